What follows belongs to an exercise in optimizing a design on an open flow for small area, a short achievable clock period and few clock cycles per item; a production flow would make more cautious choices.
The RTL was checked by simulation tests, not by an equivalence proof against the original design.
Runs are listed by start time; runs that overlapped did not see each other's results, and the first one shown may already differ from the original design.
The series may have gaps, and a smaller design here may also do less where the tests do not look.
Power is estimated from default activity; no workload was simulated.

**run.sh**
```bash
#!/bin/bash
# synth_recipe.tcl (not shown) runs the flow's synth.tcl, then flattens the netlist and writes it again
# the make line also repeats each setting of config.mk as NAME=value (left out here)
make -C /OpenROAD-flow-scripts/flow DESIGN_CONFIG=/design/flow/config.mk WORK_HOME=/design/flow/orfs CLKGATE_MAP_FILE= SYNTH_SCRIPT=/design/flow/synth_recipe.tcl finish
```
**design.v**
```verilog
module obs_sio (
    input  wire         clk,
    input  wire         rst,
    input  wire         cmd_valid,
    input  wire [71:0]  cmd,
    output wire         cmd_ready,
    output reg          rsp_valid,
    output reg  [39:0]  rsp,
    output wire         bus_valid,
    output wire         bus_we,
    output wire [31:0]  bus_addr,
    output wire [31:0]  bus_wdata,
    input  wire         bus_ready,
    input  wire [31:0]  bus_rdata,
    output wire [161:0] pin_func,
    output wire [107:0] pin_pull,
    output wire         uart_enable,
    output wire [1:0]   uart_cntl,
    output wire [1:0]   uart_lcr,
    output wire [15:0]  uart_baud
);
    localparam K   = 6;                  
    localparam CAP = 1 << K;
    localparam [31:0] GPFSEL_BASE      = 32'hFE200000;
    localparam [31:0] GPSET_BASE       = 32'hFE20001C;
    localparam [31:0] GPCLR_BASE       = 32'hFE200028;
    localparam [31:0] GPPULL_BASE      = 32'hFE2000E4;
    localparam [31:0] UART_ENABLE_ADDR = 32'hFE215004;
    localparam [31:0] UART_DATA_ADDR   = 32'hFE215040;    
    localparam [31:0] UART_IER_ADDR    = 32'hFE215044;
    localparam [31:0] UART_LCR_ADDR    = 32'hFE21504C;
    localparam [31:0] UART_MCR_ADDR    = 32'hFE215050;
    localparam [31:0] UART_LSR_ADDR    = 32'hFE215054;
    localparam [31:0] UART_CNTL_ADDR   = 32'hFE215060;
    localparam [31:0] UART_BAUD_ADDR   = 32'hFE215068;
    localparam [31:0] MAX_PIN      = 32'd53;
    localparam [31:0] FUNC_OUTPUT  = 32'd1;
    localparam [31:0] FUNC_ALT5    = 32'd2;
    localparam [31:0] PULL_NONE    = 32'd0;
    localparam [31:0] ENABLE_ON    = 32'd1;
    localparam [31:0] LCR_8BIT     = 32'd3;
    localparam [31:0] CNTL_TXRX_EN = 32'd3;
    localparam [31:0] BAUD_DIVISOR = 32'd541;
    localparam [31:0] UART_PIN_A   = 32'd14;
    localparam [31:0] UART_PIN_B   = 32'd15;
    localparam        TXRDY_BIT    = 5;
    localparam        RXRDY_BIT    = 0;
    localparam [7:0] ST_FAIL    = 8'h00;
    localparam [7:0] ST_OK      = 8'h01;
    localparam [7:0] ST_ILLEGAL = 8'hFF;
    localparam [7:0] OP_RDREG  = 8'h01;
    localparam [7:0] OP_WRREG  = 8'h02;
    localparam [7:0] OP_SETFN  = 8'h10;
    localparam [7:0] OP_SETPL  = 8'h11;
    localparam [7:0] OP_SETLV  = 8'h12;
    localparam [7:0] OP_CFGA5  = 8'h13;
    localparam [7:0] OP_CFGOUT = 8'h14;
    localparam [7:0] OP_UINIT  = 8'h20;
    localparam [7:0] OP_WRB    = 8'h21;
    localparam [7:0] OP_WRC    = 8'h22;
    localparam [7:0] OP_DRAIN  = 8'h23;
    localparam [7:0] OP_TRYRD  = 8'h24;
    localparam [1:0] ARR_FSEL = 2'd0;
    localparam [1:0] ARR_PULL = 2'd1;
    localparam [1:0] ARR_SET  = 2'd2;
    localparam [1:0] ARR_CLR  = 2'd3;
    localparam [5:0] S_IDLE    = 6'd0,
                     S_RDREG   = 6'd1,
                     S_WRREG   = 6'd2,
                     S_SETFN   = 6'd3,
                     S_SETPL   = 6'd4,
                     S_SETLV   = 6'd5,
                     S_CFGA5   = 6'd6,
                     S_CFGOUT  = 6'd7,
                     S_FIN     = 6'd8,    
                     S_PFW1    = 6'd9,
                     S_PFW2    = 6'd10,
                     S_PFW3    = 6'd11,
                     S_CFG1    = 6'd12,
                     S_CFG2    = 6'd13,
                     S_CFG3    = 6'd14,
                     S_UI1     = 6'd15,
                     S_UI2     = 6'd16,
                     S_UI3     = 6'd17,
                     S_UI4     = 6'd18,
                     S_UI5     = 6'd19,
                     S_UI6     = 6'd20,
                     S_UI7     = 6'd21,
                     S_UI8     = 6'd22,
                     S_UI9     = 6'd23,
                     S_OPWRB   = 6'd24,
                     S_WRC1    = 6'd25,
                     S_WRC2    = 6'd26,
                     S_WB1     = 6'd27,
                     S_WB2     = 6'd28,
                     S_WB3     = 6'd29,
                     S_OPDR    = 6'd30,
                     S_DR1     = 6'd31,
                     S_DR2     = 6'd32,
                     S_DR3     = 6'd33,
                     S_DR4     = 6'd34,
                     S_PU1     = 6'd35,
                     S_PU2     = 6'd36,
                     S_TR1     = 6'd37,
                     S_TR2     = 6'd38,
                     S_TR3     = 6'd39;
    reg [5:0] state;
    reg [5:0] pfw_ret, cfg_ret, wrb_ret, drain_ret;
    reg [31:0] A, B;
    reg [31:0] pfw_pin, pfw_val;
    reg [1:0]  pfw_arr;
    reg [31:0] pfw_mask;
    reg [4:0]  pfw_sh;
    reg [31:0] pfw_addr;
    reg [31:0] pfw_tmp;
    reg        ok, ok1;
    reg [31:0] cfg_pin, cfg_fcode;
    reg [7:0]   ring [0:CAP-1];
    reg [K-1:0] wr, rd, nxt;
    reg [7:0]   wrb_b, wrc_c, pop;
    reg [31:0] sreg [0:19];
    function [5:0] sreg_decode;   
        input [31:0] a;
        begin
            sreg_decode = 6'd0;
            if      (a == GPFSEL_BASE + 32'd0)  sreg_decode = {1'b1, 5'd0};
            else if (a == GPFSEL_BASE + 32'd4)  sreg_decode = {1'b1, 5'd1};
            else if (a == GPFSEL_BASE + 32'd8)  sreg_decode = {1'b1, 5'd2};
            else if (a == GPFSEL_BASE + 32'd12) sreg_decode = {1'b1, 5'd3};
            else if (a == GPFSEL_BASE + 32'd16) sreg_decode = {1'b1, 5'd4};
            else if (a == GPFSEL_BASE + 32'd20) sreg_decode = {1'b1, 5'd5};
            else if (a == GPSET_BASE  + 32'd0)  sreg_decode = {1'b1, 5'd6};
            else if (a == GPSET_BASE  + 32'd4)  sreg_decode = {1'b1, 5'd7};
            else if (a == GPCLR_BASE  + 32'd0)  sreg_decode = {1'b1, 5'd8};
            else if (a == GPCLR_BASE  + 32'd4)  sreg_decode = {1'b1, 5'd9};
            else if (a == GPPULL_BASE + 32'd0)  sreg_decode = {1'b1, 5'd10};
            else if (a == GPPULL_BASE + 32'd4)  sreg_decode = {1'b1, 5'd11};
            else if (a == GPPULL_BASE + 32'd8)  sreg_decode = {1'b1, 5'd12};
            else if (a == GPPULL_BASE + 32'd12) sreg_decode = {1'b1, 5'd13};
            else if (a == UART_ENABLE_ADDR)     sreg_decode = {1'b1, 5'd14};
            else if (a == UART_IER_ADDR)        sreg_decode = {1'b1, 5'd15};
            else if (a == UART_LCR_ADDR)        sreg_decode = {1'b1, 5'd16};
            else if (a == UART_MCR_ADDR)        sreg_decode = {1'b1, 5'd17};
            else if (a == UART_CNTL_ADDR)       sreg_decode = {1'b1, 5'd18};
            else if (a == UART_BAUD_ADDR)       sreg_decode = {1'b1, 5'd19};
        end
    endfunction
    reg        acc_en, acc_we;
    reg [31:0] acc_addr, acc_wdata;
    always @(*) begin
        acc_en    = 1'b0;
        acc_we    = 1'b0;
        acc_addr  = 32'd0;
        acc_wdata = 32'd0;
        case (state)
            S_RDREG: begin acc_en = 1'b1; acc_addr = A; end
            S_WRREG: begin acc_en = 1'b1; acc_we = 1'b1; acc_addr = A; acc_wdata = B; end
            S_PFW2:  begin acc_en = 1'b1; acc_addr = pfw_addr; end
            S_PFW3:  begin
                acc_en = 1'b1; acc_we = 1'b1; acc_addr = pfw_addr;
                acc_wdata = (pfw_tmp & ~(pfw_mask << pfw_sh)) | (pfw_val << pfw_sh);
            end
            S_UI1:   begin acc_en = 1'b1; acc_we = 1'b1; acc_addr = UART_ENABLE_ADDR; acc_wdata = ENABLE_ON; end
            S_UI2:   begin acc_en = 1'b1; acc_we = 1'b1; acc_addr = UART_CNTL_ADDR;   acc_wdata = 32'd0; end
            S_UI3:   begin acc_en = 1'b1; acc_we = 1'b1; acc_addr = UART_IER_ADDR;    acc_wdata = 32'd0; end
            S_UI4:   begin acc_en = 1'b1; acc_we = 1'b1; acc_addr = UART_LCR_ADDR;    acc_wdata = LCR_8BIT; end
            S_UI5:   begin acc_en = 1'b1; acc_we = 1'b1; acc_addr = UART_MCR_ADDR;    acc_wdata = 32'd0; end
            S_UI6:   begin acc_en = 1'b1; acc_we = 1'b1; acc_addr = UART_BAUD_ADDR;   acc_wdata = BAUD_DIVISOR; end
            S_UI9:   begin acc_en = 1'b1; acc_we = 1'b1; acc_addr = UART_CNTL_ADDR;   acc_wdata = CNTL_TXRX_EN; end
            S_DR2:   begin acc_en = 1'b1; acc_addr = UART_LSR_ADDR; end
            S_PU1:   begin acc_en = 1'b1; acc_addr = UART_LSR_ADDR; end
            S_PU2:   begin acc_en = 1'b1; acc_we = 1'b1; acc_addr = UART_DATA_ADDR; acc_wdata = {24'd0, pop}; end
            S_TR2:   begin acc_en = 1'b1; acc_addr = UART_LSR_ADDR; end
            S_TR3:   begin acc_en = 1'b1; acc_addr = UART_DATA_ADDR; end
            default: ;
        endcase
    end
    wire [5:0]  acc_dec  = sreg_decode(acc_addr);
    wire        acc_int  = acc_dec[5];
    wire [4:0]  acc_idx  = acc_dec[4:0];
    assign bus_valid = acc_en & ~acc_int;
    assign bus_we    = acc_we;
    assign bus_addr  = acc_addr;
    assign bus_wdata = acc_wdata;
    wire        acc_done  = acc_en & (acc_int | bus_ready);
    wire [31:0] acc_rdata = acc_int ? sreg[acc_idx] : bus_rdata;
    wire [7:0]  c_op = cmd[71:64];
    wire [31:0] c_a  = cmd[63:32];
    wire [31:0] c_b  = cmd[31:0];
    reg        c_legal;
    reg [5:0]  c_first;
    always @(*) begin
        c_legal = 1'b0;
        c_first = S_IDLE;
        case (c_op)
            OP_RDREG:  begin c_legal = (c_b == 32'd0);                   c_first = S_RDREG;  end
            OP_WRREG:  begin c_legal = 1'b1;                             c_first = S_WRREG;  end
            OP_SETFN:  begin c_legal = 1'b1;                             c_first = S_SETFN;  end
            OP_SETPL:  begin c_legal = 1'b1;                             c_first = S_SETPL;  end
            OP_SETLV:  begin c_legal = 1'b1;                             c_first = S_SETLV;  end
            OP_CFGA5:  begin c_legal = (c_b == 32'd0);                   c_first = S_CFGA5;  end
            OP_CFGOUT: begin c_legal = (c_b == 32'd0);                   c_first = S_CFGOUT; end
            OP_UINIT:  begin c_legal = (cmd[63:0] == 64'd0);             c_first = S_UI1;    end
            OP_WRB:    begin c_legal = (cmd[63:40] == 24'd0) && (c_b == 32'd0); c_first = S_OPWRB; end
            OP_WRC:    begin c_legal = (cmd[63:40] == 24'd0) && (c_b == 32'd0); c_first = S_WRC1;  end
            OP_DRAIN:  begin c_legal = (cmd[63:0] == 64'd0);             c_first = S_OPDR;   end
            OP_TRYRD:  begin c_legal = (cmd[63:0] == 64'd0);             c_first = S_TR1;    end
            default:   ;
        endcase
    end
    assign cmd_ready = (state == S_IDLE);
    wire [5:0]  p1_pin = pfw_pin[5:0];
    reg  [31:0] p1_mask;
    reg  [31:0] p1_base;
    reg  [2:0]  p1_idx;
    reg  [4:0]  p1_sh;
    wire [5:0]  p1_q10 = p1_pin / 6'd10;
    wire [5:0]  p1_r10 = p1_pin % 6'd10;
    wire        p1_ok  = (pfw_pin <= MAX_PIN) && (pfw_val <= p1_mask);
    always @(*) begin
        case (pfw_arr)
            ARR_FSEL: begin     
                p1_mask = 32'd7;
                p1_base = GPFSEL_BASE;
                p1_idx  = p1_q10[2:0];
                p1_sh   = p1_r10[4:0] * 5'd3;
            end
            ARR_PULL: begin     
                p1_mask = 32'd3;
                p1_base = GPPULL_BASE;
                p1_idx  = {1'b0, p1_pin[5:4]};
                p1_sh   = {p1_pin[3:0], 1'b0};
            end
            ARR_SET: begin      
                p1_mask = 32'd1;
                p1_base = GPSET_BASE;
                p1_idx  = {2'b00, p1_pin[5]};
                p1_sh   = p1_pin[4:0];
            end
            default: begin
                p1_mask = 32'd1;
                p1_base = GPCLR_BASE;
                p1_idx  = {2'b00, p1_pin[5]};
                p1_sh   = p1_pin[4:0];
            end
        endcase
    end
    integer i;
    always @(posedge clk) begin
        rsp_valid <= 1'b0;
        if (rst) begin
            state     <= S_IDLE;
            wr        <= {K{1'b0}};
            rd        <= {K{1'b0}};
            rsp       <= {ST_FAIL, 32'd0};
            for (i = 0; i < 20; i = i + 1)
                sreg[i] <= 32'd0;
        end else begin
            if (acc_en && acc_we && acc_int)
                sreg[acc_idx] <= acc_wdata;
            case (state)
                S_IDLE: begin
                    if (cmd_valid) begin
                        A   <= c_a;
                        B   <= c_b;
                        if (c_legal) begin
                            state <= c_first;
                        end else begin
                            rsp       <= {ST_ILLEGAL, 32'd0};
                            rsp_valid <= 1'b1;
                        end
                    end
                end
                S_RDREG: if (acc_done) begin
                    rsp <= {ST_OK, acc_rdata}; rsp_valid <= 1'b1; state <= S_IDLE;
                end
                S_WRREG: if (acc_done) begin
                    rsp <= {ST_OK, 32'd0}; rsp_valid <= 1'b1; state <= S_IDLE;
                end
                S_SETFN: begin
                    pfw_pin <= A; pfw_val <= B; pfw_arr <= ARR_FSEL;
                    pfw_ret <= S_FIN; state <= S_PFW1;
                end
                S_SETPL: begin
                    pfw_pin <= A; pfw_val <= B; pfw_arr <= ARR_PULL;
                    pfw_ret <= S_FIN; state <= S_PFW1;
                end
                S_SETLV: begin
                    if (B > 32'd1) begin
                        rsp <= {ST_FAIL, 32'd0}; rsp_valid <= 1'b1; state <= S_IDLE;
                    end else begin
                        pfw_pin <= A; pfw_val <= 32'd1;
                        pfw_arr <= (B == 32'd1) ? ARR_SET : ARR_CLR;
                        pfw_ret <= S_FIN; state <= S_PFW1;
                    end
                end
                S_CFGA5: begin
                    cfg_pin <= A; cfg_fcode <= FUNC_ALT5; cfg_ret <= S_FIN; state <= S_CFG1;
                end
                S_CFGOUT: begin
                    cfg_pin <= A; cfg_fcode <= FUNC_OUTPUT; cfg_ret <= S_FIN; state <= S_CFG1;
                end
                S_FIN: begin
                    rsp <= {(ok ? ST_OK : ST_FAIL), 32'd0}; rsp_valid <= 1'b1; state <= S_IDLE;
                end
                S_PFW1: begin
                    if (!p1_ok) begin
                        ok    <= 1'b0;
                        state <= pfw_ret;
                    end else begin
                        pfw_mask <= p1_mask;
                        pfw_sh   <= p1_sh;
                        pfw_addr <= p1_base + {27'd0, p1_idx, 2'b00};
                        state    <= S_PFW2;
                    end
                end
                S_PFW2: if (acc_done) begin
                    pfw_tmp <= acc_rdata; state <= S_PFW3;
                end
                S_PFW3: if (acc_done) begin
                    ok <= 1'b1; state <= pfw_ret;
                end
                S_CFG1: begin
                    pfw_pin <= cfg_pin; pfw_val <= PULL_NONE; pfw_arr <= ARR_PULL;
                    pfw_ret <= S_CFG2; state <= S_PFW1;
                end
                S_CFG2: begin
                    ok1 <= ok;
                    pfw_pin <= cfg_pin; pfw_val <= cfg_fcode; pfw_arr <= ARR_FSEL;
                    pfw_ret <= S_CFG3; state <= S_PFW1;
                end
                S_CFG3: begin
                    ok <= ok1 & ok; state <= cfg_ret;
                end
                S_UI1: if (acc_done) state <= S_UI2;
                S_UI2: if (acc_done) state <= S_UI3;
                S_UI3: if (acc_done) state <= S_UI4;
                S_UI4: if (acc_done) state <= S_UI5;
                S_UI5: if (acc_done) state <= S_UI6;
                S_UI6: if (acc_done) state <= S_UI7;
                S_UI7: begin
                    cfg_pin <= UART_PIN_A; cfg_fcode <= FUNC_ALT5; cfg_ret <= S_UI8; state <= S_CFG1;
                end
                S_UI8: begin
                    cfg_pin <= UART_PIN_B; cfg_fcode <= FUNC_ALT5; cfg_ret <= S_UI9; state <= S_CFG1;
                end
                S_UI9: if (acc_done) begin
                    rsp <= {ST_OK, 32'd0}; rsp_valid <= 1'b1; state <= S_IDLE;
                end
                S_OPWRB: begin
                    ok <= 1'b1; wrb_b <= A[7:0]; wrb_ret <= S_FIN; state <= S_WB1;
                end
                S_WRC1: begin
                    ok    <= 1'b1;
                    wrc_c <= A[7:0];
                    if (A[7:0] == 8'h0A) begin
                        wrb_b <= 8'h0D; wrb_ret <= S_WRC2; state <= S_WB1;
                    end else begin
                        state <= S_WRC2;
                    end
                end
                S_WRC2: begin
                    wrb_b <= wrc_c; wrb_ret <= S_FIN; state <= S_WB1;
                end
                S_WB1: begin
                    nxt <= wr + 1'b1; state <= S_WB2;
                end
                S_WB2: begin
                    if (nxt == rd) begin
                        drain_ret <= S_WB2; state <= S_DR1;
                    end else begin
                        state <= S_WB3;
                    end
                end
                S_WB3: begin
                    ring[wr] <= wrb_b; wr <= nxt; state <= wrb_ret;
                end
                S_OPDR: begin
                    ok <= 1'b1; drain_ret <= S_FIN; state <= S_DR1;
                end
                S_DR1: state <= (rd == wr) ? drain_ret : S_DR2;
                S_DR2: if (acc_done) state <= acc_rdata[TXRDY_BIT] ? S_DR3 : drain_ret;
                S_DR3: begin
                    pop <= ring[rd]; state <= S_PU1;
                end
                S_DR4: begin
                    rd <= rd + 1'b1; state <= S_DR1;
                end
                S_PU1: if (acc_done && acc_rdata[TXRDY_BIT]) state <= S_PU2;
                S_PU2: if (acc_done) state <= S_DR4;
                S_TR1: begin
                    drain_ret <= S_TR2; state <= S_DR1;
                end
                S_TR2: if (acc_done) begin
                    if (!acc_rdata[RXRDY_BIT]) begin
                        rsp <= {ST_FAIL, 32'd0}; rsp_valid <= 1'b1; state <= S_IDLE;
                    end else begin
                        state <= S_TR3;
                    end
                end
                S_TR3: if (acc_done) begin
                    rsp <= {ST_OK, 24'd0, acc_rdata[7:0]}; rsp_valid <= 1'b1; state <= S_IDLE;
                end
                default: state <= S_IDLE;
            endcase
        end
    end
    genvar p;
    generate
        for (p = 0; p <= 53; p = p + 1) begin : g_pin
            assign pin_func[3*p +: 3] = sreg[p / 10][3*(p % 10) +: 3];
            assign pin_pull[2*p +: 2] = sreg[10 + p / 16][2*(p % 16) +: 2];
        end
    endgenerate
    assign uart_enable = sreg[14][0];
    assign uart_lcr    = sreg[16][1:0];
    assign uart_cntl   = sreg[18][1:0];
    assign uart_baud   = sreg[19][15:0];
endmodule
```
**config.mk**
```make
export PLATFORM = sky130hd
export DESIGN_NAME = obs_sio
export DESIGN_NICKNAME = obs_sio
export VERILOG_FILES = /design/flow/design.v
export SDC_FILE = /design/flow/constraint.sdc
export NUM_CORES = 4
export LEC_CHECK = 0
export CAP_MARGIN = 20
export CORE_MARGIN = 2
export CORE_UTILIZATION = 35
export SLEW_MARGIN = 20
```
**constraint.sdc**
```tcl
create_clock -name core_clock -period 7.0 [get_ports {clk}]
set_input_delay 1.4000 -clock core_clock [delete_from_list [all_inputs] [get_ports {clk}]]
set_output_delay 1.4000 -clock core_clock [all_outputs]
set_load 0.01 [all_outputs]
```
==> run notes, run 1 <==
Internal approximately 14 mW; synth warn 1; I/O Buffers just over 500; post-cts hold buffer count 0; final hold vios 0; grt ovf 0; Final min period roughly 6700 ps; most frequent cells in the layout edfxtp_1, nor2_1, clkdlybuf4s50_1, nand2_1, mux2i_1; drt first pass iters 6; clk slew on worst S/H paths around 60 ps; vias per cell between 5 and 6; Total Power ~18 mW; number of DRC markers in iteration 0 5,510; Worst Path Arrival 5280 ps; Skew-Pair Late Insertion Delay approximately 840 ps; initial antenna violation count 11; root buf cell clkbuf_16; sequential area share after synthesis about two thirds; combinational cell fraction of total power ~2.9%; register area approximately 43,000 um^2; # nets final roughly 5,400; Switching Power about 4.0 mW; worst-case reg-to-reg path depth 14; CP Capture Type output port; die area approximately 190,000 um^2; Die H roughly 440 um; Routed WL around 240,000 um; skew final between 70 and 80 ps; period utilisation layout between 90 and 100%; r2r startpoint state[3]; GP Congestion 0.966; Rows about 160; post-route ant nets 0; Worst EP required around 5600 ps; H-tree depth 4; Mapped Cells 5,085; CP max FO 22; DR vias 45,000; Total Routing Usage GR about 24%; Clock Sinks 1,457; Final Util between 40% and 50%; r2r setup slk approximately 800 ps; vias in the first global route 43,400; Final Max Tran Viols 0; Worst-Margin Slew about 1200 ps; min-delay src rsp[16]; Distinct cells, synth a little over 100; first-pass GRT wire length 331,000 um; share of layout cells above drive strength 1 13.1%; status finished clean; Yosys reg bits roughly 1,500; Cell Area, Synth around 66,000 um^2; fin worst setup slack around 320 ps; worst min path class reg2reg; fill cell count roughly 17,000; critical setup path kind reg2out; CP startpoint kind flip-flop; worst setup path startpoint state[3]; Setup WS pre-CTS ~940 ps; area grow syn2layout 17.9%; Peak VDD IR roughly 0.26 mV; final setup vio count 0; CTS tree built; switching share of power a little over a fifth; Max-slew headroom about a fifth; Setup Fix Bufs, Post-CTS 0; clock tree buffer depth 3; Num CTS Buffers about 160; Initial Util a little over a third; # DRC 0; cts repair resizes 0; largest net degree at the start of global routing just under 90; RSZ-0062 raised after global routing false; Pwr Density around 240 nW/um^2; FMAX between 100 and 150 MHz; Top Ports roughly 510; Net Count, Synth approximately 5,200; Multi-input gate area around 20,000 um^2; Die W roughly 440 um; post-synthesis async set-or-reset flop share 0%; clock power share between 40% and 50%; Pleak approximately 26 nW; Fin Setup TNS 0 ps; commonest non-fill, non-tap cell in the layout edfxtp_1; WL/cell about 30 um; Synth Area per Inst 13.0 um^2; top_reg_cell synth edfxtp_1; HPWL Detailed between 150,000 and 200,000 um; Core ar. approximately 190,000 um^2; Max-Cap Viols 0; Reg power frac ~53%; Hold Path Stages 1; hold_ws approximately 490 ps; number of enable flip-flop cells after synthesis around 1,400
-- power by group through the flow --
| stage | combinational [mW] | sequential, mW | clock [mW] |
|---|---|---|---|
| floorplan | 0.240 | 9.87 | 0 |
| global placement | 0.521 | 9.94 | 0 |
| detailed placement | 0.525 | 9.94 | 0 |
| CTS | 0.526 | 9.75 | 8.28 |
| global route | 0.550 | 9.76 | 8.60 |
| finish | 0.529 | 9.75 | 8.18 |
-- state kept, by name (all words and copies together), names as in the netlist, 4 cells and up --
register,cells
pfw_tmp,32
B,32
ring,512
wr,6
pop,8
rd,6
pfw_addr,6
drain_ret,4
sreg,640
wrc_c,8
cfg_pin,32
pfw_sh,5
nxt,6
pfw_val,32
rsp,34
A,32
pfw_pin,32
state,6
wrb_b,8
-- cells in the mapped netlist (54+ instances only) --
cell type  count  share of area (%)
edfxtp_1    1404                 64
nor2_1       851                4.8
nand2_1      486                2.8
clkbuf_1     263                1.5
buf_4        216                2.4
mux2i_1      202                3.0
mux4_2       182                6.2
nand3_1      163                1.2
a21oi_1      139                1.0
o21ai_0      115               0.87
and2_1        69               0.65
inv_1         65               0.37
a31oi_1       55               0.52
buf_2         54               0.41
-- worst max-delay path, stage by stage, from the launching register on --
cell,delay [ps]
dfxtp_1,920
buf_4,310
nor4_2,70
and3_1,240
nor4_4,730
inv_4,160
xnor2_1,190
and4_1,320
a21oi_1,290
nand4_1,170
nor2_1,450
clkdlybuf4s50_1,640
-- path summary, 6_finish.rpt --
check	endpoint
worst max-delay path	bus_valid
worst min-delay path	rsp[16]
worst max register to register	rsp[0]
worst min register to register	rsp[16]
-- routing by layer --
layer  global-route usage [%]  share of wire [%]
met4                     15.1                7.2
met1                     29.9                 37
met3                     4.31                8.1
met2                     38.8                 47
met5                        0                  0
-- final cells by class --
type	instances	area share [%]
clock inverter	91	1.20
tap	2495	3.99
antenna	7	0.0224
inverter	71	0.344
clock buffer	194	5.25
multi-input combinational	2972	25.6
timing repair buffer	667	8.27
sequential	1457	55.3
-- through the flow --
| step | instances | cell area, um^2 |
|---|---|---|
| floorplan | 5085 | 66300 |
| global placement | 7658 | 73000 |
| detailed placement | 7659 | 73000 |
| CTS | 7944 | 78100 |
| global route | 7953 | 78200 |
| finish | 7954 | 78200 |
-- kinds of logic after synthesis --
logic type / count (synthesis) / share of synthesized area, %
and+or+nand+nor: 1864 / 12.4
DFF: 1457 / 65.2
buffers and inverters: 656 / 5.11
AOI/OAI and AO/OA: 627 / 6.43
muxes: 434 / 10.1
xor gates and xnor gates: 31 / 0.438
adders and majority gates: 16 / 0.325
Testbench counts, summed over its fixed seeds: cycles 117,157, commands 12,000.
==> inputs of run 2 (changes only) <==
==> design.v (replaced) <==
module obs_sio (
    input  wire         clk,
    input  wire         rst,
    input  wire         cmd_valid,
    input  wire [71:0]  cmd,
    output wire         cmd_ready,
    output reg          rsp_valid,
    output wire [39:0]  rsp,
    output reg          bus_valid,
    output reg          bus_we,
    output reg  [31:0]  bus_addr,
    output wire [31:0]  bus_wdata,
    input  wire         bus_ready,
    input  wire [31:0]  bus_rdata,
    output wire [161:0] pin_func,
    output wire [107:0] pin_pull,
    output wire         uart_enable,
    output wire [1:0]   uart_cntl,
    output wire [1:0]   uart_lcr,
    output wire [15:0]  uart_baud
);
    localparam [31:0] UART_DATA_ADDR = 32'hFE215040;
    localparam [31:0] UART_LSR_ADDR  = 32'hFE215054;
    function [31:0] sreg_addr;
        input integer i;
        begin
            case (i)
                0: sreg_addr = 32'hFE200000;  1: sreg_addr = 32'hFE200004;
                2: sreg_addr = 32'hFE200008;  3: sreg_addr = 32'hFE20000C;
                4: sreg_addr = 32'hFE200010;  5: sreg_addr = 32'hFE200014;
                6: sreg_addr = 32'hFE20001C;  7: sreg_addr = 32'hFE200020;
                8: sreg_addr = 32'hFE200028;  9: sreg_addr = 32'hFE20002C;
                10: sreg_addr = 32'hFE2000E4; 11: sreg_addr = 32'hFE2000E8;
                12: sreg_addr = 32'hFE2000EC; 13: sreg_addr = 32'hFE2000F0;
                14: sreg_addr = 32'hFE215004; 15: sreg_addr = 32'hFE215044;
                16: sreg_addr = 32'hFE21504C; 17: sreg_addr = 32'hFE215050;
                18: sreg_addr = 32'hFE215060; default: sreg_addr = 32'hFE215068;
            endcase
        end
    endfunction
    reg        busy;                  
    reg        st_ext;                
    reg        st_dl;                 
    reg        st_dp;                 
    reg        st_dw;                 
    reg        st_tl;                 
    reg        st_td;                 
    reg        st_lf;                 
    reg        k_dr, k_try, k_wrb;    
    reg        lf;                    
    reg        rsp_ok, rsp_ill;
    reg [31:0] dat;                   
    reg [639:0] sreg;          
    reg [7:0]  ring [0:63];
    reg [5:0]  wr, rd;
    assign cmd_ready = ~busy;
    assign bus_wdata = dat;
    assign rsp       = {{7{rsp_ill}}, rsp_ill | rsp_ok, dat};
    wire [7:0]  c_op = cmd[71:64];
    wire [31:0] c_a  = cmd[63:32];
    wire [31:0] c_b  = cmd[31:0];
    wire acc = cmd_valid & ~busy;
    wire is_rd  = c_op == 8'h01;
    wire is_wr  = c_op == 8'h02;
    wire is_fn  = c_op == 8'h10;
    wire is_pl  = c_op == 8'h11;
    wire is_lv  = c_op == 8'h12;
    wire is_a5  = c_op == 8'h13;
    wire is_out = c_op == 8'h14;
    wire is_ui  = c_op == 8'h20;
    wire is_wrb = c_op == 8'h21;
    wire is_wrc = c_op == 8'h22;
    wire is_dr  = c_op == 8'h23;
    wire is_try = c_op == 8'h24;
    wire b_zero  = c_b == 32'd0;
    wire a_zero  = c_a == 32'd0;
    wire ahi_0   = c_a[31:8] == 24'd0;
    wire legal = (is_rd & b_zero) | is_wr | is_fn | is_pl | is_lv |
                 ((is_a5 | is_out) & b_zero) |
                 ((is_ui | is_dr | is_try) & a_zero & b_zero) |
                 ((is_wrb | is_wrc) & ahi_0 & b_zero);
    reg [19:0] hit;
    integer h;
    always @(*)
        for (h = 0; h < 20; h = h + 1)
            hit[h] = (c_a == sreg_addr(h));
    wire ext = ~|hit;
    wire        pin_ok = (c_a[31:6] == 26'd0) && (c_a[5:0] <= 6'd53);
    wire [63:0] pdec   = 64'd1 << c_a[5:0];
    wire fn_go  = acc & is_fn & pin_ok & (c_b[31:3] == 29'd0);
    wire pl_go  = acc & is_pl & pin_ok & (c_b[31:2] == 30'd0);
    wire cfg_go = acc & (is_a5 | is_out) & b_zero & pin_ok;
    wire set_go = acc & is_lv & pin_ok & (c_b == 32'd1);
    wire clr_go = acc & is_lv & pin_ok & b_zero;
    wire ui_go  = acc & is_ui & a_zero & b_zero;
    wire wreg   = acc & is_wr;
    wire [2:0] fval = is_fn ? c_b[2:0] : (is_a5 ? 3'd2 : 3'd1);
    wire [1:0] pval = is_pl ? c_b[1:0] : 2'd0;
    wire [2:0] fsel_d = is_ui ? 3'd2 : fval;
    wire [53:0] fsel_en, pull_en, set_en, clr_en;
    genvar gp;
    generate
        for (gp = 0; gp < 54; gp = gp + 1) begin : g_fen
            if (gp == 14 || gp == 15) begin : g_u
                assign fsel_en[gp] = ((fn_go | cfg_go) & pdec[gp]) | ui_go;
                assign pull_en[gp] = ((pl_go | cfg_go) & pdec[gp]) | ui_go;
            end else begin : g_n
                assign fsel_en[gp] = (fn_go | cfg_go) & pdec[gp];
                assign pull_en[gp] = (pl_go | cfg_go) & pdec[gp];
            end
            assign set_en[gp] = set_go & pdec[gp];
            assign clr_en[gp] = clr_go & pdec[gp];
        end
    endgenerate
    function [31:0] ui_val;
        input integer i;
        begin
            case (i)
                14: ui_val = 32'd1;
                16: ui_val = 32'd3;
                18: ui_val = 32'd3;
                19: ui_val = 32'd541;
                default: ui_val = 32'd0;
            endcase
        end
    endfunction
    genvar gr, gb;
    generate
        for (gr = 0; gr < 20; gr = gr + 1) begin : g_sr
            for (gb = 0; gb < 32; gb = gb + 1) begin : g_bit
                wire fe, fd;
                if (gr < 6 && gb < 30 && (10 * gr + gb / 3) < 54) begin : g_fs
                    assign fe = fsel_en[10 * gr + gb / 3];
                    assign fd = fsel_d[gb % 3];
                end else if (gr >= 6 && gr < 8 && (32 * (gr - 6) + gb) < 54) begin : g_set
                    assign fe = set_en[32 * (gr - 6) + gb];
                    assign fd = 1'b1;
                end else if (gr >= 8 && gr < 10 && (32 * (gr - 8) + gb) < 54) begin : g_clr
                    assign fe = clr_en[32 * (gr - 8) + gb];
                    assign fd = 1'b1;
                end else if (gr >= 10 && gr < 14 && (16 * (gr - 10) + gb / 2) < 54) begin : g_pl
                    assign fe = pull_en[16 * (gr - 10) + gb / 2];
                    assign fd = pval[gb % 2];
                end else if (gr >= 14) begin : g_ui
                    assign fe = ui_go;
                    assign fd = ui_val(gr) >> gb;
                end else begin : g_none
                    assign fe = 1'b0;
                    assign fd = 1'b0;
                end
                always @(posedge clk)
                    if (rst)
                        sreg[32 * gr + gb] <= 1'b0;
                    else if ((wreg & hit[gr]) | fe)
                        sreg[32 * gr + gb] <= is_wr ? c_b[gb] : fd;
            end
        end
    endgenerate
    reg [31:0] sreg_rd;
    integer q;
    always @(*) begin
        sreg_rd = 32'd0;
        for (q = 0; q < 20; q = q + 1)
            sreg_rd = sreg_rd | (sreg[32 * q +: 32] & {32{hit[q]}});
    end
    wire [5:0] wr1   = wr + 6'd1;
    wire [5:0] rd1   = rd + 6'd1;
    wire       full  = (wr1 == rd);
    wire       empty = (wr == rd);
    wire       c_lf  = c_a[7:0] == 8'h0A;
    wire [7:0] ring_wd = busy ? 8'h0A : ((is_wrc & c_lf) ? 8'h0D : c_a[7:0]);
    always @(posedge clk)
        if (~busy | st_lf)
            ring[wr] <= ring_wd;
    wire [7:0] ring_q = ring[rd];
    wire done = bus_valid & bus_ready;
    task go_idle;
        begin
            busy <= 1'b0; bus_valid <= 1'b0;
            st_ext <= 1'b0; st_dl <= 1'b0; st_dp <= 1'b0; st_dw <= 1'b0;
            st_tl <= 1'b0; st_td <= 1'b0; st_lf <= 1'b0;
        end
    endtask
    task respond;
        input ok;
        input ill;
        begin
            rsp_valid <= 1'b1; rsp_ok <= ok; rsp_ill <= ill;
        end
    endtask
    task lsr_read;
        input dl;
        input tl;
        begin
            busy <= 1'b1; bus_valid <= 1'b1; bus_we <= 1'b0; bus_addr <= UART_LSR_ADDR;
            st_ext <= 1'b0; st_dl <= dl; st_dp <= 1'b0; st_dw <= 1'b0;
            st_tl <= tl; st_td <= 1'b0; st_lf <= 1'b0;
        end
    endtask
    always @(posedge clk) begin
        rsp_valid <= 1'b0;
        if (st_dl | st_dp)
            dat <= {24'd0, ring_q};
        if (rst) begin
            go_idle;
            wr <= 6'd0;
            rd <= 6'd0;
        end else if (~busy) begin
            if (acc) begin
                dat <= ((is_wr & ext) ? c_b : 32'd0) |
                       ((is_rd & b_zero) ? sreg_rd : 32'd0);
                if (!legal) begin
                    respond(1'b0, 1'b1);
                end else if ((is_rd | is_wr) & ext) begin
                    busy <= 1'b1; st_ext <= 1'b1;
                    bus_valid <= 1'b1; bus_we <= is_wr; bus_addr <= c_a;
                end else if (is_wrb | is_wrc) begin
                    k_dr <= 1'b0; k_try <= 1'b0; k_wrb <= 1'b1;
                    lf <= is_wrc & c_lf;
                    if (full) begin
                        lsr_read(1'b1, 1'b0);
                    end else begin
                        wr <= wr1;
                        if (is_wrc & c_lf) begin
                            busy <= 1'b1; st_lf <= 1'b1;
                        end else
                            respond(1'b1, 1'b0);
                    end
                end else if (is_dr) begin
                    k_dr <= 1'b1; k_try <= 1'b0; k_wrb <= 1'b0;
                    if (empty) respond(1'b1, 1'b0);
                    else       lsr_read(1'b1, 1'b0);
                end else if (is_try) begin
                    k_dr <= 1'b0; k_try <= 1'b1; k_wrb <= 1'b0;
                    lsr_read(~empty, empty);
                end else begin
                    respond(is_rd | is_wr | is_ui | fn_go | pl_go | cfg_go |
                            set_go | clr_go, 1'b0);
                end
            end
        end else begin
            if (st_lf) begin
                lf <= 1'b0;
                if (full) begin
                    lsr_read(1'b1, 1'b0);
                end else begin
                    wr <= wr1;
                    dat <= 32'd0;
                    go_idle;
                    respond(1'b1, 1'b0);
                end
            end
            if (done) begin
                if (st_ext) begin
                    dat <= bus_we ? 32'd0 : bus_rdata;
                    go_idle;
                    respond(1'b1, 1'b0);
                end
                if (st_dp) begin
                    if (bus_rdata[5]) begin
                        st_dp <= 1'b0; st_dw <= 1'b1;
                        bus_we <= 1'b1; bus_addr <= UART_DATA_ADDR;
                    end
                end
                if (st_dw) begin
                    rd <= rd1;
                    if (rd1 != wr) begin
                        lsr_read(1'b1, 1'b0);
                    end else if (k_dr) begin
                        dat <= 32'd0;
                        go_idle;
                        respond(1'b1, 1'b0);
                    end else if (k_try) begin
                        lsr_read(1'b0, 1'b1);
                    end else begin
                        wr <= wr1;
                        if (lf) begin
                            busy <= 1'b1; bus_valid <= 1'b0;
                            st_dw <= 1'b0; st_lf <= 1'b1;
                        end else begin
                            dat <= 32'd0;
                            go_idle;
                            respond(1'b1, 1'b0);
                        end
                    end
                end
                if (st_dl) begin
                    if (bus_rdata[5]) begin
                        st_dl <= 1'b0; st_dp <= 1'b1;
                    end else if (k_dr) begin
                        dat <= 32'd0;
                        go_idle;
                        respond(1'b1, 1'b0);
                    end else if (k_try) begin
                        lsr_read(1'b0, 1'b1);
                    end else if (full) begin
                        lsr_read(1'b1, 1'b0);
                    end else begin
                        wr <= wr1;
                        if (lf) begin
                            busy <= 1'b1; bus_valid <= 1'b0;
                            st_dl <= 1'b0; st_lf <= 1'b1;
                        end else begin
                            dat <= 32'd0;
                            go_idle;
                            respond(1'b1, 1'b0);
                        end
                    end
                end
                if (st_tl) begin
                    if (bus_rdata[0]) begin
                        st_tl <= 1'b0; st_td <= 1'b1;
                        bus_addr <= UART_DATA_ADDR;
                    end else begin
                        dat <= 32'd0;
                        go_idle;
                        respond(1'b0, 1'b0);
                    end
                end
                if (st_td) begin
                    dat <= {24'd0, bus_rdata[7:0]};
                    go_idle;
                    respond(1'b1, 1'b0);
                end
            end
        end
    end
    genvar g;
    generate
        for (g = 0; g <= 53; g = g + 1) begin : g_pin
            assign pin_func[3*g +: 3] = sreg[32 * (g / 10) + 3 * (g % 10) +: 3];
            assign pin_pull[2*g +: 2] = sreg[32 * (10 + g / 16) + 2 * (g % 16) +: 2];
        end
    endgenerate
    assign uart_enable = sreg[32 * 14];
    assign uart_lcr    = sreg[32 * 16 +: 2];
    assign uart_cntl   = sreg[32 * 18 +: 2];
    assign uart_baud   = sreg[32 * 19 +: 16];
endmodule
==> run notes, run 2 <==
post-cts hold buffer count 0; finished layout cell area ~67,000 um^2; CP Capture Type flip-flop; Top Ports ~510; Peak VDD IR 0.261 mV; HPWL Detailed between 150,000 and 200,000 um; period utilisation layout 77.0%; Hold Path Stages 2; Final Max Tran Viols 0; RSZ-0062 raised after global routing false; # DRC 0; status finished clean; Max-Cap Viols 0; Total Routing Usage GR a little under 30%; number of DRC markers in iteration 0 8,368; Total Power between 15 and 20 mW; CTS tree built; post-synth top area cell edfxtp_1; Core ar. approximately 160,000 um^2; Rows approximately 150; cell with the most instances after synthesis nand2_1; root buf cell clkbuf_16; H-tree depth 4; WL/cell approximately 33 um; fin worst setup slack roughly 1600 ps; Yosys reg bits 1,250; first-pass GRT wire length roughly 360,000 um; critical setup path kind in2reg; Max-slew headroom roughly 16%; Final Util a little over two fifths; CP startpoint kind input port; FMAX 186 MHz; skew final 45.6 ps; Clock Sinks 1,250; Final min period between 5000 and 6000 ps; grt ovf 0; CP max FO 16; Net Count, Synth between 5,000 and 6,000; vias in the first global route between 40,000 and 50,000; most frequent cells in the layout nand2_1, dfxtp_1, edfxtp_1, a21oi_1, clkdlybuf4s50_1; Fin Setup TNS 0 ps; Worst-Margin Slew between 1000 and 1500 ps; largest registers sreg: 640 flops, ring: 512 flops; Worst Path Arrival around 6100 ps; Die H roughly 410 um; Mapped Cells between 5,000 and 6,000; Skew-Pair Late Insertion Delay between 800 and 900 ps; Commonest cells post-synth nand2_1, dfxtp_1, edfxtp_1; drt first pass iters 15; clk slew on worst S/H paths 60 ps; Worst EP required just under 8000 ps; Largest Register sreg; max reg flops 640; # nets final ~5,700; vias per cell between 6 and 7; Inst Count DP ~7,600; Distinct cells, synth between 80 and 90; worst min path class reg2reg; synth top area cells edfxtp_1, dfxtp_1, mux4_2, nand2_1, a21oi_1; commonest non-fill, non-tap cell in the layout nand2_1; top cell type's share of synthesized area 29.0%; final setup vio count 0; fill cell count roughly 15,000; clock tree buffer depth 3; hold_ws approximately 450 ps; top_reg_cell synth dfxtp_1; number of enable flip-flop cells after synthesis between 500 and 600; GP Congestion between 1 and 1.5; DR vias 48,800; Cell Area, Synth between 50,000 and 60,000 um^2; Setup Fix Bufs, Post-CTS 0; post-route ant nets 0; worst-case reg-to-reg path depth 10; I/O Buffers about 510; synth warn 1; cts repair resizes 0; Routed WL about 260,000 um; Num CTS Buffers 140; Initial Util 35.3%; Setup WS pre-CTS between 900 and 1000 ps; Non-Filler Instances between 7,000 and 8,000; share of layout cells above drive strength 1 between 10% and 20%; Placement Cell Area 62,500 um^2; post-synthesis async set-or-reset flop share 0%; Pleak 21.8 nW; area grow syn2layout 18.1%; Die W ~400 um; largest net degree at the start of global routing 193; final hold vios 0; sequential area share after synthesis approximately 54%; Synth Area per Inst just over 10 um^2; die area 166,000 um^2; initial antenna violation count 29; Pwr Density 232 nW/um^2
==> run 2: power by group <==
group	total (mW)	switching [mW]	internal [mW]	leakage, nW
sequential	7.61	0.00356	7.60	10.6
clock	7.52	3.31	4.21	2.26
combinational	0.456	0.337	0.120	8.96
total	15.6	3.65	11.9	21.8
==> run 2: cell type report <==
type	instances	area, um^2	area share [%]
flip-flops and latches	1250	30500	45.4
multi-input cells	3517	22600	33.6
repair buffers	689	6620	9.85
clock buffers	186	3850	5.72
well taps	2160	2700	4.02
clock inverters	68	827	1.23
inverters	21	86.3	0.128
diodes	3	7.51	0.0112
==> run 2: worst paths after layout <==
path | start | end | slack, ps
max | cmd[41] | dat[1] | 1610
min | sreg[485] | sreg[485] | 450
max reg2reg | busy | sreg[581] | 2860
min reg2reg | sreg[485] | sreg[485] | 450
==> run 2: kinds of logic after synthesis <==
family,after synthesis,synth area share (%)
fa+ha+maj,2,0.0440
compound gates,1503,16.7
xor+xnor,21,0.323
simple gates,1730,14.0
buf+inv,767,7.34
mux,261,7.99
flops,1250,53.6
==> run 2: layer usage <==
layer | global-route usage (%) | wire length, um
met4 | 16.0 | 16400
met1 | 38.9 | 98200
met3 | 9.85 | 34300
met2 | 43.4 | 108000
met5 | 0 | 296
==> run 2: worst max-delay path, stage by stage <==
cell,delay (ps)
clkdlybuf4s50_1,430
or4_4,610
or4_1,680
buf_4,280
or4_1,1000
nor2_2,550
buf_4,400
a221oi_1,140
and4_1,210
o22ai_1,260
a211o_1,150
Testbench counts for the RTL of run 2, summed over its fixed seeds: cycles 37,465, commands 12,000.
==> inputs of run 3 (changes only) <==
--- a/design.v
+++ b/design.v
@@ -149,10 +149,8 @@
                     assign fd = 1'b0;
                 end
                 always @(posedge clk)
-                    if (rst)
-                        sreg[32 * gr + gb] <= 1'b0;
-                    else if ((wreg & hit[gr]) | fe)
-                        sreg[32 * gr + gb] <= is_wr ? c_b[gb] : fd;
+                    if (rst | (wreg & hit[gr]) | fe)
+                        sreg[32 * gr + gb] <= ~rst & (is_wr ? c_b[gb] : fd);
             end
         end
     endgenerate
--- a/config.mk
+++ b/config.mk
@@ -5,7 +5,9 @@
 export SDC_FILE = /design/flow/constraint.sdc
 export NUM_CORES = 4
 export LEC_CHECK = 0
+export ABC_CLOCK_PERIOD_IN_PS = 3500
 export CAP_MARGIN = 20
 export CORE_MARGIN = 2
 export CORE_UTILIZATION = 35
+export SETUP_SLACK_MARGIN = 3.5
 export SLEW_MARGIN = 20
==> run notes, run 3 <==
Skew-Pair Late Insertion Delay 820 ps; area grow syn2layout 29.0%; Mapped Cells roughly 3,700; Final min period roughly 3700 ps; Die W slightly below 400 um; Max-slew headroom 18.8%; number of enable flip-flop cells after synthesis between 1,000 and 1,500; number of DRC markers in iteration 0 7,607; CP max FO 6; grt ovf 0; HPWL Detailed around 160,000 um; Final Max Tran Viols 0; post-cts hold buffer count 0; Total Power between 15 and 20 mW; # nets final roughly 4,300; DR vias slightly above 40,000; Inst Count DP slightly below 6,000; fraction of met1 tracks used by global routing between 30 and 40%; CTS tree built; initial antenna violation count 25; finished layout cell area around 70,000 um^2; CP startpoint kind input port; post-synth top area cell edfxtp_1; Commonest cells post-synth edfxtp_1, buf_4, o21ai_0; largest registers sreg: 640 flops, ring: 512 flops; final hold vios 0; period utilisation layout between 50% and 60%; clock tree buffer depth 3; Total Routing Usage GR a little under a third; die area ~160,000 um^2; skew final 68.5 ps; root buf cell clkbuf_16; Routed WL between 200,000 and 300,000 um; commonest non-fill, non-tap cell in the layout edfxtp_1; Peak VDD IR roughly 0.2 mV; top cell type's share of synthesized area between 60 and 70%; drt first pass iters 10; Die H a little under 400 um; Core ar. ~150,000 um^2; Yosys reg bits 1,250; sequential area share after synthesis around 68%; Fin Setup TNS 0 ps; Cell Area, Synth ~54,000 um^2; critical setup path kind in2reg; Num CTS Buffers 120; Placement Cell Area ~61,000 um^2; Initial Util a little over a third; final setup vio count 0; I/O Buffers a little over 500; FMAX approximately 270 MHz; synth warn 1; GRT busiest layer met2; CP Capture Type flip-flop; GP Congestion between 0.9 and 1; Worst Path Arrival between 4000 and 5000 ps; first-pass GRT wire length approximately 330,000 um; top_reg_cell synth edfxtp_1; Worst-Margin Slew 1220 ps; most frequent cells in the layout edfxtp_1, clkdlybuf4s50_1, nor2_1, buf_4, nand2_1; vias per cell about 6.4; max reg flops 640; clk slew on worst S/H paths roughly 70 ps; RSZ-0062 raised after global routing true; synth top area cells edfxtp_1, mux4_2, buf_4, o21ai_0, dfxtp_1; H-tree depth 3; Largest Register sreg; post-route ant nets 0; worst min path class reg2reg; Distinct cells, synth slightly above 90; met3 usage in global routing 13.7%; Synth Area per Inst about 15 um^2; cell with the most instances after synthesis edfxtp_1; Rows 144; post-synthesis async set-or-reset flop share 0%; Max-Cap Viols 0; Net Count, Synth approximately 3,800; met2 GRT Util 46.2%; status finished clean; Pwr Density ~240 nW/um^2; WL/cell 39.9 um; share of layout cells above drive strength 1 around 27%; Worst EP required roughly 7500 ps; largest net degree at the start of global routing just over 70; Pleak between 20 and 25 nW; Top Ports approximately 510; Clock Sinks roughly 1,300; Non-Filler Instances between 6,000 and 7,000; # DRC 0; vias in the first global route approximately 38,000
-- run 3: cell count changes in the layout (fill, tap and decap cells not counted), moves of 50 or more --
| cell | delta |
|---|---|
| buf_6 | +50 |
| o21ai_4 | +74 |
| nand3b_1 | -89 |
| o21ai_0 | -245 |
| buf_12 | +51 |
| mux2i_1 | -69 |
| o21ai_2 | +103 |
| edfxtp_1 | +640 |
| nand3_1 | -189 |
| clkdlybuf4s50_1 | -67 |
| dfxtp_1 | -645 |
| a21oi_1 | -463 |
| nand2_1 | -674 |
-- run 3: through the flow --
| step | util, % | hold WS [ps] | worst slack (ps) |
|---|---|---|---|
| CTS | 44.2 | 480 | 3380 |
| floorplan | - | 482 | 2480 |
| finish | 45.5 | 476 | 3270 |
| detailed placement | 39.3 | 470 | 1000 |
| global route | 45.5 | 508 | 3330 |
| global placement | 39.3 | 469 | 1060 |
-- run 3: power breakdown --
| part | internal, mW | switching, mW | leakage [nW] |
|---|---|---|---|
| logic | 0.373 | 0.638 | 9.26 |
| registers | 8.41 | 0.195 | 11.6 |
| clock network | 3.99 | 3.01 | 2.02 |
-- run 3: cell type report --
cell class,instances,area [um^2]
Inverter,62,264
Antenna cell,14,35.0
Multi-Input combinational cell,1862,16600
Sequential cell,1250,37000
Timing Repair Buffer,865,9480
Fill cell,13400,84000
Clock buffer,142,3160
Timing Repair inverter,2,17.5
Tap cell,2044,2560
Clock inverter,85,1000
-- run 3: cell families (layout without fill, tap and decap cells) --
group	count (synthesis)	after routing	share of synthesized area [%]
xor+xnor	16	16	0.258
compound gates	924	929	11.6
flops	1250	1250	68.0
fa+ha+maj	2	2	0.0461
other cells	0	14	0
buf+inv	629	1156	6.77
mux	171	171	6.50
simple gates	731	744	6.78
-- run 3: final timing paths --
path / start / endpoint / slack (ps) / cells after the start
max: cmd_valid / sreg[225] / 3270 / 7
min: dat[17] / dat[17] / 480 / 2
max reg2reg: flip-flop / dat[0] / 3600 / 7
min reg2reg: dat[17] / dat[17] / 480 / 2
-- run 3: critical path: stages --
cell             delay, ps
clkdlybuf4s50_1        620
nand2_1                570
nor2_4                  90
buf_4                  210
buf_4                  190
a21oi_2                950
o21ai_1                190
-- run 3: layer usage --
layer | wire, um | up-vias
li1 | - | 15400
met1 | 80100 | 20100
met2 | 110000 | 3829
met3 | 39800 | 1142
met4 | 22200 | 22
met5 | 189 | -
-- run 3: repair_timing --
action / CTS / global route
endpoints found under the hold margin: 0 / 0
resized for setup: 479 / 361
gates cloned: 34 / 18
endpoints found under the setup margin: 1181 / 796
setup buffers: 143 / 56
pin swaps: 75 / 101
Testbench counts for the RTL of run 3, summed over its fixed seeds: cycles 37,465, commands 12,000.
==> inputs of run 4 (changes only) <==
--- a/design.v
+++ b/design.v
@@ -12,12 +12,12 @@
     output wire [31:0]  bus_wdata,
     input  wire         bus_ready,
     input  wire [31:0]  bus_rdata,
-    output wire [161:0] pin_func,
-    output wire [107:0] pin_pull,
-    output wire         uart_enable,
-    output wire [1:0]   uart_cntl,
-    output wire [1:0]   uart_lcr,
-    output wire [15:0]  uart_baud
+    output reg  [161:0] pin_func,
+    output reg  [107:0] pin_pull,
+    output reg          uart_enable,
+    output reg  [1:0]   uart_cntl,
+    output reg  [1:0]   uart_lcr,
+    output reg  [15:0]  uart_baud
 );
     localparam [31:0] UART_DATA_ADDR = 32'hFE215040;
     localparam [31:0] UART_LSR_ADDR  = 32'hFE215054;
@@ -39,6 +39,7 @@
         end
     endfunction
     reg        busy;                  
+    reg        rdy;                   
     reg        st_ext;                
     reg        st_dl;                 
     reg        st_dp;                 
@@ -48,18 +49,18 @@
     reg        st_lf;                 
     reg        k_dr, k_try, k_wrb;    
     reg        lf;                    
-    reg        rsp_ok, rsp_ill;
+    reg        rsp_s0, rsp_ill;       
     reg [31:0] dat;                   
-    reg [639:0] sreg;          
+    wire [639:0] sreg;         
     reg [7:0]  ring [0:63];
     reg [5:0]  wr, rd;
-    assign cmd_ready = ~busy;
+    assign cmd_ready = rdy;
     assign bus_wdata = dat;
-    assign rsp       = {{7{rsp_ill}}, rsp_ill | rsp_ok, dat};
+    assign rsp       = {{7{rsp_ill}}, rsp_s0, dat};
     wire [7:0]  c_op = cmd[71:64];
     wire [31:0] c_a  = cmd[63:32];
     wire [31:0] c_b  = cmd[31:0];
-    wire acc = cmd_valid & ~busy;
+    wire acc = cmd_valid & rdy;
     wire is_rd  = c_op == 8'h01;
     wire is_wr  = c_op == 8'h02;
     wire is_fn  = c_op == 8'h10;
@@ -142,39 +143,86 @@
                     assign fe = pull_en[16 * (gr - 10) + gb / 2];
                     assign fd = pval[gb % 2];
                 end else if (gr >= 14) begin : g_ui
+                    localparam [31:0] UV = ui_val(gr);
                     assign fe = ui_go;
-                    assign fd = ui_val(gr) >> gb;
+                    assign fd = UV[gb];
                 end else begin : g_none
                     assign fe = 1'b0;
                     assign fd = 1'b0;
                 end
-                always @(posedge clk)
-                    if (rst | (wreg & hit[gr]) | fe)
-                        sreg[32 * gr + gb] <= ~rst & (is_wr ? c_b[gb] : fd);
+                wire ne = rst | (wreg & hit[gr]) | fe;
+                wire nd = ~rst & (is_wr ? c_b[gb] : fd);
+                if (gr < 6 && gb < 30 && (10 * gr + gb / 3) < 54) begin : g_pf
+                    always @(posedge clk)
+                        if (ne) pin_func[30 * gr + gb] <= nd;
+                    assign sreg[32 * gr + gb] = pin_func[30 * gr + gb];
+                end else if (gr >= 10 && gr < 14 && (16 * (gr - 10) + gb / 2) < 54) begin : g_pp
+                    always @(posedge clk)
+                        if (ne) pin_pull[32 * (gr - 10) + gb] <= nd;
+                    assign sreg[32 * gr + gb] = pin_pull[32 * (gr - 10) + gb];
+                end else if (gr == 14 && gb == 0) begin : g_en
+                    always @(posedge clk)
+                        if (ne) uart_enable <= nd;
+                    assign sreg[32 * gr + gb] = uart_enable;
+                end else if (gr == 16 && gb < 2) begin : g_lcr
+                    always @(posedge clk)
+                        if (ne) uart_lcr[gb] <= nd;
+                    assign sreg[32 * gr + gb] = uart_lcr[gb];
+                end else if (gr == 18 && gb < 2) begin : g_cntl
+                    always @(posedge clk)
+                        if (ne) uart_cntl[gb] <= nd;
+                    assign sreg[32 * gr + gb] = uart_cntl[gb];
+                end else if (gr == 19 && gb < 16) begin : g_baud
+                    always @(posedge clk)
+                        if (ne) uart_baud[gb] <= nd;
+                    assign sreg[32 * gr + gb] = uart_baud[gb];
+                end else begin : g_q
+                    reg q;
+                    always @(posedge clk)
+                        if (ne) q <= nd;
+                    assign sreg[32 * gr + gb] = q;
+                end
             end
         end
     endgenerate
+    wire [6:0]  rkey = {c_a[12], c_a[7:2]};
+    wire [31:0] rd_term [0:19];
+    genvar gq;
+    generate
+        for (gq = 0; gq < 20; gq = gq + 1) begin : g_rd
+            localparam [31:0] AD = sreg_addr(gq);
+            assign rd_term[gq] = sreg[32 * gq +: 32] & {32{rkey == {AD[12], AD[7:2]}}};
+        end
+    endgenerate
     reg [31:0] sreg_rd;
     integer q;
     always @(*) begin
         sreg_rd = 32'd0;
         for (q = 0; q < 20; q = q + 1)
-            sreg_rd = sreg_rd | (sreg[32 * q +: 32] & {32{hit[q]}});
+            sreg_rd = sreg_rd | rd_term[q];
     end
     wire [5:0] wr1   = wr + 6'd1;
     wire [5:0] rd1   = rd + 6'd1;
     wire       full  = (wr1 == rd);
     wire       empty = (wr == rd);
     wire       c_lf  = c_a[7:0] == 8'h0A;
-    wire [7:0] ring_wd = busy ? 8'h0A : ((is_wrc & c_lf) ? 8'h0D : c_a[7:0]);
-    always @(posedge clk)
-        if (~busy | st_lf)
-            ring[wr] <= ring_wd;
+    reg [7:0] wbuf;
+    reg [5:0] waddr;
+    always @(posedge clk) begin
+        ring[waddr] <= wbuf;
+        if (~busy) begin
+            wbuf  <= (is_wrc & c_lf) ? 8'h0D : c_a[7:0];
+            waddr <= wr;
+        end else if (st_lf) begin
+            wbuf  <= 8'h0A;
+            waddr <= wr;
+        end
+    end
     wire [7:0] ring_q = ring[rd];
     wire done = bus_valid & bus_ready;
     task go_idle;
         begin
-            busy <= 1'b0; bus_valid <= 1'b0;
+            busy <= 1'b0; rdy <= 1'b1; bus_valid <= 1'b0;
             st_ext <= 1'b0; st_dl <= 1'b0; st_dp <= 1'b0; st_dw <= 1'b0;
             st_tl <= 1'b0; st_td <= 1'b0; st_lf <= 1'b0;
         end
@@ -183,14 +231,14 @@
         input ok;
         input ill;
         begin
-            rsp_valid <= 1'b1; rsp_ok <= ok; rsp_ill <= ill;
+            rsp_valid <= 1'b1; rsp_s0 <= ok | ill; rsp_ill <= ill;
         end
     endtask
     task lsr_read;
         input dl;
         input tl;
         begin
-            busy <= 1'b1; bus_valid <= 1'b1; bus_we <= 1'b0; bus_addr <= UART_LSR_ADDR;
+            busy <= 1'b1; rdy <= 1'b0; bus_valid <= 1'b1; bus_we <= 1'b0; bus_addr <= UART_LSR_ADDR;
             st_ext <= 1'b0; st_dl <= dl; st_dp <= 1'b0; st_dw <= 1'b0;
             st_tl <= tl; st_td <= 1'b0; st_lf <= 1'b0;
         end
@@ -206,11 +254,11 @@
         end else if (~busy) begin
             if (acc) begin
                 dat <= ((is_wr & ext) ? c_b : 32'd0) |
-                       ((is_rd & b_zero) ? sreg_rd : 32'd0);
+                       ((is_rd & b_zero & ~ext) ? sreg_rd : 32'd0);
                 if (!legal) begin
                     respond(1'b0, 1'b1);
                 end else if ((is_rd | is_wr) & ext) begin
-                    busy <= 1'b1; st_ext <= 1'b1;
+                    busy <= 1'b1; rdy <= 1'b0; st_ext <= 1'b1;
                     bus_valid <= 1'b1; bus_we <= is_wr; bus_addr <= c_a;
                 end else if (is_wrb | is_wrc) begin
                     k_dr <= 1'b0; k_try <= 1'b0; k_wrb <= 1'b1;
@@ -220,7 +268,7 @@
                     end else begin
                         wr <= wr1;
                         if (is_wrc & c_lf) begin
-                            busy <= 1'b1; st_lf <= 1'b1;
+                            busy <= 1'b1; rdy <= 1'b0; st_lf <= 1'b1;
                         end else
                             respond(1'b1, 1'b0);
                     end
@@ -273,7 +321,7 @@
                     end else begin
                         wr <= wr1;
                         if (lf) begin
-                            busy <= 1'b1; bus_valid <= 1'b0;
+                            busy <= 1'b1; rdy <= 1'b0; bus_valid <= 1'b0;
                             st_dw <= 1'b0; st_lf <= 1'b1;
                         end else begin
                             dat <= 32'd0;
@@ -296,7 +344,7 @@
                     end else begin
                         wr <= wr1;
                         if (lf) begin
-                            busy <= 1'b1; bus_valid <= 1'b0;
+                            busy <= 1'b1; rdy <= 1'b0; bus_valid <= 1'b0;
                             st_dl <= 1'b0; st_lf <= 1'b1;
                         end else begin
                             dat <= 32'd0;
@@ -323,15 +371,4 @@
             end
         end
     end
-    genvar g;
-    generate
-        for (g = 0; g <= 53; g = g + 1) begin : g_pin
-            assign pin_func[3*g +: 3] = sreg[32 * (g / 10) + 3 * (g % 10) +: 3];
-            assign pin_pull[2*g +: 2] = sreg[32 * (10 + g / 16) + 2 * (g % 16) +: 2];
-        end
-    endgenerate
-    assign uart_enable = sreg[32 * 14];
-    assign uart_lcr    = sreg[32 * 16 +: 2];
-    assign uart_cntl   = sreg[32 * 18 +: 2];
-    assign uart_baud   = sreg[32 * 19 +: 16];
 endmodule
==> flow/run.sh (new file) <==
#!/bin/bash
set -euo pipefail
export BUFFER_PORTS_ARGS="-buffer_cell sky130_fd_sc_hd__buf_2"
bash standard.sh > flow_make.log 2>&1
==> standard.sh (new file) <==
#!/bin/bash
# synth_recipe.tcl (not shown) runs the flow's synth.tcl, then flattens the netlist and writes it again
# the make line also repeats each setting of config.mk as NAME=value (left out here)
make -C /OpenROAD-flow-scripts/flow DESIGN_CONFIG=/design/flow/config.mk WORK_HOME=/design/flow/orfs CLKGATE_MAP_FILE= SYNTH_SCRIPT=/design/flow/synth_recipe.tcl "${@:-finish}"
removed: run.sh
==> run notes, run 4 <==
Worst-Margin Slew 1320 ps; top_reg_cell synth edfxtp_1; combinational cell fraction of total power under 10%; final setup vio count 0; CP max FO 23; max reg flops about 500; Commonest cells post-synth edfxtp_1, o21ai_0, nor2_1; DR vias about 40,000; Synth Area per Inst around 15 um^2; met2 GRT Util a little over two fifths; root buf cell clkbuf_16; post-cts hold buffer count 0; CP Capture Type flip-flop; fraction of met1 tracks used by global routing between 30% and 40%; drt first pass iters 10; largest net degree at the start of global routing 65; number of DRC markers in iteration 0 7,230; grt ovf 0; Pleak approximately 21 nW; Net Count, Synth 3,593; Skew-Pair Late Insertion Delay 810 ps; Fin Setup TNS 0 ps; post-route ant nets 0; FMAX roughly 270 MHz; commonest non-fill, non-tap cell in the layout edfxtp_1; vias in the first global route roughly 37,000; Initial Util a little over a third; Reg power frac between 50% and 60%; Non-Filler Instances roughly 6,000; GP Congestion 0.986; GRT busiest layer met2; Max-slew headroom approximately an eighth; Yosys reg bits roughly 1,300; die area ~150,000 um^2; clk slew on worst S/H paths roughly 60 ps; Distinct cells, synth 91; Worst EP required 7630 ps; Peak VDD IR between 0.2 and 0.25 mV; Internal between 10 and 15 mW; sequential area share after synthesis a little under three quarters; clock tree buffer depth 3; area grow syn2layout 20.4%; Pwr Density ~260 nW/um^2; Max-Cap Viols 0; top cell type's share of synthesized area 68.7%; final hold vios 0; share of layout cells above drive strength 1 between 20% and 30%; Total Routing Usage GR 29.7%; synth top area cells edfxtp_1, mux4_2, a22oi_1, o21ai_0, dfxtp_1; Final min period about 3700 ps; Top Ports approximately 500; Final Max Tran Viols 0; min-delay src wr[4]; Die H about 400 um; Num CTS Buffers 133; most frequent cells in the layout edfxtp_1, buf_2, o21ai_0, a22oi_1, nor2_1; I/O Buffers just over 500; skew final roughly 54 ps; number of enable flip-flop cells after synthesis about 1,200; initial antenna violation count 46; met3 usage in global routing 13.0%; Final Util between 40% and 50%; switching share of power between 20% and 30%; Inst Count DP around 6,000; status finished clean; Worst Path Arrival ~4300 ps; Rows ~140; Switching Power 3.94 mW; largest registers ring: 512 flops, g_sr.g_bit.genblk2.genblk1.genblk1.genblk1.genblk1.g_q.q: 349 flops, pin_func: 162 flops; H-tree depth 4; CTS tree built; critical setup path kind in2reg; # nets final ~4,100; worst min path class reg2reg; CP startpoint kind input port; cell with the most instances after synthesis edfxtp_1; Die W around 390 um; # DRC 0; Largest Register ring; period utilisation layout a little over half; Routed WL about 240,000 um; first-pass GRT wire length between 300,000 and 400,000 um; Clock Sinks 1,265; Mapped Cells between 3,000 and 4,000; HPWL Detailed between 150,000 and 200,000 um; worst setup path startpoint cmd[44]; RSZ-0062 raised after global routing true; post-synth top area cell edfxtp_1; synth warn 1; WL/cell 38.3 um; fill cell count between 10,000 and 15,000; post-synthesis async set-or-reset flop share 0%; Core ar. 150,000 um^2; Cell Area, Synth around 53,000 um^2; vias per cell around 6.4; clock power share between 40% and 50%
-- run 4: cell count changes in the layout (fill, tap and decap cells not counted), sizes merged, moves of 32 or more --
cell,previous run,this run
clkdlybuf4s50,438,0
a221oi,63,23
buf,352,665
nand2,189,156
a22oi,156,206
inv,64,96
-- run 4: final timing paths --
kind                            slack (ps)  cells after the start        to
worst max-delay path                  3320                      9    dat[8]
worst min-delay path                   530                      0  waddr[4]
worst max register to register        3700                      8    dat[4]
worst min register to register         530                      0  waddr[4]
-- run 4: cell type report --
class	instances	area, um^2	area share (%)
tap	2016	2520	3.98
timing repair inverter	1	6.26	0.00988
multi-input combinational	1850	14700	23.2
inverter	88	367	0.579
timing repair buffer	665	3940	6.22
sequential	1265	37400	59.0
antenna	18	45.0	0.0711
clock buffer	161	3530	5.57
clock inverter	79	832	1.31
-- run 4: power groups by stage --
| stage | clock network [mW] | logic, mW | registers, mW |
|---|---|---|---|
| after floorplan | 0 | 0.231 | 8.82 |
| after global placement | 0 | 0.729 | 8.86 |
| after detailed placement | 0 | 0.740 | 8.86 |
| after CTS | 7.22 | 0.767 | 8.70 |
| after global routing | 7.50 | 0.823 | 8.71 |
| final | 7.21 | 0.812 | 8.71 |
-- run 4: stage by stage --
step | cell area, um^2 | hold slack [ps] | total power, mW | worst slack, ps
6_report | 63300 | 533 | 16.7 | 3320
5_1_grt | 63300 | 546 | 17.0 | 3450
4_1_cts | 62800 | 531 | 16.7 | 3450
3_5_place_dp | 57800 | 526 | 9.60 | 1230
3_3_place_gp | 57800 | 501 | 9.58 | 1400
2_1_floorplan | 52800 | 403 | 9.05 | 3050
-- run 4: cell families after synthesis --
group	after synthesis	share of synthesized area [%]
flops	1265	71.0
compound gates	932	12.3
fa+ha+maj	2	0.0476
mux	157	6.41
simple gates	736	6.84
buf+inv	371	3.02
xor+xnor	20	0.333
-- run 4: per-layer routing --
metal	vias up	wire length (um)
met5	-	242
met1	19600	76800
met2	3717	101000
met3	892	38900
li1	15100	-
met4	40	18200
-- run 4: worst max-delay path: stages --
cell       delay [ps]
buf_4             250
or3_2             280
buf_6             360
nor2b_4           160
buf_4             290
a22oi_1           510
nand4_1           170
o41ai_1           620
o2111ai_1         200
-- run 4: timing repair --
item	CTS	global route
gates resized for setup	109	103
setup buffers	27	19
hold endpoints to repair	0	0
endpoints found under the setup margin	744	495
pin swaps	15	9
cloned	3	1
Testbench counts for the RTL of run 4, summed over its fixed seeds: cycles 37,465, commands 12,000.
==> inputs of run 5 (changes only) <==
--- a/config.mk
+++ b/config.mk
@@ -5,9 +5,10 @@
 export SDC_FILE = /design/flow/constraint.sdc
 export NUM_CORES = 4
 export LEC_CHECK = 0
-export ABC_CLOCK_PERIOD_IN_PS = 3500
+export ABC_CLOCK_PERIOD_IN_PS = 2500
 export CAP_MARGIN = 20
 export CORE_MARGIN = 2
 export CORE_UTILIZATION = 35
-export SETUP_SLACK_MARGIN = 3.5
+export SETUP_SLACK_MARGIN = 4.0
 export SLEW_MARGIN = 20
+export TNS_END_PERCENT = 10
==> run notes, run 5 <==
Worst-Margin Slew ~1200 ps; hold_ws between 500 and 600 ps; CP Capture Type flip-flop; post-route ant nets 0; I/O Buffers 506; critical setup path kind in2reg; Die W 392 um; status finished clean; final hold vios 0; Distinct cells, synth 91; Net Count, Synth 3,593; crit-path cells buf_6 -> nand2_1 -> nor3_2 -> nand2_1 -> o21ai_0; Die H 392 um; Max-slew headroom roughly a fifth; CP peak stage delay about 850 ps; # DRC 0; RSZ-0062 raised after global routing true; Commonest cells post-synth edfxtp_1, o21ai_0, nor2_1; Skew-Pair Late Insertion Delay slightly below 800 ps; Top Ports between 500 and 600; die area 153,000 um^2; Yosys reg bits ~1,300; Worst Path Arrival 3990 ps; CTS tree built; Inst Count DP slightly below 6,000; Initial Util between 30% and 40%; period utilisation layout around 50%; top cell type's share of synthesized area about 69%; Pleak 22.2 nW; CP dominant cell by count nand2_1; FF-to-FF End dat[5]; vias in the first global route 37,800; vias per cell roughly 6.6; Final min period around 3500 ps; Max-Cap Viols 0; CP startpoint kind input port; clock tree buffer depth 3; skew final approximately 54 ps; Rows ~140; commonest non-fill, non-tap cell in the layout edfxtp_1; Clock Sinks 1,265; GP Congestion a little over 1; Final Max Tran Viols 0; clk slew on worst S/H paths approximately 60 ps; cell with the most instances after synthesis edfxtp_1; Num CTS Buffers between 100 and 150; number of DRC markers in iteration 0 approximately 8,000; Core ar. around 150,000 um^2; r2r setup slk approximately 3800 ps; Setup WS pre-CTS between 1500 and 2000 ps; Total Routing Usage GR 30.8%; final setup vio count 0; # nets final ~4,200; Fin Setup TNS 0 ps; synth warn 1; number of enable flip-flop cells after synthesis about 1,200; post-synth top area cell edfxtp_1; Cell Area, Synth between 50,000 and 60,000 um^2; share of layout cells above drive strength 1 between 30% and 40%; Peak VDD IR 0.252 mV; sequential area share after synthesis 71.0%; worst min path class reg2reg; FMAX around 280 MHz; Largest Register ring; synth top area cells edfxtp_1, mux4_2, a22oi_1, o21ai_0, dfxtp_1; DR vias slightly above 40,000; max reg flops between 500 and 600; slowest CP cell nor3_2; Worst EP required roughly 7500 ps; initial antenna violation count 30; largest registers ring: 512 flops, g_sr.g_bit.genblk2.genblk1.genblk1.genblk1.genblk1.g_q.q: 349 flops, pin_func: 162 flops; Synth Area per Inst 15.1 um^2; drt first pass iters 14; Mapped Cells between 3,000 and 4,000; CP max FO 22; top_reg_cell synth edfxtp_1; Routed WL around 250,000 um; first-pass GRT wire length between 300,000 and 400,000 um; worst setup path startpoint cmd[37]; Non-Filler Instances around 6,300; Total Power 16.7 mW; largest net degree at the start of global routing 65; HPWL Detailed ~160,000 um; post-synthesis async set-or-reset flop share 0%; fin worst setup slack between 3000 and 4000 ps; H-tree depth 4; root buf cell clkbuf_16; worst-case reg-to-reg path depth 8; grt ovf 0; most frequent cells in the layout edfxtp_1, buf_2, a22oi_1, nor2_1, buf_4; WL/cell approximately 39 um; area grow syn2layout 25.9%; Pwr Density roughly 250 nW/um^2
==> run 5: worst min-delay path by stage <==
stage	slack [ps]	from	end	depth (start not counted)
final	530	st_td	st_td	2
after global routing	550	wr[5]	waddr[5]	0
after CTS	530	st_td	st_td	2
after detailed placement	520	st_td	st_td	2
after global placement	510	wr[5]	wr[5]	2
after floorplan	400	wr[3]	waddr[3]	0
==> run 5: logic make-up (layout without fill, tap and decap cells) <==
logic type      after synthesis  in the layout  synth area share (%)
compound gates              932            942                  12.3
xor+xnor                     20             20                 0.333
fa+ha+maj                     2              2                0.0476
buf+inv                     371           1113                  3.02
flops                      1265           1265                  71.0
mux                         157            157                  6.41
other cells                   0             15                     0
simple gates                736            740                  6.84
==> run 5: timing repair <==
action,4_1_cts,5_1_grt
pin swaps,32,58
gates cloned,20,15
setup buffers,75,62
resized for setup,308,272
endpoints found under the setup margin,1086,1141
hold buffers,0,0
==> run 5: routing by layer <==
layer | vias up | track usage (%) | wire length [um]
met4 | 24 | 19.0 | 21500
met3 | 1148 | 17.3 | 45300
li1 | 15400 | - | -
met5 | - | 0 | 194
met2 | 4263 | 44.4 | 102000
met1 | 20500 | 35.2 | 78300
==> run 5: layout make-up <==
class	count	area [um^2]
Fill cell	13300	83400
Sequential cell	1265	37400
Multi-Input combinational cell	1861	15700
Timing Repair Buffer	782	6000
Clock buffer	181	3710
Tap cell	2016	2520
Clock inverter	62	509
Inverter	88	340
Antenna cell	15	37.5
==> run 5: worst max-delay path, delay by kind of cell <==
family          cells  cell delay (ps)
compound gates      1              430
simple gates        3             1900
buf+inv             1              230
==> run 5: where the power goes <==
part | total, mW | internal [mW] | switching, mW
Combinational | 0.950 | 0.271 | 0.679
Clock | 7.02 | 3.93 | 3.09
Sequential | 8.72 | 8.52 | 0.199
==> run 5: through the flow <==
step / area [um^2] / util [%]
global route: 66200 / 44.3
finish: 66200 / 44.3
global placement: 57700 / 38.6
floorplan: 52700 / -
CTS: 64100 / 42.9
detailed placement: 57800 / 38.6
==> inputs of run 6 (changes only) <==
==> config.mk (replaced) <==
export PLATFORM = sky130hd
export DESIGN_NAME = obs_sio
export DESIGN_NICKNAME = obs_sio
export VERILOG_FILES = /design/flow/design.v
export SDC_FILE = /design/flow/constraint.sdc
export NUM_CORES = 4
export LEC_CHECK = 0
export ABC_CLOCK_PERIOD_IN_PS = 1800
export CAP_MARGIN = 20
export CORE_MARGIN = 2
export CORE_UTILIZATION = 35
export SETUP_SLACK_MARGIN = 3.8
export SLEW_MARGIN = 20
==> run notes, run 6 <==
max reg flops between 500 and 600; Routed WL around 240,000 um; final hold vios 0; clock tree buffer depth 3; Final min period roughly 3400 ps; I/O Buffers about 510; Rows 142; die area 153,000 um^2; Peak VDD IR between 0.2 and 0.25 mV; Initial Util 35.2%; post-cts hold buffer count 0; GP Congestion just under 1; Distinct cells, synth 91; Largest Register ring; synth top area cells edfxtp_1, mux4_2, a22oi_1, o21ai_0, dfxtp_1; # nets final 4,186; grt ovf 0; WL/cell between 30 and 40 um; post-route ant nets 0; CP max FO 55; cell with the most instances after synthesis edfxtp_1; area grow syn2layout 24.7%; period utilisation layout between 40% and 50%; Pwr Density between 200 and 300 nW/um^2; Cell Area, Synth roughly 53,000 um^2; final setup vio count 0; share of layout cells above drive strength 1 between 30 and 40%; Skew-Pair Late Insertion Delay ~790 ps; Yosys reg bits ~1,300; root buf cell clkbuf_16; # DRC 0; Max-slew headroom around a quarter; Commonest cells post-synth edfxtp_1, o21ai_0, nor2_1; CP startpoint kind input port; clk slew on worst S/H paths around 60 ps; Total Power around 17 mW; Total Routing Usage GR 30.6%; top cell type's share of synthesized area approximately 70%; Synth Area per Inst between 15 and 20 um^2; Worst-Margin Slew approximately 1100 ps; Pleak between 20 and 25 nW; RSZ-0062 raised after global routing true; number of enable flip-flop cells after synthesis approximately 1,200; Worst EP required approximately 7500 ps; Die W between 300 and 400 um; Top Ports about 510; largest net degree at the start of global routing 79; drt first pass iters 12; critical setup path kind in2reg; H-tree depth 4; Net Count, Synth around 3,600; first-pass GRT wire length ~320,000 um; number of DRC markers in iteration 0 approximately 7,300; finished layout cell area 65,600 um^2; synth warn 1; largest registers ring: 512 flops, g_sr.g_bit.genblk2.genblk1.genblk1.genblk1.genblk1.g_q.q: 349 flops, pin_func: 162 flops; status finished clean; vias in the first global route roughly 37,000; Core ar. between 100,000 and 150,000 um^2; Placement Cell Area 57,900 um^2; vias per cell 6.47; Fin Setup TNS 0 ps; Max-Cap Viols 0; worst min path class reg2reg; HPWL Detailed around 160,000 um; DR vias 40,200; commonest non-fill, non-tap cell in the layout edfxtp_1; most frequent cells in the layout edfxtp_1, buf_2, a22oi_1, nor2_1; initial antenna violation count 22; top_reg_cell synth edfxtp_1; Worst Path Arrival between 3000 and 4000 ps; CP Capture Type flip-flop; CTS tree built; Final Max Tran Viols 0; skew final ~41 ps; Num CTS Buffers between 100 and 150; post-synth top area cell edfxtp_1; sequential area share after synthesis a little over 70%; FMAX roughly 290 MHz; Clock Sinks between 1,000 and 1,500; Die H around 390 um; Mapped Cells 3,483; post-synthesis async set-or-reset flop share 0%
[run 6: changes by cell type in the layout (fill, tap and decap cells not counted), moves of 8 or more]
| cell | change |
|---|---|
| o21ai_2 | +47 |
| o21ai_4 | -26 |
| o21ai_0 | -21 |
| nor2_1 | -19 |
| nor2_2 | +19 |
| buf_4 | -17 |
| buf_12 | -13 |
| clkbuf_1 | -13 |
| clkbuf_16 | -8 |
| clkinv_1 | +8 |
[run 6: power breakdown]
| group | internal, mW | switching (mW) | total, mW |
|---|---|---|---|
| Sequential | 8.52 | 0.197 | 8.71 |
| Combinational | 0.248 | 0.680 | 0.928 |
| Clock | 4.02 | 3.09 | 7.11 |
| Total | 12.8 | 3.97 | 16.7 |
[run 6: stage by stage]
step / hold WS (ps) / instances / setup slack, ps / utilization, %
2_1_floorplan: 403 / 3483 / 3050 / -
3_3_place_gp: 502 / 5824 / 1710 / 38.7
3_5_place_dp: 509 / 5824 / 1620 / 38.7
4_1_cts: 517 / 6162 / 3730 / 42.9
5_1_grt: 546 / 6201 / 3680 / 43.8
6_report: 522 / 6213 / 3550 / 43.8
[run 6: what timing repair did]
action                                  in CTS  in global routing
setup buffers                               82                 31
endpoints found under the setup margin     838                742
pin swaps                                   42                 41
cloned                                      12                  5
resized for setup                          368                224
[run 6: metal layers]
layer / global-route usage [%] / share of wire (%)
met5: 0 / 0.12
met4: 19.3 / 8.1
met3: 15.3 / 17
met2: 44.7 / 42
met1: 35.8 / 32
[run 6: area by class of cell]
class | count | area [um^2]
Clock inverter | 79 | 694
Fill cell | 13400 | 84000
Tap cell | 2016 | 2520
Timing Repair inverter | 3 | 23.8
Timing Repair Buffer | 731 | 5170
Inverter | 88 | 360
Clock buffer | 165 | 3610
Multi-Input combinational cell | 1853 | 15800
Sequential cell | 1265 | 37400
Antenna cell | 13 | 32.5
[run 6: logic make-up (layout without fill, tap and decap cells)]
logic type / count (synthesis) / in the layout / share of synthesized area [%]
compound gates: 932 / 936 / 12.3
xor+xnor: 20 / 20 / 0.333
mux: 157 / 157 / 6.41
fa+ha+maj: 2 / 2 / 0.0476
other cells: 0 / 13 / 0
buf+inv: 371 / 1066 / 3.02
simple gates: 736 / 738 / 6.84
flops: 1265 / 1265 / 71.0
[run 6: critical path, stage by stage]
cell and delay (ps):
buf_2 140, nor4_4 340, nand4_1 160, buf_6 190, buf_4 140, or2_2 330, nor2_1 210, o21ai_4 100
buf_12 200, o21ai_2 410
[run 6: final timing paths]
| path | slack, ps | to | startpoint | depth (start not counted) |
|---|---|---|---|---|
| worst max-delay path | 3550 | pin_func[34] | cmd[19] | 10 |
| worst min-delay path | 520 | st_td | st_td | 2 |
| worst max register to register | 3860 | dat[19] | wr[2] | 9 |
| worst min register to register | 520 | st_td | st_td | 2 |
==> inputs of run 7 (changes only) <==
--- a/config.mk
+++ b/config.mk
@@ -5,9 +5,9 @@
 export SDC_FILE = /design/flow/constraint.sdc
 export NUM_CORES = 4
 export LEC_CHECK = 0
-export ABC_CLOCK_PERIOD_IN_PS = 1800
 export CAP_MARGIN = 20
 export CORE_MARGIN = 2
-export CORE_UTILIZATION = 35
+export CORE_UTILIZATION = 50
+export CTS_BUF_LIST = sky130_fd_sc_hd__clkbuf_4 sky130_fd_sc_hd__clkbuf_8
 export SETUP_SLACK_MARGIN = 3.8
 export SLEW_MARGIN = 20
==> run notes, run 7 <==
Top Ports roughly 510; synth warn 1; Fin Setup TNS 0 ps; Internal between 10 and 15 mW; worst min path class reg2reg; sequential area share after synthesis between 70% and 80%; post-route ant nets 0; final setup vio count 0; Distinct cells, synth 91; max reg flops approximately 510; Core ar. between 100,000 and 150,000 um^2; WL/cell 40.0 um; Mapped Cells 3,483; number of enable flip-flop cells after synthesis about 1,200; combinational cell fraction of total power under 10%; min-delay src st_td; Worst EP required between 7000 and 8000 ps; Largest Register ring; Peak VDD IR between 0.2 and 0.25 mV; Routed WL approximately 230,000 um; Final Util 60.7%; final hold vios 0; Max-slew headroom a little over a fifth; Initial Util 50.6%; vias per cell slightly above 7; post-cts hold buffer count 0; CP max FO 34; most frequent cells in the layout edfxtp_1, buf_2, clkbuf_8, a22oi_1, nor2_1; finished layout cell area 63,000 um^2; DR vias around 40,000; top cell type's share of synthesized area around 70%; r2r setup slk between 3000 and 4000 ps; FF-to-FF End dat[4]; Synth Area per Inst between 15 and 20 um^2; critical setup path kind in2reg; fill cell count a little over 8,000; post-synth top area cell edfxtp_1; CTS tree built; Worst-Margin Slew about 1200 ps; Total Power about 16 mW; Pleak 21.5 nW; first-pass GRT wire length 303,000 um; commonest non-fill, non-tap cell in the layout edfxtp_1; worst-case reg-to-reg path depth 9; largest registers ring: 512 flops, g_sr.g_bit.genblk2.genblk1.genblk1.genblk1.genblk1.g_q.q: 349 flops, pin_func: 162 flops; Final min period 3430 ps; root buf cell clkbuf_8; cell with the most instances after synthesis edfxtp_1; drt first pass iters 10; Num CTS Buffers between 200 and 250; clock tree buffer depth 3; Inst Count DP around 5,200; FMAX between 200 and 300 MHz; Max-Cap Viols 0; share of layout cells above drive strength 1 between 30% and 40%; area grow syn2layout 19.8%; Die H 328 um; Switching Power about 3.8 mW; Commonest cells post-synth edfxtp_1, o21ai_0, nor2_1; Clock Sinks 1,265; post-synthesis async set-or-reset flop share 0%; HPWL Detailed around 150,000 um; clock power share roughly two fifths; die area between 100,000 and 150,000 um^2; largest net degree at the start of global routing 65; Die W between 300 and 400 um; status finished clean; Skew-Pair Late Insertion Delay 940 ps; # DRC 0; Worst Path Arrival 4060 ps; Total Routing Usage GR between 40% and 50%; initial antenna violation count 18; CP Capture Type flip-flop; RSZ-0062 raised after global routing true; grt ovf 0; vias in the first global route 37,400; top_reg_cell synth edfxtp_1; number of DRC markers in iteration 0 6,825; I/O Buffers a little over 500; Reg power frac about 55%; skew final 66.4 ps; Final Max Tran Viols 0; synth top area cells edfxtp_1, mux4_2, a22oi_1, o21ai_0, dfxtp_1; Placement Cell Area approximately 57,000 um^2; period utilisation layout about half; Hold Path Stages 2; # nets final between 4,000 and 5,000; Hold EP st_td; Yosys reg bits roughly 1,300; clk slew on worst S/H paths 60 ps; switching share of power 24.1%; Cell Area, Synth ~53,000 um^2; H-tree depth 4; Non-Filler Instances between 5,000 and 6,000; Pwr Density ~250 nW/um^2; CP startpoint kind input port; GP Congestion just over 1; Rows 118; Net Count, Synth 3,593
==> run 7: cell counts after synthesis <==
Identical to the previous run, type by type.
==> run 7: kinds of logic after synthesis <==
group	after synthesis	synth area share, %
AO/OA/AOI/OAI	932	12.3
XOR/XNOR	20	0.333
adder cells (fa/ha/maj)	2	0.0476
buffers and inverters	371	3.02
flip-flops	1265	71.0
multiplexers	157	6.41
AND/OR/NAND/NOR	736	6.84
==> run 7: final cells by class <==
| class | count | area (um^2) | area share [%] |
|---|---|---|---|
| Timing Repair Buffer | 704 | 4570 | 7.26 |
| Clock buffer | 288 | 3480 | 5.51 |
| Tap cell | 1380 | 1730 | 2.74 |
| Timing Repair inverter | 1 | 8.76 | 0.0139 |
| Sequential cell | 1265 | 37400 | 59.3 |
| Antenna cell | 22 | 55.1 | 0.0873 |
| Inverter | 88 | 389 | 0.617 |
| Clock inverter | 69 | 377 | 0.597 |
| Multi-Input combinational cell | 1851 | 15000 | 23.9 |
==> run 7: critical path: stages <==
cell and delay, ps:
buf_2 150, nor2_2 450, nand2_1 270, nor3_4 330
buf_6 500, a31oi_4 320, nor2_1 590
==> run 7: timing repair <==
item                                    CTS  global route
pin swaps                                27            17
gates resized for setup                 186           125
endpoints found under the setup margin  774           527
setup buffers                            53            37
cloned                                    6             6
hold endpoints to repair                  0             0
==> run 7: worst max-delay path by stage <==
stage,end,cells past startpoint,start
5_1_grt,pin_func[35],7,cmd[67]
2_1_floorplan,flip-flop,7,cmd[69]
3_5_place_dp,dat[2],9,cmd[35]
4_1_cts,pin_func[2],9,cmd[19]
6_report,pin_func[35],7,cmd[66]
3_3_place_gp,dat[2],9,cmd[35]
==> run 7: power by group through the flow <==
stage	Clock, mW	Sequential, mW	Combinational (mW)
6_report	6.21	8.69	0.848
5_1_grt	6.54	8.69	0.851
4_1_cts	6.21	8.68	0.783
3_5_place_dp	0	8.83	0.739
3_3_place_gp	0	8.83	0.726
2_1_floorplan	0	8.82	0.237
==> run 7: through the flow <==
step           hold slack (ps)  worst slack [ps]
2_1_floorplan              403              3050
3_5_place_dp               503              1280
4_1_cts                    514              3660
6_report                   515              3570
5_1_grt                    549              3640
3_3_place_gp               505              1410
==> run 7: routing by layer <==
layer	track usage [%]	share of wire [%]	up-vias
li1	-	-	15400
met1	49.7	33	19800
met2	61.1	43	3718
met3	15.2	14	1066
met4	29.5	9.4	10
met5	0	0.025	-
==> inputs of run 8 (changes only) <==
==> flow/run.sh (replaced) <==
#!/bin/bash
set -euo pipefail
export BUFFER_PORTS_ARGS="-buffer_cell sky130_fd_sc_hd__buf_1"
bash standard.sh > flow_make.log 2>&1
==> run notes, run 8 <==
commonest non-fill, non-tap cell in the layout edfxtp_1; register area 37,400 um^2; worst min path class reg2reg; Pleak about 20 nW; clock tree buffer depth 3; post-cts hold buffer count 0; drt first pass iters 20; I/O Buffers just over 500; post-synth top area cell edfxtp_1; synth top area cells edfxtp_1, mux4_2, a22oi_1, o21ai_0, dfxtp_1; initial antenna violation count 14; Die H 328 um; Initial Util 50.6%; largest registers ring: 512 flops, g_sr.g_bit.genblk2.genblk1.genblk1.genblk1.genblk1.g_q.q: 349 flops, pin_func: 162 flops; period utilisation layout approximately 48%; vias in the first global route about 38,000; Peak VDD IR 0.187 mV; CP max FO 14; grt ovf 0; fraction of met1 tracks used by global routing between 40% and 50%; Net Count, Synth 3,593; Yosys reg bits 1,265; # DRC 0; CP Capture Type flip-flop; Cell Area, Synth approximately 53,000 um^2; top_reg_cell synth edfxtp_1; CP startpoint kind input port; DR vias between 30,000 and 40,000; area grow syn2layout 19.5%; cell with the most instances after synthesis edfxtp_1; share of layout cells above drive strength 1 a little under a quarter; WL/cell roughly 40 um; GRT busiest layer met2; Die W between 300 and 400 um; Clock Sinks around 1,300; final setup vio count 0; most frequent cells in the layout edfxtp_1, buf_1, clkbuf_8, a22oi_1, nor2_1; H-tree depth 4; Max-slew headroom between 10% and 20%; Placement Cell Area 56,500 um^2; fill cell count 8,102; Largest Register ring; met2 GRT Util roughly three fifths; GP Congestion between 1 and 1.5; FMAX 295 MHz; Top Ports just over 500; number of DRC markers in iteration 0 ~6,800; finished layout cell area around 63,000 um^2; first-pass GRT wire length slightly below 300,000 um; Mapped Cells 3,483; Worst Setup EP pin_pull[26]; Final Max Tran Viols 0; CTS tree built; max reg flops roughly 510; Fin Setup TNS 0 ps; Skew-Pair Late Insertion Delay ~900 ps; skew final 39.2 ps; Routed WL between 200,000 and 250,000 um; largest net degree at the start of global routing ~70; r2r setup slk 3870 ps; final hold vios 0; number of enable flip-flop cells after synthesis around 1,200; sequential area share after synthesis 71.0%; worst setup path startpoint cmd[32]; Core ar. roughly 100,000 um^2; top cell type's share of synthesized area around 70%; Final min period 3390 ps; FF-to-FF End dat[6]; Worst EP required ~7500 ps; clk slew on worst S/H paths around 60 ps; Commonest cells post-synth edfxtp_1, o21ai_0, nor2_1; Worst-Margin Slew between 1000 and 1500 ps; Worst Path Arrival about 3900 ps; Max-Cap Viols 0; vias per cell roughly 7; critical setup path kind in2reg; met3 usage in global routing about 17%; die area approximately 110,000 um^2; post-route ant nets 0; HPWL Detailed between 100,000 and 150,000 um; worst-case reg-to-reg path depth 9; # nets final 4,239; Pwr Density between 200 and 300 nW/um^2; status finished clean; RSZ-0062 raised after global routing true; Distinct cells, synth 91; root buf cell clkbuf_8; Num CTS Buffers 200; Rows roughly 120; post-synthesis async set-or-reset flop share 0%; synth warn 1; Total Routing Usage GR about two fifths; Synth Area per Inst roughly 15 um^2; Multi-input gate area around 15,000 um^2; hold_ws about 530 ps
-- run 8: cell counts after synthesis --
Identical to the previous run, type by type.
-- run 8: how the worst min path moves through the flow --
| stage | end | cells after the start | from | slack [ps] |
|---|---|---|---|---|
| 6_report | st_td | 2 | st_td | 530 |
| 4_1_cts | st_td | 2 | st_td | 520 |
| 3_3_place_gp | st_td | 2 | st_td | 510 |
| 2_1_floorplan | waddr[3] | 0 | wr[3] | 400 |
| 5_1_grt | dat[15] | 2 | dat[15] | 550 |
| 3_5_place_dp | st_td | 2 | st_td | 510 |
-- run 8: timing repair --
action | in CTS | in global routing
setup endpoints to repair | 773 | 735
gates cloned | 9 | 7
setup buffers | 70 | 32
resized for setup | 245 | 159
pin swaps | 33 | 29
-- run 8: final cells by class --
type,instances,share of cell area [%]
inverter,88,0.599
clock buffer,273,5.30
tap,1380,2.75
clock inverter,85,0.880
timing repair buffer,715,6.38
timing repair inverter,3,0.0378
antenna,11,0.0438
multi-input combinational,1856,24.5
sequential,1265,59.5
-- run 8: cell families after synthesis --
logic type,count (synthesis),share of synthesized area (%)
DFF,1265,71.0
AOI/OAI and AO/OA,932,12.3
and+or+nand+nor,736,6.84
buffers and inverters,371,3.02
muxes,157,6.41
xor gates and xnor gates,20,0.333
adders and majority gates,2,0.0476
-- run 8: report_power, final --
| part | switching [mW] | total, mW | leakage, nW | internal [mW] |
|---|---|---|---|---|
| Clock | 2.99 | 6.26 | 2.05 | 3.27 |
| Sequential | 0.176 | 8.69 | 11.7 | 8.52 |
| Combinational | 0.641 | 0.832 | 6.33 | 0.190 |
| Total | 3.81 | 15.8 | 20.1 | 12.0 |
-- run 8: worst max-delay path, cell delays in order --
cell	delay, ps
buf_2	300
inv_1	160
nor2_4	680
nand2_1	560
o21ai_0	790
-- run 8: per-layer routing --
metal | up-vias | wire (um)
met4 | 12 | 21200
li1 | 15400 | -
met3 | 999 | 33800
met2 | 3677 | 95700
met1 | 19600 | 72000
met5 | - | 119
-- run 8: stage by stage --
step                      setup slack, ps  utilization [%]  total power, mW  std cells
after floorplan                      3050                -             9.06       3483
after global placement               1410             54.3             9.53       5187
after detailed placement             1270             54.3             9.53       5188
after CTS                            3760             59.6             15.7       5625
after global routing                 3640             60.5             16.1       5670
final                                3610             60.5             15.8       5676
==> inputs of run 9 (changes only) <==
==> flow/run.sh (replaced) <==
#!/bin/bash
set -euo pipefail
export BUFFER_PORTS_ARGS="-buffer_cell sky130_fd_sc_hd__buf_2"
bash standard.sh > flow_make.log 2>&1
--- a/config.mk
+++ b/config.mk
@@ -5,6 +5,7 @@
 export SDC_FILE = /design/flow/constraint.sdc
 export NUM_CORES = 4
 export LEC_CHECK = 0
+export ABC_AREA = 1
 export CAP_MARGIN = 20
 export CORE_MARGIN = 2
 export CORE_UTILIZATION = 50
==> run notes, run 9 <==
number of enable flip-flop cells after synthesis 1,204; simple-gate share of the synthesized area about a fifth; post-synth top area cell edfxtp_1; HPWL Detailed approximately 160,000 um; commonest non-fill, non-tap cell in the layout nand2_1; I/O Buffers slightly above 500; Routed WL ~240,000 um; synth top area cells edfxtp_1, nand2_1, o21ai_0, nor2_1, nand3_1; CP startpoint kind input port; clock tree buffer depth 3; max reg flops 512; first-pass GRT wire length around 340,000 um; clk slew on worst S/H paths about 60 ps; die area 114,000 um^2; drt first pass iters 7; H-tree depth 4; combinational cell fraction of total power ~5.1%; initial antenna violation count 27; vias in the first global route about 45,000; Reg power frac a little under three fifths; Initial Util 50.5%; largest registers ring: 512 flops, g_sr.g_bit.genblk2.genblk1.genblk1.genblk1.genblk1.g_q.q: 349 flops, pin_func: 162 flops; largest net degree at the start of global routing 130; # nets final between 5,000 and 6,000; synth warn 1; Peak VDD IR 0.150 mV; CP max FO 23; adder-cell share of the synthesized area 0.0448%; Non-Filler Instances roughly 7,500; post-cts hold buffer count 0; Cell Area, Synth around 56,000 um^2; Worst-Margin Slew 1280 ps; Synth Area per Inst ~11 um^2; crit-path cells buf_2 -> nor4_1 -> nand4_1 -> o31ai_4 -> bufinv_16 -> buf_12 -> o21ai_4; Max-slew headroom between 10% and 20%; Net Count, Synth 5,417; sequential area share after synthesis about 67%; final setup vio count 0; CP Capture Type flip-flop; # DRC 0; Distinct cells, synth just under 50; Total Routing Usage GR 41.4%; Clock Sinks approximately 1,300; grt ovf 0; Core ar. between 100,000 and 150,000 um^2; status finished clean; Max-Cap Viols 0; switching share of power about 25%; Internal approximately 12 mW; DR vias between 40,000 and 50,000; crit-path leading delay family simple AND/OR/NAND/NOR gates; Die W about 340 um; top cell type's share of synthesized area roughly 65%; Setup WS pre-CTS between 1500 and 2000 ps; worst min path class reg2reg; critical setup path kind in2reg; Switching Power approximately 4 mW; fin worst setup slack approximately 3700 ps; Pwr Density between 200 and 250 nW/um^2; RSZ-0062 raised after global routing true; Worst Path Arrival 3900 ps; vias per cell between 6 and 7; top_reg_cell synth edfxtp_1; period utilisation layout 47.1%; Inst Count DP between 7,000 and 8,000; area grow syn2layout 17.5%; final hold vios 0; post-route ant nets 0; compound-gate portion of the synthesized area under 10%; post-synthesis async set-or-reset flop share 0%; CTS tree built; Pleak ~24 nW; Fin Setup TNS 0 ps; Final Max Tran Viols 0; WL/cell 32.6 um; Num CTS Buffers approximately 200; most frequent cells in the layout nand2_1, edfxtp_1, nor2_1, buf_2, o21ai_0; root buf cell clkbuf_8; Skew-Pair Late Insertion Delay about 940 ps; CP peak stage delay between 600 and 700 ps; skew final 44.0 ps; clock power share between 30 and 40%; Worst EP required ~7600 ps; Final min period around 3300 ps; number of DRC markers in iteration 0 ~7,600; fill cell count about 9,600; post-synthesis mux area share 0%; FMAX roughly 300 MHz; slowest CP cell nor4_1; Yosys reg bits approximately 1,300; Top Ports 507; Die H between 300 and 400 um; Commonest cells post-synth nand2_1, edfxtp_1, nor2_1; cell with the most instances after synthesis nand2_1; GP Congestion 1.03; share of layout cells above drive strength 1 about a fifth; Mapped Cells around 5,300; largest family of logic cells by synthesized area simple AND/OR/NAND/NOR gates; Rows 122; xor/xnor share of the synthesized area less than 1%; hold_ws roughly 550 ps; worst path bufs/invs 3; Largest Register ring
-- run 9: worst min-delay path: stages, from the launching register on --
cell and delay [ps]:
dfxtp_1 350, nand2_1 80, nand3_1 70
-- run 9: what timing repair did --
| item | CTS | global route |
|---|---|---|
| endpoints found under the setup margin | 544 | 591 |
| pin swaps | 20 | 15 |
| setup buffers | 42 | 20 |
| cloned | 4 | 4 |
| gates resized for setup | 87 | 129 |
-- run 9: cells by family (layout without fill, tap and decap cells) --
group | count (synthesis) | count (layout)
fa+ha+maj | 2 | 2
other cells | 0 | 7
flops | 1265 | 1265
simple gates | 2518 | 2523
xor+xnor | 16 | 16
buf+inv | 596 | 1275
compound gates | 910 | 910
-- run 9: layout make-up --
| type | instances | area [um^2] | share of cell area (%) |
|---|---|---|---|
| inverters | 260 | 1110 | 1.69 |
| well taps | 1488 | 1860 | 2.84 |
| clock inverters | 89 | 537 | 0.818 |
| clock buffers | 271 | 3330 | 5.08 |
| flip-flops and latches | 1265 | 37400 | 57.0 |
| multi-input cells | 3451 | 17200 | 26.3 |
| repair inverters | 2 | 16.3 | 0.0248 |
| diodes | 7 | 17.5 | 0.0267 |
| repair buffers | 653 | 4080 | 6.22 |
-- run 9: final timing paths --
| kind | startpoint | end | slack [ps] | cells past startpoint |
|---|---|---|---|---|
| max | cmd[17] | pin_func[81] | 3700 | 7 |
| max reg2reg | flip-flop | dat[5] | 3930 | 13 |
| min reg2reg | rdy | rdy | 550 | 2 |
| min | rdy | rdy | 550 | 2 |
-- run 9: metal layers --
| layer | track usage (%) | part of all wire, % |
|---|---|---|
| met5 | 1.46 | 0.21 |
| met4 | 22.4 | 6.6 |
| met3 | 15.9 | 16 |
| met2 | 57.3 | 41 |
| met1 | 55.9 | 37 |
-- run 9: power by group through the flow --
stage | logic [mW] | registers [mW] | clock network [mW]
floorplan | 0.226 | 8.82 | 0
global placement | 0.713 | 8.83 | 0
detailed placement | 0.719 | 8.83 | 0
CTS | 0.735 | 8.67 | 6.28
global route | 0.801 | 8.69 | 6.62
finish | 0.796 | 8.68 | 6.28
-- run 9: metrics by stage --
step / instance area [um^2] / power, mW / utilization, %
5_1_grt: 65600 / 16.1 / 59.3
2_1_floorplan: 56600 / 9.05 / -
6_report: 65600 / 15.8 / 59.3
4_1_cts: 64900 / 15.7 / 58.6
3_5_place_dp: 60300 / 9.55 / 54.4
3_3_place_gp: 60200 / 9.55 / 54.4
==> inputs of run 10 (changes only) <==
==> flow/run.sh (replaced) <==
#!/bin/bash
set -euo pipefail
export BUFFER_PORTS_ARGS="-buffer_cell sky130_fd_sc_hd__buf_1"
bash standard.sh > flow_make.log 2>&1
==> run notes, run 10 <==
status finished clean; synth top area cells edfxtp_1, nand2_1, o21ai_0, nor2_1, nand3_1; Max-slew headroom a little over 20%; Mapped Cells approximately 5,300; Commonest cells post-synth nand2_1, edfxtp_1, nor2_1; adder-cell share of the synthesized area 0.0448%; I/O Buffers roughly 510; Distinct cells, synth 49; Rows about 120; Pleak ~23 nW; period utilisation layout a little under half; HPWL Detailed roughly 160,000 um; drt first pass iters 10; commonest non-fill, non-tap cell in the layout nand2_1; grt ovf 0; # DRC 0; vias in the first global route 44,700; post-synth top area cell edfxtp_1; clock tree buffer depth 3; Worst-Margin Slew around 1200 ps; GP Congestion ~1.0; max reg flops 512; Die W around 340 um; largest family of logic cells by synthesized area simple AND/OR/NAND/NOR gates; die area 114,000 um^2; post-synthesis mux area share 0%; synth warn 1; Routed WL approximately 240,000 um; largest registers ring: 512 flops, g_sr.g_bit.genblk2.genblk1.genblk1.genblk1.genblk1.g_q.q: 349 flops, pin_func: 162 flops; DR vias slightly below 50,000; Net Count, Synth about 5,400; Clock Sinks approximately 1,300; # nets final between 6,000 and 7,000; sequential area share after synthesis between 60% and 70%; CP Capture Type flip-flop; Core ar. approximately 110,000 um^2; Pwr Density 241 nW/um^2; CP max FO 10; worst min path class reg2reg; first-pass GRT wire length around 330,000 um; final hold vios 0; Yosys reg bits 1,265; critical setup path kind in2reg; skew final 41.1 ps; Final min period about 3300 ps; Cell Area, Synth between 50,000 and 60,000 um^2; clk slew on worst S/H paths about 60 ps; H-tree depth 4; Worst Path Arrival roughly 4100 ps; number of DRC markers in iteration 0 8,473; FMAX 301 MHz; Worst EP required 7800 ps; WL/cell 32.4 um; Total Routing Usage GR 41.1%; r2r setup slk slightly below 4000 ps; top cell type's share of synthesized area roughly 65%; CTS tree built; largest net degree at the start of global routing ~140; Skew-Pair Late Insertion Delay 940 ps; Synth Area per Inst ~11 um^2; root buf cell clkbuf_8; share of layout cells above drive strength 1 between 10 and 15%; Max-Cap Viols 0; area grow syn2layout 17.8%; Initial Util just over 50%; top_reg_cell synth edfxtp_1; final setup vio count 0; CP startpoint kind input port; initial antenna violation count 32; xor/xnor share of the synthesized area less than 1%; Fin Setup TNS 0 ps; Total Power 15.9 mW; Largest Register ring; post-route ant nets 0; Top Ports 507; number of enable flip-flop cells after synthesis 1,204; cell with the most instances after synthesis nand2_1; Final Max Tran Viols 0; simple-gate share of the synthesized area around a fifth; Die H ~340 um; RSZ-0062 raised after global routing true; vias per cell roughly 6.5; Num CTS Buffers between 200 and 250; Peak VDD IR 0.155 mV; most frequent cells in the layout nand2_1, edfxtp_1, nor2_1, o21ai_0, buf_1; post-synthesis async set-or-reset flop share 0%; compound-gate portion of the synthesized area 9.29%
run 10: cell counts after synthesis:
No cell type changed its count.
run 10: layer usage:
layer / GRT usage (%) / up-vias / wire length, um
met4: 22.3 / 44 / 16500
met1: 54.8 / 23600 / 89000
li1: - / 19900 / -
met3: 16.5 / 966 / 38300
met2: 57.2 / 4382 / 99900
met5: 1.00 / - / 727
run 10: kinds of logic (layout without fill, tap and decap cells):
| logic type | count (synthesis) | after routing |
|---|---|---|
| and+or+nand+nor | 2518 | 2528 |
| DFF | 1265 | 1265 |
| AOI/OAI and AO/OA | 910 | 910 |
| buffers and inverters | 596 | 1329 |
| xor gates and xnor gates | 16 | 16 |
| adders and majority gates | 2 | 2 |
| other | 0 | 14 |
run 10: layout make-up:
cell class              count  area, um^2
clock buffers             284        3460
fillers                  9449       44900
flip-flops and latches   1265       37400
repair buffers            700        4050
clock inverters            81         498
well taps                1488        1860
multi-input cells        3456       17300
repair inverters            4        32.5
inverters                 260        1140
diodes                     14        35.0
run 10: critical path, stage by stage:
cell and delay [ps]:
buf_1 150, nand2_2 260, nor2_2 80, clkinvlp_4 80, buf_4 220, nor2_4 70
buf_4 170, buf_4 210, nand2_1 80, nand4_1 110, nor3_1 380, nand2_1 270
nand3_1 150, nand2_1 140, nand2_1 140, nand2_1 70, nand2_1 70, nand2_1 60
run 10: report_power, final:
| group | switching (mW) | internal [mW] |
|---|---|---|
| clock | 3.06 | 3.33 |
| combinational | 0.614 | 0.158 |
| sequential | 0.173 | 8.52 |
| total | 3.85 | 12.0 |
run 10: repair_timing:
action,CTS,global route
pin swaps,26,17
gates cloned,11,7
hold buffers,0,0
setup endpoints to repair,691,424
gates resized for setup,137,115
endpoints found under the hold margin,0,0
setup buffers,67,41
run 10: metrics by stage:
stage | util [%] | hold slack [ps] | instances | setup slack (ps) | cell area, um^2
after detailed placement | 53.8 | 522 | 7047 | 1620 | 59600
after floorplan | - | 403 | 5307 | 2860 | 56600
final | 59.4 | 534 | 7552 | 3680 | 65800
after global placement | 53.8 | 524 | 7047 | 1570 | 59600
after CTS | 58.6 | 534 | 7490 | 3750 | 64900
after global routing | 59.4 | 561 | 7544 | 3770 | 65800
run 10: final timing paths:
path,from,to,cells after the start
worst max-delay path,cmd[39],dat[1],18
worst min-delay path,st_dp,st_dp,2
worst max register to register,flip-flop,dat[2],11
worst min register to register,st_dp,st_dp,2
==> inputs of run 11 (changes only) <==
==> config.mk (replaced) <==
export PLATFORM = sky130hd
export DESIGN_NAME = obs_sio
export DESIGN_NICKNAME = obs_sio
export VERILOG_FILES = /design/flow/design.v
export SDC_FILE = /design/flow/constraint.sdc
export NUM_CORES = 4
export LEC_CHECK = 0
export CAP_MARGIN = 20
export CORE_MARGIN = 2
export CORE_UTILIZATION = 45
export CTS_BUF_LIST = sky130_fd_sc_hd__clkbuf_4 sky130_fd_sc_hd__clkbuf_8
export SETUP_SLACK_MARGIN = 3.9
export SLEW_MARGIN = 20
==> run notes, run 11 <==
fin worst setup slack 3530 ps; commonest non-fill, non-tap cell in the layout edfxtp_1; CP max FO 8; clock tree buffer depth 3; Pleak about 21 nW; Clock Sinks approximately 1,300; Worst Setup EP pin_func[47]; cell with the most instances after synthesis edfxtp_1; Die H between 300 and 400 um; synth top area cells edfxtp_1, mux4_2, a22oi_1, o21ai_0, dfxtp_1; Rows between 100 and 150; Max-slew headroom between 20% and 30%; area grow syn2layout 24.6%; Total Routing Usage GR between 30% and 40%; clk slew on worst S/H paths 60 ps; drt first pass iters 14; Fin Setup TNS 0 ps; first-pass GRT wire length roughly 310,000 um; top_reg_cell synth edfxtp_1; largest net degree at the start of global routing 65; top cell type's share of synthesized area about 69%; worst-case reg-to-reg path depth 9; Final min period approximately 3500 ps; FF-to-FF End dat[8]; number of enable flip-flop cells after synthesis about 1,200; critical setup path kind in2reg; Distinct cells, synth 91; WL/cell roughly 41 um; post-route ant nets 0; DR vias approximately 42,000; root buf cell clkbuf_8; Mapped Cells 3,483; number of DRC markers in iteration 0 between 7,000 and 8,000; r2r setup slk approximately 4000 ps; Setup WS pre-CTS roughly 1600 ps; worst setup path startpoint cmd[2]; final setup vio count 0; Routed WL around 240,000 um; largest registers ring: 512 flops, g_sr.g_bit.genblk2.genblk1.genblk1.genblk1.genblk1.g_q.q: 349 flops, pin_func: 162 flops; # nets final around 4,400; Initial Util between 40% and 50%; # DRC 0; final hold vios 0; register area between 30,000 and 40,000 um^2; Num CTS Buffers just under 200; post-synth top area cell edfxtp_1; vias per cell roughly 7.0; Worst EP required approximately 7600 ps; synth warn 1; Pwr Density ~240 nW/um^2; max reg flops around 500; die area ~120,000 um^2; FMAX approximately 290 MHz; I/O Buffers slightly above 500; Core ar. roughly 120,000 um^2; vias in the first global route 38,200; Multi-input gate area between 15,000 and 20,000 um^2; status finished clean; Largest Register ring; Top Ports 507; CP Capture Type flip-flop; RSZ-0062 raised after global routing true; CTS tree built; Die W approximately 350 um; most frequent cells in the layout edfxtp_1, buf_1, clkbuf_8, a22oi_1, nor2_1; post-synthesis async set-or-reset flop share 0%; Commonest cells post-synth edfxtp_1, o21ai_0, nor2_1; Peak VDD IR between 0.15 and 0.2 mV; HPWL Detailed 155,000 um; hold_ws between 400 and 500 ps; period utilisation layout between 40% and 50%; Yosys reg bits ~1,300; CP startpoint kind input port; Synth Area per Inst 15.1 um^2; Skew-Pair Late Insertion Delay 930 ps; Net Count, Synth roughly 3,600; grt ovf 0; Cell Area, Synth roughly 53,000 um^2; r2r startpoint wr[1]; Worst-Margin Slew 1120 ps; H-tree depth 4; sequential area share after synthesis between 70% and 80%; Max-Cap Viols 0; share of layout cells above drive strength 1 between 20 and 30%; worst min path class reg2reg; initial antenna violation count 11; fill cell count between 9,000 and 10,000; skew final 56.6 ps; Worst Path Arrival a little over 4000 ps; Final Max Tran Viols 0; GP Congestion slightly above 1
run 11: worst min path at each step:
stage	to	slack [ps]	cells past startpoint	start
3_3_place_gp	dat[15]	480	2	dat[15]
4_1_cts	dat[15]	500	2	dat[15]
5_1_grt	dat[15]	520	2	dat[15]
3_5_place_dp	dat[15]	490	2	dat[15]
2_1_floorplan	waddr[3]	400	0	wr[3]
6_report	dat[15]	500	2	dat[15]
run 11: cell type report:
type	instances	area share, %
Sequential cell	1265	57.0
Multi-Input combinational cell	1853	24.2
Timing Repair Buffer	836	9.18
Clock buffer	255	4.90
Tap cell	1524	2.91
Clock inverter	101	0.971
Inverter	88	0.632
Timing Repair inverter	4	0.0782
Antenna cell	14	0.0534
run 11: critical path, stage by stage:
cell	delay (ps)
clkbuf_2	310
nor4_1	110
nand4_1	90
buf_4	170
nor3_4	60
buf_6	150
buf_4	130
a31oi_4	520
a21boi_2	810
o21ai_1	320
run 11: what timing repair did:
item / in CTS / in global routing
endpoints found under the setup margin: 934 / 787
gates resized for setup: 304 / 400
hold buffers: 0 / 0
setup buffers: 69 / 109
pin swaps: 35 / 50
gates cloned: 8 / 38
hold endpoints to repair: 0 / 0
run 11: report_power, final:
group / internal [mW] / switching (mW)
clock: 3.16 / 3.09
combinational: 0.260 / 0.708
sequential: 8.52 / 0.194
total: 11.9 / 3.99
run 11: logic make-up after synthesis:
| group | Yosys count | synth area share, % |
|---|---|---|
| xor gates and xnor gates | 20 | 0.333 |
| and+or+nand+nor | 736 | 6.84 |
| buffers and inverters | 371 | 3.02 |
| muxes | 157 | 6.41 |
| DFF | 1265 | 71.0 |
| adders and majority gates | 2 | 0.0476 |
| AOI/OAI and AO/OA | 932 | 12.3 |
run 11: per-stage QoR:
step	area, um^2	power, mW	instances	util, %
6_report	65600	15.9	5940	56.5
3_5_place_dp	56800	9.56	5345	49.0
2_1_floorplan	53100	9.06	3483	-
3_3_place_gp	56800	9.56	5343	49.0
4_1_cts	62500	15.7	5778	53.8
5_1_grt	65500	16.2	5929	56.5
run 11: per-layer routing:
metal | up-vias | track usage [%] | wire (um)
met5 | - | 0 | 0
met4 | 0 | 29.2 | 25700
met3 | 1356 | 15.6 | 40100
met2 | 4291 | 55.9 | 102000
met1 | 20500 | 44.5 | 76700
li1 | 15600 | - | -
==> inputs of run 12 (changes only) <==
--- a/config.mk
+++ b/config.mk
@@ -7,7 +7,7 @@
 export LEC_CHECK = 0
 export CAP_MARGIN = 20
 export CORE_MARGIN = 2
-export CORE_UTILIZATION = 45
+export CORE_UTILIZATION = 55
 export CTS_BUF_LIST = sky130_fd_sc_hd__clkbuf_4 sky130_fd_sc_hd__clkbuf_8
-export SETUP_SLACK_MARGIN = 3.9
+export SETUP_SLACK_MARGIN = 3.8
 export SLEW_MARGIN = 20
==> run notes, run 12 <==
status finished clean; I/O Buffers a little over 500; CP peak stage delay between 800 and 900 ps; most frequent cells in the layout edfxtp_1, buf_1, a22oi_1, clkbuf_8, nor2_1; top cell type's share of synthesized area approximately 70%; share of layout cells above drive strength 1 23.8%; crit-path cells buf_6 -> buf_12 -> nor4b_2 -> bufbuf_16 -> nor2b_4 -> buf_12 -> a22oi_1 -> nand4_1 -> a32oi_1 -> nand3_1; # nets final ~4,300; post-synthesis mux area share ~6.4%; adder-cell share of the synthesized area less than 1%; root buf cell clkbuf_8; drt first pass iters 13; H-tree depth 4; first-pass GRT wire length 302,000 um; Placement Cell Area ~56,000 um^2; WL/cell roughly 40 um; Worst-Margin Slew 1160 ps; Total Routing Usage GR 44.8%; Cell Area, Synth between 50,000 and 60,000 um^2; # DRC 0; final hold vios 0; worst min path class reg2reg; Final min period around 3400 ps; Pwr Density roughly 250 nW/um^2; Clock Sinks approximately 1,300; vias per cell roughly 7.3; finished layout cell area roughly 64,000 um^2; CP startpoint kind input port; slowest CP cell nor4b_2; Routed WL 228,000 um; Commonest cells post-synth edfxtp_1, o21ai_0, nor2_1; xor/xnor share of the synthesized area 0.333%; post-route ant nets 0; Synth Area per Inst about 15 um^2; Pleak between 20 and 25 nW; CP dominant cell by count buf_12; Largest Register ring; critical setup path kind in2reg; period utilisation layout about half; Distinct cells, synth 91; Fin Setup TNS 0 ps; HPWL Detailed 147,000 um; clk slew on worst S/H paths 60 ps; Die H ~310 um; synth top area cells edfxtp_1, mux4_2, a22oi_1, o21ai_0, dfxtp_1; Die W 313 um; clock tree buffer depth 3; largest family of logic cells by synthesized area compound AO/OA/AOI/OAI gates; grt ovf 0; Final Max Tran Viols 0; CP max FO 7; post-synthesis async set-or-reset flop share 0%; CTS tree built; skew final between 30 and 40 ps; area grow syn2layout 20.8%; Max-slew headroom between 20 and 25%; fill cell count 6,804; FMAX ~290 MHz; CP Capture Type flip-flop; die area about 100,000 um^2; Initial Util 55.5%; Top Ports roughly 500; Skew-Pair Late Insertion Delay 930 ps; Core ar. between 90,000 and 100,000 um^2; Worst EP required 7840 ps; cell with the most instances after synthesis edfxtp_1; largest net degree at the start of global routing 76; Num CTS Buffers between 150 and 200; Max-Cap Viols 0; DR vias 41,000; Yosys reg bits 1,265; synth warn 1; number of DRC markers in iteration 0 slightly below 8,000; GP Congestion approximately 1.1; simple-gate share of the synthesized area slightly below 7%; Net Count, Synth roughly 3,600; final setup vio count 0; post-synth top area cell edfxtp_1; RSZ-0062 raised after global routing true; Peak VDD IR roughly 0.23 mV; vias in the first global route slightly below 40,000; sequential area share after synthesis ~71%; Worst Path Arrival roughly 4300 ps; Mapped Cells about 3,500; largest registers ring: 512 flops, g_sr.g_bit.genblk2.genblk1.genblk1.genblk1.genblk1.g_q.q: 349 flops, pin_func: 162 flops; top_reg_cell synth edfxtp_1; number of enable flip-flop cells after synthesis around 1,200; Rows between 100 and 150; compound-gate portion of the synthesized area around an eighth; max reg flops around 510; initial antenna violation count 15; commonest non-fill, non-tap cell in the layout edfxtp_1
-- run 12: cell counts after synthesis --
Identical to the previous run, type by type.
-- run 12: power breakdown --
group	internal [mW]	total [mW]	switching, mW
clock network	3.26	6.25	2.99
logic	0.212	0.862	0.650
registers	8.52	8.70	0.181
-- run 12: worst paths after layout --
kind | startpoint | depth (start not counted) | slack, ps | endpoint
min | wr[0] | 0 | 540 | waddr[0]
max | cmd[34] | 10 | 3580 | dat[11]
max reg2reg | flip-flop | 9 | 3810 | dat[2]
min reg2reg | wr[0] | 0 | 540 | waddr[0]
-- run 12: cell families (layout without fill, tap and decap cells) --
logic type                 count (synthesis)  count (layout)
muxes                                    157             157
and+or+nand+nor                          736             738
DFF                                     1265            1265
xor gates and xnor gates                  20              20
adders and majority gates                  2               2
buffers and inverters                    371            1208
other                                      0              11
AOI/OAI and AO/OA                        932             936
-- run 12: through the flow --
stage / hold WS, ps / util (%) / std cells / setup slack, ps / power (mW)
after floorplan: 403 / - / 3483 / 3050 / 9.06
final: 536 / 67.0 / 5602 / 3580 / 15.8
after detailed placement: 508 / 59.4 / 5082 / 1310 / 9.53
after global routing: 547 / 67.0 / 5594 / 3680 / 16.1
after global placement: 497 / 59.4 / 5080 / 1380 / 9.52
after CTS: 515 / 65.1 / 5495 / 3720 / 15.6
-- run 12: final cells by class --
class / instances / area [um^2] / share of cell area [%]
antenna: 11 / 27.5 / 0.0433
sequential: 1265 / 37400 / 58.8
inverter: 88 / 379 / 0.597
clock buffer: 275 / 3330 / 5.24
multi-input combinational: 1853 / 15400 / 24.2
timing repair inverter: 2 / 12.5 / 0.0197
tap: 1265 / 1580 / 2.49
timing repair buffer: 764 / 4900 / 7.71
clock inverter: 79 / 543 / 0.855
-- run 12: repair_timing --
item,CTS,global route
setup buffers,52,76
setup endpoints to repair,763,713
hold buffers,0,0
pin swaps,24,40
resized for setup,279,201
gates cloned,7,19
-- run 12: per-layer routing --
metal | vias to the layer above | part of all wire (%) | global-route usage [%]
met5 | - | 0.16 | 0
li1 | 15500 | - | -
met1 | 20100 | 31 | 54.1
met4 | 19 | 9.7 | 31.8
met3 | 1222 | 15 | 16.6
met2 | 4146 | 43 | 66.9
-- run 12: critical path, delay by kind of cell --
family                 cells  cell delay [ps]
AND/OR/NAND/NOR            4             1710
buffers and inverters      4              860
AO/OA/AOI/OAI              2              250

-- separate check: timing with driven ports --
The flow's constraints put no driver on any port. The routed layouts listed below were extracted and timed again, unchanged, in two steps. Step 1 (the two cells are an assumption about what drives the block):
set clk [get_ports {clk}]
set_driving_cell -lib_cell sky130_fd_sc_hd__clkbuf_16 $clk
set_driving_cell -lib_cell sky130_fd_sc_hd__buf_2 [delete_from_list [all_inputs] $clk]
Step 2 adds t to the input delays and takes it off the output delays; t is the mean of the earliest and latest rising clock arrival at the registers after step 1. Input paths then give back, and output paths get back, about the clock's delay inside the block. Three values: no drivers, after step 1, after step 2; two values: the first two.
run | t (ns) | setup slack, ns | worst register clock-pin slew, ns | worst data-port slew with drivers (ns)
run 1 | 0.881 | 0.322 / 0.243 / 0.798 | 0.07 / 0.07 | 0.15
run 2 | 0.867 | 1.612 / 1.666 / 0.799 | 0.07 / 0.07 | 0.21
run 3 | 0.859 | 3.269 / 3.301 / 2.442 | 0.07 / 0.07 | 0.26
run 4 | 0.861 | 3.316 / 3.374 / 2.513 | 0.07 / 0.07 | 0.24
run 5 | 0.844 | 3.470 / 3.504 / 2.660 | 0.07 / 0.07 | 0.24
run 6 | 0.849 | 3.555 / 3.613 / 2.764 | 0.07 / 0.07 | 0.22
run 7 | 0.976 | 3.569 / 3.596 / 2.620 | 0.07 / 0.07 | 0.13
run 8 | 0.948 | 3.605 / 3.649 / 2.701 | 0.07 / 0.07 | 0.11
run 9 | 1.000 | 3.702 / 3.726 / 2.763 | 0.07 / 0.07 | 0.20
run 10 | 0.991 | 3.678 / 3.670 / 2.679 | 0.07 / 0.07 | 0.18
run 11 | 0.973 | 3.526 / 3.551 / 2.577 | 0.08 / 0.08 | 0.09
run 12 | 0.978 | 3.580 / 3.612 / 2.634 | 0.07 / 0.07 | 0.14
After both steps every run listed still meets setup and hold. For run 10, which loses most, drivers alone change the setup slack by -0.008 ns; drivers and shift together by -0.999 ns.
